Context: an optimization exercise on an open-source flow, tuned for small area, a short achievable clock period and few clock cycles. The choices shown serve that exercise and are no tape-out recipe.
RTL that was checked went through simulation tests only; none was proved equivalent to the original.
Order is by start time. A run may have started before the one above it ended, and the first run may already hold edits.
The series may have gaps, and a smaller design here may also do less where the tests do not look.
For runs 2 and 3, only the layout was checked, not whether the RTL still works.

==> design.v <==
module time_codec (
    input  wire        clk,
    input  wire        rst,         
    input  wire        start,
    input  wire [2:0]  op,
    input  wire [31:0] a,
    input  wire [31:0] b,
    input  wire [31:0] timebase,
    input  wire [15:0] fps,
    input  wire [31:0] tqmask,
    input  wire [7:0]  tq,
    output wire        done,
    output wire        err,
    output wire [31:0] res_hi,
    output wire [31:0] res_lo,
    output wire [7:0]  res_tq
);
    localparam [31:0] NS_PER_S = 32'd1000000000;
    localparam [31:0] HALF_S   = 32'd500000000;
    localparam [2:0] OP_TOWIRE   = 3'd0,
                     OP_TOWIREHP = 3'd1,
                     OP_FROMWIRE = 3'd2,
                     OP_PACKRT   = 3'd3,
                     OP_UNPACKRT = 3'd4;
    localparam [2:0] S_IDLE = 3'd0,
                     S_MUL  = 3'd1,
                     S_DIV  = 3'd2,
                     S_NEXT = 3'd3,
                     S_DONE = 3'd4;
    reg  [2:0]  state;
    reg  [1:0]  step;         
    reg         err_q;
    reg  [31:0] hi_q, lo_q;
    reg  [7:0]  tq_q;
    reg  [63:0] quo;          
    reg  [32:0] rem;
    reg  [31:0] dvsr;
    reg  [6:0]  cnt;
    reg  [63:0] q1;           
    wire [31:0] frac_in = b & ~tqmask;
    reg  [31:0] mul_x, mul_y, mul_add, div_by;
    always @(*) begin
        mul_x = 32'd0; mul_y = 32'd0; mul_add = 32'd0; div_by = NS_PER_S;
        case (op)
            OP_TOWIRE: begin
                mul_x = b; mul_y = timebase; mul_add = HALF_S; div_by = NS_PER_S;
            end
            OP_TOWIREHP: begin
                if (fps == 16'd0) begin
                    mul_x = b; mul_y = timebase; mul_add = HALF_S; div_by = NS_PER_S;
                end else if (step == 2'd0) begin
                    mul_x = b; mul_y = {16'd0, fps}; mul_add = HALF_S; div_by = NS_PER_S;
                end else begin
                    mul_x = timebase; mul_y = q1[31:0]; mul_add = {17'd0, fps[15:1]};
                    div_by = {16'd0, fps};
                end
            end
            OP_FROMWIRE: begin
                if (step == 2'd0) begin
                    mul_x = frac_in; mul_y = NS_PER_S; mul_add = {1'b0, timebase[31:1]};
                    div_by = timebase;
                end else begin
                    mul_x = 32'd0; mul_y = 32'd0; mul_add = 32'd0; div_by = NS_PER_S;
                end
            end
            default: ;
        endcase
    end
    wire [63:0] product  = mul_x * mul_y;
    wire [63:0] dividend = (op == OP_FROMWIRE && step == 2'd1) ? q1 : product + {32'd0, mul_add};
    wire [32:0] rem_sh  = {rem[31:0], quo[63]};
    wire [32:0] rem_sub = rem_sh - {1'b0, dvsr};
    wire        q_bit   = !rem_sub[32];
    wire tb_bad = (timebase == 32'd0) || (timebase > 32'h01000000);
    wire ns_bad = (b >= NS_PER_S);
    wire fps_zero = (fps == 16'd0);
    wire start_ok = start && (state == S_IDLE || state == S_DONE);
    always @(posedge clk) begin
        if (rst) begin
            state <= S_IDLE;
            err_q <= 1'b0;
        end else begin
            case (state)
                S_IDLE, S_DONE: begin
                    state <= S_IDLE;
                    if (start_ok) begin
                        err_q <= 1'b0;
                        step  <= 2'd0;
                        tq_q  <= 8'd0;
                        case (op)
                            OP_TOWIRE, OP_TOWIREHP: begin
                                if (tb_bad || ns_bad) begin
                                    err_q <= 1'b1;
                                    state <= S_DONE;
                                end else begin
                                    state <= S_MUL;
                                end
                            end
                            OP_FROMWIRE: begin
                                if (tb_bad) begin
                                    err_q <= 1'b1;
                                    state <= S_DONE;
                                end else begin
                                    state <= S_MUL;
                                end
                            end
                            OP_PACKRT: begin
                                hi_q  <= a;
                                lo_q  <= {b[23:0], tq};
                                state <= S_DONE;
                            end
                            OP_UNPACKRT: begin
                                hi_q  <= a;
                                lo_q  <= {8'd0, b[31:8]};
                                tq_q  <= b[7:0];
                                state <= S_DONE;
                            end
                            default: begin
                                err_q <= 1'b1;
                                state <= S_DONE;
                            end
                        endcase
                    end
                end
                S_MUL: begin
                    quo   <= dividend;
                    rem   <= 33'd0;
                    dvsr  <= div_by;
                    cnt   <= 7'd0;
                    state <= S_DIV;
                end
                S_DIV: begin
                    rem <= q_bit ? rem_sub : rem_sh;
                    quo <= {quo[62:0], q_bit};
                    cnt <= cnt + 7'd1;
                    if (cnt == 7'd63)
                        state <= S_NEXT;
                end
                S_NEXT: begin
                    q1 <= quo;
                    case (op)
                        OP_TOWIREHP: begin
                            if (step == 2'd0 && !fps_zero) begin
                                step  <= 2'd1;
                                state <= S_MUL;
                            end else begin
                                if (quo[31:0] == timebase) begin
                                    hi_q <= a + 32'd1;
                                    lo_q <= 32'd0;
                                end else begin
                                    hi_q <= a;
                                    lo_q <= quo[31:0];
                                end
                                state <= S_DONE;
                            end
                        end
                        OP_FROMWIRE: begin
                            if (step == 2'd0) begin
                                step  <= 2'd1;
                                state <= S_MUL;
                            end else begin
                                hi_q  <= a + quo[31:0];
                                lo_q  <= rem[31:0];
                                state <= S_DONE;
                            end
                        end
                        default: begin   
                            if (quo[31:0] == timebase) begin
                                hi_q <= a + 32'd1;
                                lo_q <= 32'd0;
                            end else begin
                                hi_q <= a;
                                lo_q <= quo[31:0];
                            end
                            state <= S_DONE;
                        end
                    endcase
                end
                default: state <= S_IDLE;
            endcase
        end
    end
    assign done   = (state == S_DONE);
    assign err    = err_q;
    assign res_hi = hi_q;
    assign res_lo = lo_q;
    assign res_tq = tq_q;
endmodule
==> run.sh <==
#!/bin/bash
# synth_recipe.tcl (not shown) runs the flow's synth.tcl, then flattens the netlist and writes it again
# the make line also repeats each setting of config.mk as NAME=value (left out here)
make -C /OpenROAD-flow-scripts/flow DESIGN_CONFIG=/design/flow/config.mk WORK_HOME=/design/flow/orfs CLKGATE_MAP_FILE= SYNTH_SCRIPT=/design/flow/synth_recipe.tcl finish
==> config.mk <==
export PLATFORM = sky130hd
export DESIGN_NAME = time_codec
export DESIGN_NICKNAME = time_codec
export VERILOG_FILES = /design/flow/design.v
export SDC_FILE = /design/flow/constraint.sdc
export NUM_CORES = 4
export LEC_CHECK = 0
export CAP_MARGIN = 20
export CORE_MARGIN = 2
export CORE_UTILIZATION = 40
export PLACE_DENSITY = 0.6
export SLEW_MARGIN = 20
==> constraint.sdc <==
create_clock -name core_clock -period 14.0 [get_ports {clk}]
set_input_delay 2.8000 -clock core_clock [delete_from_list [all_inputs] [get_ports {clk}]]
set_output_delay 2.8000 -clock core_clock [all_outputs]
set_load 0.01 [all_outputs]
==> flow_summary.ini, run 1 <==
[synthesis]
netlist_area_um2 = 51300
avgSynthCellArea_um2 = 8.82
yosys_register_bits = 276
ys_types = 95
synth_top_area_frac = 0.363
yosys.area.top_type = fa_1
synth_flop_cell = edfxtp_1
yosys-top-cells-area = fa_1 36%, edfxtp_1 16%, ha_1 8.0%, inv_1 7.9%, nor2_1 5.5%
synth_edf_count = 272
synthArstFlopShare = 0
yosysWarnings = 1
synth_cells = 5815
synth_seq_area_share = 0.161

[timing]
final-hold-violation-count = 0
worstMarginPinSlew_ns = 1.16
rsz0062_at_grt = false
timing.final.ws_setup_ns = 0.851
drv_slew = 0
clock.fmax_ghz = 0.0760
slew_headroom = 0.227
period_share = 0.939
fin_tns_setup_ns = 0
setup-violations-final = 0
period_minus_slack_ns = 13.15
fin_worst_skew_ns = 0.0380

[global_route]
grt_use_met1 = 0.404
antenna_found_initial = 12
busiest_layer = met2
grt_max_degree = 92
grt_pass1_wl_um = 293000
grt_overflow = 0
track_usage = 0.306
grt_pass1_vias = 43900
use_met2 = 0.477
use_met3 = 0.0655

[worst_setup_path]
crit_buf_inv = 8
worst_path_most_repeated_cell = fa_1
r2r-start = step[0]
endpoint_kind = flip-flop
max_stage_delay_ns = 0.79
r2r_cells = 31
cp_num_cells = 34
slowest_stage = nor2_2
start_kind = input pin
cp.arrival_ns = 13.46
cp.required_ns = 14.31
critPathKind = in2reg
setup.worst_path.start = op[2]
path_max_fanout = 21
cp_top_family = adder cells

[clocking]
clockBufferDepth = 3
cts_tree = built
cts_root_buf = clkbuf_16
cts_sinks = 276
clk_pin_slew_worst_paths_ns = 0.07
cts_resized = 0
hold_buffers = 0
postCtsSetupBuffers = 0
clk_latency_ns = 0.59
cts_buffers = 27
htree_num_levels = 1

[die]
die_w_um = 362
boundaryPins = 232
rows = 131
die-area_um2 = 131000
coreArea_um2 = 127000
initial_core_util = 0.403
fp.dieH_um = 362

[drt]
wl_per_cell_um = 26.3
ant_nets = 0
totalWireLength_um = 201000
drt-initial-drc-count = 4688
via_count = 43500
remaining_drc_errors = 0
via_per_inst = 5.70
dr.pass1.iters = 8

[min_path]
min_path_type = reg2reg
worstHoldStart = quo[53]
holdPathStages = 0

[placement]
place_ws_ns = 0.458
io_buffer_count = 231
finalWeightedCongestion = 1.05
dp_hpwl_um = 163000

[run_status]
status = no timing/DRC/antenna violations

[layout]
mostFrequentLayoutCell = inv_1
fin_util = 0.448
area_delta_synth_final_pct = 11.2
fin_nets = 7358
final_cell_mix = 1084 x inv_1, 929 x fa_1, 753 x nor2_1
drive_above_1_share = 0.0545

[job]
drv_cap = 0
## per-stage QoR
| stage | cell area, um2 | hold slack, ns | cells |
|---|---|---|---|
| after floorplan | 51300 | 0.421 | 5815 |
| after global placement | 56100 | 0.426 | 7572 |
| after detailed placement | 56100 | 0.439 | 7574 |
| after CTS | 57000 | 0.449 | 7624 |
| after global routing | 57000 | 0.454 | 7625 |
| final | 57000 | 0.446 | 7628 |
## final cells by class
| class | count | area (um2) |
|---|---|---|
| inverter | 1084 | 4070 |
| timing repair buffer | 446 | 3980 |
| clock buffer | 31 | 691 |
| sequential | 276 | 8250 |
| multi-input combinational | 4107 | 37800 |
| antenna | 3 | 7.51 |
| tap | 1662 | 2080 |
| fill | 12500 | 70300 |
| clock inverter | 19 | 159 |
## final timing paths
check | end | slack, ns
worst min-delay path | q1[53] | 0.45
worst min register to register | q1[53] | 0.45
worst max register to register | quo[59] | 3.76
worst max-delay path | quo[59] | 0.85
## kinds of logic (layout without fill, tap and decap cells)
family	Yosys count	in the layout	share of synthesized area
AND/OR/NAND/NOR	1772	1772	0.143
buffers and inverters	1432	1580	0.106
adder cells (fa/ha/maj)	1258	1258	0.443
AO/OA/AOI/OAI	900	900	0.116
flip-flops	276	276	0.161
XOR/XNOR	147	147	0.0254
multiplexers	30	30	0.00588
other	0	3	0
## flip-flops by register name (all words and copies together), names as in the netlist
signal and flops:
step 1, q1 64, hi_q 32, rem 32
state 3, err_q 1, tq_q 8, lo_q 32
dvsr 32, quo 64, cnt 7
## synthesized netlist by cell type (6+ instances only)
cell and instances:
a211o_1 7, a211oi_1 45, a21o_1 72, a21oi_1 279
a221o_1 25, a221oi_1 10, a22o_1 58, a22oi_1 64
a31oi_1 30, and2_1 41, and3_1 21, buf_1 21
buf_2 28, clkbuf_1 298, edfxtp_1 272, fa_1 929
ha_1 329, inv_1 1084, mux2i_1 29, nand2_1 737
nand2b_1 11, nand3_1 44, nand3b_1 6, nand4_1 42
nor2_1 757, nor2b_1 16, nor3_1 19, nor3b_1 9
nor4_1 25, o211ai_1 11, o21a_1 20, o21ai_0 160
o21ai_1 8, o21bai_1 18, o22ai_1 12, o31ai_1 10
or2_2 14, or3_1 13, xnor2_1 67, xor2_1 78
## layer usage
layer / up-vias / wire length [um]
met1: 22100 / 78800
met4: 2 / 12400
met2: 2284 / 89800
li1: 18600 / -
met3: 504 / 19800
met5: - / 15
## worst register-to-register path, delay by kind of cell, from the launching register on
kind | cells | cell delay (ns)
and+or+nand+nor | 5 | 1.47
DFF | 1 | 0.32
buffers and inverters | 7 | 0.90
adders and majority gates | 9 | 4.24
AOI/OAI and AO/OA | 9 | 2.99
xor gates and xnor gates | 1 | 0.10
Testbench counts, summed over its fixed seeds: cycles 59,194.
Power of run 1 is not shown: the default activity estimate is doubtful for this run.
==> run 2: changes to the inputs <==
==> design.v (replaced) <==
module time_codec (
    input  wire        clk,
    input  wire        rst,         
    input  wire        start,
    input  wire [2:0]  op,
    input  wire [31:0] a,
    input  wire [31:0] b,
    input  wire [31:0] timebase,
    input  wire [15:0] fps,
    input  wire [31:0] tqmask,
    input  wire [7:0]  tq,
    output wire        done,
    output wire        err,
    output wire [31:0] res_hi,
    output wire [31:0] res_lo,
    output wire [7:0]  res_tq
);
    localparam [31:0] NS_PER_S = 32'd1000000000;
    localparam [2:0] OP_TOWIRE   = 3'd0,
                     OP_TOWIREHP = 3'd1,
                     OP_FROMWIRE = 3'd2,
                     OP_PACKRT   = 3'd3,
                     OP_UNPACKRT = 3'd4;
    localparam [2:0] S_IDLE  = 3'd0,
                     S_STEP  = 3'd1,
                     S_ROUND = 3'd2,
                     S_INC   = 3'd3,
                     S_DONE  = 3'd4;
    localparam [1:0] PH_TB  = 2'd0,    
                     PH_FPS = 2'd1,    
                     PH_FA  = 2'd2,    
                     PH_FB  = 2'd3;    
    reg  [2:0]  state;
    reg  [1:0]  ph;
    reg         err_q;
    reg  [29:0] R;            
    reg  [31:0] Q;            
    reg  [29:0] K;            
    reg  [29:0] D;            
    reg  [31:0] H;            
    reg  [4:0]  cnt;          
    reg         yb;           
    reg         ab;           
    reg         chk;          
    reg         big;          
    reg         sadd;         
    reg         sc;           
    wire [31:0] fr = b & ~tqmask;
    wire        is_step = (state == S_STEP);
    wire        lsb_in  = is_step && (ph == PH_FA) && yb;
    wire        x_in    = is_step && (ph != PH_FA) && yb;
    wire [31:0] opA = {1'b0, R, lsb_in};
    wire [31:0] opB = x_in ? {2'b00, K} : 32'd0;
    wire [31:0] V   = opA + opB;
    wire [32:0] c1  = {1'b0, V} - {3'b000, D};
    wire [32:0] c2  = {1'b0, V} - {2'b00, D, 1'b0};
    wire [1:0]  d   = !c2[32] ? 2'd2 : (!c1[32] ? 2'd1 : 2'd0);
    wire [29:0] Rn  = !c2[32] ? c2[29:0] : (!c1[32] ? c1[29:0] : V[29:0]);
    wire        rnd     = (state == S_ROUND);
    wire [30:0] qs_hi   = rnd ? Q[31:1] : Q[30:0];
    wire [30:0] qs_hi1  = qs_hi + 31'd1;
    wire        qh_c    = rnd ? (Q[0] & d[0]) : d[1];
    wire [31:0] Qn      = rnd ? {qh_c ? qs_hi1 : qs_hi, Q[0] ^ d[0]}
                              : {qh_c ? qs_hi1 : qs_hi, d[0]};
    wire [31:0] Qp1     = Q[0] ? {qs_hi1, 1'b0} : {Q[31:1], 1'b1};    
    wire [24:0] cmpv = (ph == PH_FPS) ? {9'd0, fps} : timebase[24:0];
    wire        eq0  = (Q[24:0] == cmpv);
    wire        eq1  = (Qp1[24:0] == cmpv);
    wire        hit  = d[0] ? eq1 : eq0;
    function ybit;
        input [1:0]  p;
        input [4:0]  i;
        begin
            case (p)
                PH_TB:  ybit = (i[4:3] == 2'b11) ? 1'b0 : timebase[i];
                PH_FPS: ybit = fps[i[3:0]] & ~i[4];
                PH_FA:  ybit = fr[i];
                default: ybit = NS_PER_S[i];
            endcase
        end
    endfunction
    wire [4:0] cnt_m1 = cnt - 5'd1;
    reg  [3:0] fmsb;
    integer j;
    always @(*) begin
        fmsb = 4'd0;
        for (j = 0; j < 16; j = j + 1)
            if (fps[j]) fmsb = j[3:0];
    end
    wire [3:0] fmsb_m1 = fmsb - 4'd1;
    wire tb_bad   = (timebase == 32'd0) || (timebase > 32'h01000000);
    wire ns_bad   = (b >= NS_PER_S);
    wire fps_zero = (fps == 16'd0);
    wire start_ok = start && (state == S_IDLE || state == S_DONE);
    wire sz  = sadd & ab;
    wire ssum = H[0] ^ sz ^ sc;
    wire scy  = (H[0] & sz) | (H[0] & sc) | (sz & sc);
    always @(posedge clk) begin
        if (rst) begin
            state <= S_IDLE;
        end else begin
            case (state)
                S_IDLE, S_DONE: begin
                    state <= S_IDLE;
                    if (start_ok) begin
                        err_q <= 1'b0;
                        H     <= a;
                        K     <= (op == OP_FROMWIRE) ? fr[29:0] : b[29:0];
                        big   <= |fr[31:30];
                        chk   <= 1'b0;
                        sadd  <= 1'b0;
                        Q     <= 32'd0;
                        case (op)
                            OP_TOWIRE, OP_TOWIREHP: begin
                                D <= NS_PER_S[29:0];
                                if (tb_bad || ns_bad) begin
                                    err_q <= 1'b1;
                                    state <= S_DONE;
                                end else if (op == OP_TOWIRE || fps_zero) begin
                                    ph    <= PH_TB;
                                    R     <= timebase[24] ? b[29:0] : 30'd0;
                                    cnt   <= 5'd23;
                                    yb    <= timebase[23];
                                    state <= S_STEP;
                                end else begin
                                    ph    <= PH_FPS;
                                    R     <= b[29:0];
                                    cnt   <= {1'b0, fmsb_m1};
                                    yb    <= fps[fmsb_m1];
                                    state <= (fmsb == 4'd0) ? S_ROUND : S_STEP;
                                end
                            end
                            OP_FROMWIRE: begin
                                D <= timebase[29:0];
                                if (tb_bad) begin
                                    err_q <= 1'b1;
                                    state <= S_DONE;
                                end else begin
                                    ph    <= PH_FB;
                                    R     <= 30'd0;
                                    cnt   <= 5'd29;
                                    yb    <= 1'b1;
                                    chk   <= 1'b1;
                                    state <= S_STEP;
                                end
                            end
                            OP_PACKRT: begin
                                Q     <= {b[23:0], tq};
                                state <= S_DONE;
                            end
                            OP_UNPACKRT: begin
                                Q     <= {8'd0, b[31:8]};
                                state <= S_DONE;
                            end
                            default: begin
                                err_q <= 1'b1;
                                state <= S_DONE;
                            end
                        endcase
                    end
                end
                S_STEP: begin
                    chk <= 1'b0;
                    if (sadd) begin
                        H  <= {ssum, H[31:1]};
                        sc <= scy;
                    end
                    ab <= a[~cnt_m1];
                    if (chk && (big || d != 2'd0)) begin
                        ph    <= PH_FA;
                        R     <= 30'd0;
                        Q     <= 32'd0;
                        cnt   <= 5'd31;
                        yb    <= fr[31];
                    end else if (cnt == 5'd0) begin
                        if (ph == PH_FA) begin
                            H     <= Qn;
                            K     <= Rn;
                            R     <= 30'd0;
                            Q     <= 32'd0;
                            ph    <= PH_FB;
                            cnt   <= 5'd31;
                            yb    <= 1'b0;
                            ab    <= a[0];
                            sadd  <= 1'b1;
                            sc    <= 1'b0;
                        end else begin
                            R     <= Rn;
                            Q     <= Qn;
                            state <= S_ROUND;
                        end
                    end else begin
                        R   <= Rn;
                        Q   <= Qn;
                        cnt <= cnt_m1;
                        yb  <= ybit(ph, cnt_m1);
                    end
                end
                S_ROUND: begin
                    sadd <= 1'b0;
                    if (ph == PH_FB) begin
                        Q     <= Qn;
                        state <= S_DONE;
                    end else if (hit) begin
                        Q     <= 32'd0;
                        cnt   <= 5'd31;
                        sc    <= 1'b1;
                        state <= S_INC;
                    end else if (ph == PH_FPS) begin
                        K     <= Qn[29:0];
                        D     <= {14'd0, fps};
                        R     <= timebase[24] ? Qn[29:0] : 30'd0;
                        Q     <= 32'd0;
                        ph    <= PH_TB;
                        cnt   <= 5'd23;
                        yb    <= timebase[23];
                        state <= S_STEP;
                    end else begin
                        Q     <= Qn;
                        state <= S_DONE;
                    end
                end
                S_INC: begin
                    H   <= {H[0] ^ sc, H[31:1]};
                    sc  <= H[0] & sc;
                    cnt <= cnt_m1;
                    if (cnt == 5'd0)
                        state <= S_DONE;
                end
                default: state <= S_IDLE;
            endcase
        end
    end
    assign done   = (state == S_DONE);
    assign err    = err_q;
    assign res_hi = H;
    assign res_lo = Q;
    assign res_tq = K[7:0];
endmodule
==> flow_summary.ini, run 2 <==
[worst_setup_path]
path_max_fanout = 30
cp.required_ns = 14.16
max_stage_delay_ns = 0.74
slowest_stage = nor2_1
critPathKind = reg2reg
endpoint_kind = flip-flop
crit_buf_inv = 7
start_kind = flip-flop
cp_top_family = simple AND/OR/NAND/NOR gates
cp.arrival_ns = 11.68

[layout]
fin_cells = 3076
drive_above_1_share = 0.0729
area_delta_synth_final_pct = 18.1
final_cell_mix = 268 x nand2_1, 231 x clkdlybuf4s50_1, 195 x nor2_1
largestRegisters = H x32, Q x32
fin_nets = 2713
mostFrequentLayoutCell = nand2_1
multi_input_area_um2 = 12800
seq_area_um2 = 5100
nFillCells = 4571

[drt]
ant_nets = 0
wl_per_cell_um = 28.4
via_per_inst = 6.53
totalWireLength_um = 87300
dr.pass1.iters = 6
drt-initial-drc-count = 2860
remaining_drc_errors = 0
via_count = 20100

[synthesis]
synth_edf_count = 168
ys_types = 101
yosys-top-cells-area = edfxtp_1 27%, ha_1 6.4%, nand2_1 5.3%, a21oi_1 5.0%, o21ai_0 4.9%
synthArstFlopShare = 0
synth_common_cells = 268 x nand2_1, 197 x nor2_1, 190 x a21oi_1
synth_cells = 2320
yosys.area.top_type = edfxtp_1
synth_top_area_frac = 0.267
yosys_register_bits = 171
synth_seq_area_share = 0.270
netlist_area_um2 = 18900
yosysWarnings = 1
yosysMostFrequentCell = nand2_1
avgSynthCellArea_um2 = 8.15
synth_flop_cell = edfxtp_1

[timing]
worstMarginPinSlew_ns = 1.23
drv_slew = 0
fin_worst_skew_ns = 0.0170
fin_tns_setup_ns = 0
period_minus_slack_ns = 11.52
slew_headroom = 0.173
final-hold-violation-count = 0
period_share = 0.823
setup-violations-final = 0
clock.fmax_ghz = 0.0868
rsz0062_at_grt = false
whs_ns = 0.722

[clocking]
cts_resized = 0
clk_latency_ns = 0.47
htree_num_levels = 4
clk_pin_slew_worst_paths_ns = 0.08
cts_buffers = 17
clockBufferDepth = 2
hold_buffers = 0
postCtsSetupBuffers = 0
cts_root_buf = clkbuf_16
cts_tree = built
cts_sinks = 171

[global_route]
busiest_layer = met2
grt_pass1_vias = 19300
antenna_found_initial = 3
track_usage = 0.346
grt_overflow = 0
use_met3 = 0.0620
grt_pass1_wl_um = 128000
grt_max_degree = 65
grt_use_met1 = 0.455
use_met2 = 0.548

[die]
rows = 79
die-area_um2 = 49000
boundaryPins = 232
coreArea_um2 = 46600
fp.dieH_um = 221
die_w_um = 221
initial_core_util = 0.406

[placement]
finalWeightedCongestion = 0.979
io_buffer_count = 231
place_inst = 3041
dp_hpwl_um = 68500

[min_path]
min_path_type = reg2reg

[job]
drv_cap = 0

[run_status]
status = no timing/DRC/antenna violations
[run 2: changes by cell type after synthesis, moves of 26 or more]
| cell | delta |
|---|---|
| nor2_1 | -560 |
| clkbuf_1 | -190 |
| a21oi_1 | -89 |
| inv_1 | -992 |
| nand2_1 | -469 |
| edfxtp_1 | -104 |
| ha_1 | -233 |
| nor3_1 | +26 |
| a21o_1 | -37 |
| fa_1 | -925 |
| a22o_1 | -48 |
| mux4_2 | +26 |
[run 2: through the flow]
step	util	setup WS, ns	area, um2
detailed placement	0.465	2.75	21700
finish	0.480	2.48	22300
CTS	0.478	2.66	22300
global placement	0.465	3.17	21700
floorplan	-	3.31	18900
global route	0.480	1.65	22300
[run 2: metal layers]
layer  vias up  share of wire
met2      1140           0.45
met5         -        0.00032
met3       260          0.090
met1      9698           0.41
met4         4          0.055
li1       8978              -
[run 2: path summary, 6_finish.rpt]
check                           startpoint    end  slack, ns  cells past startpoint
worst min register to register       H[11]  H[10]       0.72                      2
worst min-delay path                 H[11]  H[10]       0.72                      2
worst max-delay path              state[0]   D[7]       2.48                     42
worst max register to register    state[0]   D[7]       2.48                     42
[run 2: tightest hold or removal path, stage by stage (launching register included)]
cell	delay, ns
edfxtp_1	0.38
o22ai_1	0.10
o21ai_0	0.13
[run 2: cell type report]
class | count | area share
flip-flops and latches | 171 | 0.229
well taps | 607 | 0.0340
diodes | 1 | 0.000112
clock inverters | 15 | 0.00751
repair buffers | 275 | 0.120
multi-input cells | 1898 | 0.575
inverters | 92 | 0.0155
clock buffers | 17 | 0.0191
[run 2: cells by family after synthesis]
kind of cell	count (synthesis)	share of synthesized area
compound gates	802	0.285
xor+xnor	150	0.0695
fa+ha+maj	100	0.0678
buf+inv	251	0.0550
flops	171	0.270
mux	77	0.0584
simple gates	769	0.194
Power of run 2 is not shown: the default activity estimate is doubtful for this run.
==> run 3: changes to the inputs <==
==> design.v (replaced) <==
module time_codec (
    input  wire        clk,
    input  wire        rst,         
    input  wire        start,
    input  wire [2:0]  op,
    input  wire [31:0] a,
    input  wire [31:0] b,
    input  wire [31:0] timebase,
    input  wire [15:0] fps,
    input  wire [31:0] tqmask,
    input  wire [7:0]  tq,
    output wire        done,
    output wire        err,
    output wire [31:0] res_hi,
    output wire [31:0] res_lo,
    output wire [7:0]  res_tq
);
    localparam [31:0] NS_PER_S = 32'd1000000000;
    localparam [2:0] OP_TOWIRE   = 3'd0,
                     OP_TOWIREHP = 3'd1,
                     OP_FROMWIRE = 3'd2,
                     OP_PACKRT   = 3'd3,
                     OP_UNPACKRT = 3'd4;
    localparam [1:0] PH_TB  = 2'd0,    
                     PH_FPS = 2'd1,    
                     PH_FA  = 2'd2,    
                     PH_FB  = 2'd3;    
    reg         s_step, s_round, s_inc, s_ainit, s_done;
    reg  [1:0]  ph;
    reg         err_q;
    reg  [29:0] R;            
    reg  [31:0] Q;            
    reg  [29:0] K;            
    reg  [29:0] D;            
    reg  [31:0] H;            
    reg  [4:0]  cnt;          
    reg         yx;           
    reg         yl;           
    reg         ab;           
    reg         chk;          
    reg         big;          
    reg         sadd;         
    reg         sc;           
    wire idle = !(s_step | s_round | s_inc | s_ainit);
    wire [31:0] fr = b & ~tqmask;
    wire [32:0] opA = {2'b00, R, yl};
    wire [32:0] opB = yx ? {3'b000, K} : 33'd0;
    wire [32:0] nD1 = ~{3'b000, D};
    wire [32:0] nD2 = ~{2'b00, D, 1'b0};
    wire [32:0] s1  = opA ^ opB ^ nD1;
    wire [32:0] k1  = (opA & opB) | (opA & nD1) | (opB & nD1);
    wire [32:0] s2  = opA ^ opB ^ nD2;
    wire [32:0] k2  = (opA & opB) | (opA & nD2) | (opB & nD2);
    wire [32:0] V, c1, c2;
    bk_add #(33) u_v  (.x(opA), .y(opB), .ci(1'b0), .s(V));
    bk_add #(33) u_c1 (.x(s1), .y({k1[31:0], 1'b0}), .ci(1'b1), .s(c1));    
    bk_add #(33) u_c2 (.x(s2), .y({k2[31:0], 1'b0}), .ci(1'b1), .s(c2));    
    wire        ge2 = !c2[32];
    wire        ge1 = !c1[32];
    wire [1:0]  d   = ge2 ? 2'd2 : (ge1 ? 2'd1 : 2'd0);
    wire [29:0] Rn  = ge2 ? c2[29:0] : (ge1 ? c1[29:0] : V[29:0]);
    wire [30:0] qs_hi   = s_round ? Q[31:1] : Q[30:0];
    wire [30:0] qs_hi1  = qs_hi + 31'd1;
    wire        qh_c    = s_round ? (Q[0] & d[0]) : d[1];
    wire [31:0] Qn      = {qh_c ? qs_hi1 : qs_hi, s_round ? (Q[0] ^ d[0]) : d[0]};
    wire [31:0] Qp1     = Q[0] ? {qs_hi1, 1'b0} : {Q[31:1], 1'b1};    
    wire [24:0] cmpv = (ph == PH_FPS) ? {9'd0, fps} : timebase[24:0];
    wire        eq0  = (Q[24:0] == cmpv);
    wire        eq1  = (Qp1[24:0] == cmpv);
    wire        hit  = d[0] ? eq1 : eq0;
    function ybit;
        input [1:0]  p;
        input [4:0]  i;
        begin
            case (p)
                PH_TB:  ybit = (i[4:3] == 2'b11) ? 1'b0 : timebase[i];
                PH_FPS: ybit = fps[i[3:0]] & ~i[4];
                PH_FA:  ybit = fr[i];
                default: ybit = NS_PER_S[i];
            endcase
        end
    endfunction
    wire [4:0] cnt_m1 = cnt - 5'd1;
    wire       ynext  = ybit(ph, cnt_m1);
    reg  [3:0] fmsb;
    reg        f2nd;
    integer j;
    always @(*) begin
        fmsb = 4'd0;
        f2nd = 1'b0;
        for (j = 0; j < 16; j = j + 1)
            if (fps[j]) begin
                fmsb = j[3:0];
                f2nd = (j == 0) ? 1'b0 : fps[j-1];
            end
    end
    wire is_fw   = (op == OP_FROMWIRE);
    wire is_hpf  = (op == OP_TOWIREHP) && (fps != 16'd0);
    wire tb_bad  = (timebase == 32'd0) || (timebase > 32'h01000000);
    wire ns_bad  = (b >= NS_PER_S);
    wire bad     = (op > OP_UNPACKRT) ||
                   ((op == OP_TOWIRE || op == OP_TOWIREHP) && (tb_bad || ns_bad)) ||
                   (is_fw && tb_bad);
    wire quick   = bad || (op == OP_PACKRT) || (op == OP_UNPACKRT);
    wire sz   = sadd & ab;
    wire ssum = H[0] ^ sz ^ sc;
    wire scy  = (H[0] & sz) | (H[0] & sc) | (sz & sc);
    always @(posedge clk) begin
        if (rst) begin
            s_step  <= 1'b0;
            s_round <= 1'b0;
            s_inc   <= 1'b0;
            s_ainit <= 1'b0;
            s_done  <= 1'b0;
        end else begin
            s_done <= 1'b0;
            if (idle) begin
                if (start) begin
                    s_done  <= quick;
                    s_round <= !quick && is_hpf && (fmsb == 4'd0);
                    s_step  <= !quick && !(is_hpf && (fmsb == 4'd0));
                end
            end
            if (s_step) begin
                if (chk && (big || d != 2'd0)) begin
                    s_step  <= 1'b0;
                    s_ainit <= 1'b1;
                end else if (cnt == 5'd0 && ph != PH_FA) begin
                    s_step  <= 1'b0;
                    s_round <= 1'b1;
                end
            end
            if (s_ainit) begin
                s_ainit <= 1'b0;
                s_step  <= 1'b1;
            end
            if (s_round) begin
                s_round <= 1'b0;
                if (hit)
                    s_inc <= 1'b1;
                else if (ph == PH_FPS)
                    s_step <= 1'b1;
                else
                    s_done <= 1'b1;
            end
            if (s_inc && cnt == 5'd0) begin
                s_inc  <= 1'b0;
                s_done <= 1'b1;
            end
        end
    end
    always @(posedge clk) begin
        if (idle) begin
            err_q <= bad;
            H     <= a;
            K     <= is_fw ? fr[29:0] : b[29:0];
            D     <= is_fw ? timebase[29:0] : NS_PER_S[29:0];
            big   <= |fr[31:30];
            chk   <= is_fw;
            sadd  <= 1'b0;
            yl    <= 1'b0;
            case (op)
                OP_PACKRT:   Q <= {b[23:0], tq};
                OP_UNPACKRT: Q <= {8'd0, b[31:8]};
                default:     Q <= 32'd0;
            endcase
            if (is_fw) begin
                ph  <= PH_FB;
                R   <= 30'd0;
                cnt <= 5'd29;
                yx  <= 1'b1;
            end else if (is_hpf) begin
                ph  <= PH_FPS;
                R   <= b[29:0];
                cnt <= {1'b0, fmsb - 4'd1};
                yx  <= f2nd;
            end else begin
                ph  <= PH_TB;
                R   <= timebase[24] ? b[29:0] : 30'd0;
                cnt <= 5'd23;
                yx  <= timebase[23];
            end
        end
        if (s_step) begin
            chk <= 1'b0;
            if (sadd) begin
                H  <= {ssum, H[31:1]};
                sc <= scy;
            end
            ab  <= a[~cnt_m1];
            cnt <= cnt_m1;
            yx  <= (ph != PH_FA) && ynext && (cnt != 5'd0);
            yl  <= (ph == PH_FA) && ynext && (cnt != 5'd0);
            if (cnt == 5'd0 && ph == PH_FA) begin
                H    <= Qn;
                K    <= Rn;
                R    <= 30'd0;
                Q    <= 32'd0;
                ph   <= PH_FB;
                cnt  <= 5'd31;
                yx   <= 1'b0;
                yl   <= 1'b0;
                ab   <= a[0];
                sadd <= 1'b1;
                sc   <= 1'b0;
            end else begin
                R <= Rn;
                Q <= Qn;
            end
        end
        if (s_ainit) begin
            R   <= 30'd0;
            Q   <= 32'd0;
            ph  <= PH_FA;
            cnt <= 5'd31;
            yx  <= 1'b0;
            yl  <= fr[31];
        end
        if (s_round) begin
            sadd <= 1'b0;
            sc   <= 1'b1;
            cnt  <= hit ? 5'd31 : 5'd23;
            if (ph == PH_FPS) begin
                K  <= Qn[29:0];
                D  <= {14'd0, fps};
                R  <= timebase[24] ? Qn[29:0] : 30'd0;
                Q  <= 32'd0;
                ph <= PH_TB;
                yx <= timebase[23];
            end else begin
                Q  <= Qn;
            end
        end
        if (s_inc) begin
            H   <= {H[0] ^ sc, H[31:1]};
            sc  <= H[0] & sc;
            Q   <= 32'd0;
            cnt <= cnt_m1;
        end
    end
    assign done   = s_done;
    assign err    = err_q;
    assign res_hi = H;
    assign res_lo = Q;
    assign res_tq = K[7:0];
endmodule
module bk_add #(parameter N = 32) (
    input  wire [N-1:0] x,
    input  wire [N-1:0] y,
    input  wire         ci,
    output reg  [N-1:0] s
);
    reg [N-1:0] g, p, G, P;
    integer l, i, dd;
    always @(*) begin
        g = x & y;
        p = x ^ y;
        G = g;
        P = p;
        G[0] = g[0] | (p[0] & ci);
        for (l = 0; (1 << l) < N; l = l + 1) begin
            dd = 1 << l;
            for (i = 0; i < N; i = i + 1)
                if (((i + 1) % (2 * dd)) == 0) begin
                    G[i] = G[i] | (P[i] & G[i - dd]);
                    P[i] = P[i] & P[i - dd];
                end
        end
        for (l = 6; l >= 0; l = l - 1) begin
            dd = 1 << l;
            for (i = 0; i < N; i = i + 1)
                if (((i + 1) % (2 * dd)) == dd && i >= 2 * dd) begin
                    G[i] = G[i] | (P[i] & G[i - dd]);
                    P[i] = P[i] & P[i - dd];
                end
        end
        s = p ^ {G[N-2:0], ci};
    end
endmodule
==> flow_summary.ini, run 3 <==
[synthesis]
ys_types = 95
yosysMostFrequentCell = nand2_1
yosys-top-cells-area = dfxtp_1 17%, fa_1 11%, a21oi_1 6.3%, ha_1 6.0%, nand2_1 5.8%
synth_cells = 2508
yosysWarnings = 2
synth_seq_area_share = 0.188
synth_top_area_frac = 0.172
avgSynthCellArea_um2 = 7.62
netlist_area_um2 = 19100
synth_flop_cell = dfxtp_1
yosys_register_bits = 174
synth_common_cells = 293 x nand2_1, 240 x a21oi_1, 214 x inv_1
yosys.area.top_type = dfxtp_1
synthArstFlopShare = 0
synth_edf_count = 10

[layout]
final_cell_mix = 292 x nand2_1, 240 x a21oi_1, 231 x clkdlybuf4s50_1
mostFrequentLayoutCell = nand2_1
multi_input_area_um2 = 14100
largestRegisters = H x32, Q x32
fin_nets = 2989
fin_util = 0.474
area_delta_synth_final_pct = 17.8
nFillCells = 4782
seq_area_um2 = 3590
drive_above_1_share = 0.0536
fin_cells = 3268

[timing]
fin_tns_setup_ns = 0
setup-violations-final = 0
rsz0062_at_grt = false
slew_headroom = 0.178
whs_ns = 0.458
drv_slew = 0
period_minus_slack_ns = 6.31
fin_worst_skew_ns = 0.0151
worstMarginPinSlew_ns = 1.22
clock.fmax_ghz = 0.158
final-hold-violation-count = 0
period_share = 0.451

[global_route]
grt_use_met1 = 0.462
grt_max_degree = 66
busiest_layer = met2
track_usage = 0.349
antenna_found_initial = 4
use_met2 = 0.531
grt_overflow = 0
grt_pass1_wl_um = 130000
use_met3 = 0.0701
grt_pass1_vias = 20000

[clocking]
clk_latency_ns = 0.47
postCtsSetupBuffers = 0
clk_pin_slew_worst_paths_ns = 0.08
cts_sinks = 174
cts_root_buf = clkbuf_16
clockBufferDepth = 2
htree_num_levels = 4
hold_buffers = 0
cts_tree = built
cts_buffers = 17
cts_resized = 0

[die]
boundaryPins = 232
fp.dieH_um = 223
initial_core_util = 0.403
coreArea_um2 = 47400
die_w_um = 223
die-area_um2 = 49500
rows = 80

[worst_setup_path]
critPathKind = reg2reg
endpoint_kind = flip-flop
start_kind = flip-flop
slowest_stage = dfxtp_1
path_max_fanout = 43
max_stage_delay_ns = 0.59
cp.arrival_ns = 6.68
cp.required_ns = 14.37
r2r_cells = 18
crit_chain = buf_4 > nand2_1 > fa_1 > inv_1 > ha_1 > and3_1 > nand3_1 > a211oi_1 > o21ai_0 > nand3_1 > and2_2 > buf_4 > nand2_1 > a211oi_1 > a211o_1 > o2111a_1 > o2111ai_1 > o221a_1

[drt]
drt-initial-drc-count = 2650
via_per_inst = 6.38
totalWireLength_um = 88000
via_count = 20800
dr.pass1.iters = 6
ant_nets = 0
remaining_drc_errors = 0
wl_per_cell_um = 26.9

[run_status]
status = no timing/DRC/antenna violations

[placement]
place_inst = 3232
io_buffer_count = 231
dp_hpwl_um = 67700
finalWeightedCongestion = 1.01

[min_path]
min_path_type = reg2reg
holdPathStages = 2

[job]
drv_cap = 0
==> run 3: cell types whose count changed in the layout (fill, tap and decap cells not counted), sizes merged, moves of 36 or more <==
cell,before,now
a21oi,191,240
edfxtp,168,10
dfxtp,3,164
fa,4,103
nand3,54,97
inv,95,219
a22oi,61,25
o21ai,197,142
xnor2,92,51
==> run 3: final timing paths <==
check                           start  slack (ns)  endpoint
worst min register to register  D[22]        0.46     D[22]
worst max register to register     yx        7.69    s_step
worst min-delay path            D[22]        0.46     D[22]
worst max-delay path               yx        7.69    s_step
==> run 3: stage by stage <==
stage	setup slack, ns	cell area [um2]
after global routing	7.42	22500
final	7.69	22500
after detailed placement	7.71	21900
after floorplan	8.99	19100
after global placement	7.66	21900
after CTS	7.83	22500
==> run 3: cell type report <==
| class | instances | area share |
|---|---|---|
| inverters | 215 | 0.0359 |
| repair buffers | 273 | 0.117 |
| clock buffers | 19 | 0.0197 |
| multi-input cells | 1955 | 0.626 |
| flip-flops and latches | 174 | 0.159 |
| well taps | 615 | 0.0342 |
| clock inverters | 13 | 0.00801 |
| diodes | 4 | 0.000445 |
==> run 3: kinds of logic after synthesis <==
kind of cell / after synthesis / share of synthesized area
simple gates: 794 / 0.194
compound gates: 772 / 0.262
buf+inv: 383 / 0.0793
fa+ha+maj: 197 / 0.169
flops: 174 / 0.188
xor+xnor: 100 / 0.0458
mux: 87 / 0.0620
other cells: 1 / 0.000196
==> run 3: routing by layer <==
metal | up-vias | wire (um)
met4 | 2 | 5440
met2 | 1305 | 38000
met3 | 275 | 8870
met5 | - | 13
met1 | 10000 | 35800
li1 | 9220 | -
==> run 3: critical path, delay by kind of cell, from the launching register on <==
family | cells | cell delay, ns
AOI/OAI and AO/OA | 7 | 2.21
and+or+nand+nor | 6 | 1.59
DFF | 1 | 0.59
buffers and inverters | 3 | 0.89
adders and majority gates | 2 | 0.87
Power of run 3 is not shown: the default activity estimate is doubtful for this run.
==> run 4: changes to the inputs <==
--- a/design.v
+++ b/design.v
@@ -37,6 +37,9 @@
     reg         yx;           
     reg         yl;           
+    reg         dbl;          
+    reg         ylo;          
     reg         ab;           
     reg         chk;          
+    reg         chkf;         
     reg         big;          
     reg         sadd;         
@@ -44,6 +47,6 @@
     wire idle = !(s_step | s_round | s_inc | s_ainit);
     wire [31:0] fr = b & ~tqmask;
-    wire [32:0] opA = {2'b00, R, yl};
-    wire [32:0] opB = yx ? {3'b000, K} : 33'd0;
+    wire [32:0] opA = dbl ? {1'b0, R, 2'b00} : {2'b00, R, yl};
+    wire [32:0] opB = dbl ? ~{3'b000, D} : (yx ? {3'b000, K} : 33'd0);
     wire [32:0] nD1 = ~{3'b000, D};
     wire [32:0] nD2 = ~{2'b00, D, 1'b0};
@@ -53,44 +56,53 @@
     wire [32:0] k2  = (opA & opB) | (opA & nD2) | (opB & nD2);
     wire [32:0] V, c1, c2;
-    bk_add #(33) u_v  (.x(opA), .y(opB), .ci(1'b0), .s(V));
-    bk_add #(33) u_c1 (.x(s1), .y({k1[31:0], 1'b0}), .ci(1'b1), .s(c1));    
-    bk_add #(33) u_c2 (.x(s2), .y({k2[31:0], 1'b0}), .ci(1'b1), .s(c2));    
+    bk_add #(33) u_v  (.x(opA), .y(opB), .ci(dbl), .s(V));                      
+    bk_add #(33) u_c1 (.x(s1), .y({k1[31:0], 1'b1}), .ci(dbl), .s(c1));          
+    bk_add #(33) u_c2 (.x(s2), .y({k2[31:0], 1'b1}), .ci(dbl), .s(c2));          
+    wire        geV = !V[32];
+    wire        ge1 = !c1[32];
     wire        ge2 = !c2[32];
-    wire        ge1 = !c1[32];
-    wire [1:0]  d   = ge2 ? 2'd2 : (ge1 ? 2'd1 : 2'd0);
-    wire [29:0] Rn  = ge2 ? c2[29:0] : (ge1 ? c1[29:0] : V[29:0]);
-    wire [30:0] qs_hi   = s_round ? Q[31:1] : Q[30:0];
-    wire [30:0] qs_hi1  = qs_hi + 31'd1;
-    wire        qh_c    = s_round ? (Q[0] & d[0]) : d[1];
-    wire [31:0] Qn      = {qh_c ? qs_hi1 : qs_hi, s_round ? (Q[0] ^ d[0]) : d[0]};
-    wire [31:0] Qp1     = Q[0] ? {qs_hi1, 1'b0} : {Q[31:1], 1'b1};    
+    wire [29:0] Rn  = ge2 ? c2[29:0] : (ge1 ? c1[29:0] : (geV ? V[29:0] : {R[27:0], 2'b00}));
+    wire [1:0]  qd  = dbl ? (ge2 ? 2'd3 : ge1 ? 2'd2 : geV ? 2'd1 : 2'd0)
+                          : (ge2 ? 2'd2 : ge1 ? 2'd1 : 2'd0);
+    wire        dfin = s_step & dbl & (cnt == 5'd0);
+    wire        fin  = s_round | dfin;
+    wire [30:0] qs_hi  = s_round ? Q[31:1] : Q[30:0];
+    wire [30:0] qs_hi1 = qs_hi + 31'd1;
+    wire        qh_c   = s_round ? (Q[0] & qd[0]) : dfin ? (qd[1] & qd[0]) : qd[1];
+    wire        q_lb   = s_round ? (Q[0] ^ qd[0]) : dfin ? (qd[1] ^ qd[0]) : qd[0];
+    wire [31:0] Qn     = (dbl && !dfin) ? {Q[29:0], qd} : {qh_c ? qs_hi1 : qs_hi, q_lb};
     wire [24:0] cmpv = (ph == PH_FPS) ? {9'd0, fps} : timebase[24:0];
-    wire        eq0  = (Q[24:0] == cmpv);
-    wire        eq1  = (Qp1[24:0] == cmpv);
-    wire        hit  = d[0] ? eq1 : eq0;
-    function ybit;
+    wire        eqA  = (qs_hi[24:0]  == {1'b0, cmpv[24:1]});
+    wire        eqB  = (qs_hi1[24:0] == {1'b0, cmpv[24:1]});
+    wire        hit  = (qh_c ? eqB : eqA) & (q_lb == cmpv[0]);
+    function [1:0] ypair;
         input [1:0]  p;
-        input [4:0]  i;
+        input [3:0]  i;
+        reg   [32:0] w;
         begin
             case (p)
-                PH_TB:  ybit = (i[4:3] == 2'b11) ? 1'b0 : timebase[i];
-                PH_FPS: ybit = fps[i[3:0]] & ~i[4];
-                PH_FA:  ybit = fr[i];
-                default: ybit = NS_PER_S[i];
+                PH_TB:   w = {8'd0, timebase[24:0], 1'b0};
+                PH_FPS:  w = {16'd0, fps, 1'b0};
+                PH_FA:   w = {fr, 1'b1};            
+                default: w = {NS_PER_S, 1'b0};
             endcase
+            ypair = {w[{i, 1'b1}], w[{i, 1'b0}]};
         end
     endfunction
     wire [4:0] cnt_m1 = cnt - 5'd1;
-    wire       ynext  = ybit(ph, cnt_m1);
+    wire [4:0] cnt_m2 = cnt - 5'd2;
+    wire [1:0] yp     = ypair(ph, cnt_m1[4:1]);
     reg  [3:0] fmsb;
-    reg        f2nd;
+    reg        f2nd, f3rd;
     integer j;
     always @(*) begin
         fmsb = 4'd0;
         f2nd = 1'b0;
+        f3rd = 1'b0;
         for (j = 0; j < 16; j = j + 1)
             if (fps[j]) begin
                 fmsb = j[3:0];
-                f2nd = (j == 0) ? 1'b0 : fps[j-1];
+                f2nd = (j < 1) ? 1'b0 : fps[j-1];
+                f3rd = (j < 2) ? 1'b0 : fps[j-2];
             end
     end
@@ -123,10 +135,10 @@
             end
             if (s_step) begin
-                if (chk && (big || d != 2'd0)) begin
+                if (chkf) begin
                     s_step  <= 1'b0;
                     s_ainit <= 1'b1;
                 end else if (cnt == 5'd0 && ph != PH_FA) begin
                     s_step  <= 1'b0;
-                    s_round <= 1'b1;
+                    s_round <= !dbl;
                 end
             end
@@ -135,8 +147,7 @@
                 s_step  <= 1'b1;
             end
-            if (s_round) begin
-                s_round <= 1'b0;
-                if (hit)
-                    s_inc <= 1'b1;
+            if (fin) begin
+                if (hit && ph != PH_FB)
+                    s_inc  <= 1'b1;
                 else if (ph == PH_FPS)
                     s_step <= 1'b1;
@@ -144,5 +155,7 @@
                     s_done <= 1'b1;
             end
-            if (s_inc && cnt == 5'd0) begin
+            if (s_round)
+                s_round <= 1'b0;
+            if (s_inc && cnt[2:0] == 3'd0) begin
                 s_inc  <= 1'b0;
                 s_done <= 1'b1;
@@ -158,6 +171,8 @@
             big   <= |fr[31:30];
             chk   <= is_fw;
+            chkf  <= 1'b0;
             sadd  <= 1'b0;
             yl    <= 1'b0;
+            dbl   <= 1'b0;
             case (op)
                 OP_PACKRT:   Q <= {b[23:0], tq};
@@ -175,4 +190,5 @@
                 cnt <= {1'b0, fmsb - 4'd1};
                 yx  <= f2nd;
+                ylo <= f3rd;
             end else begin
                 ph  <= PH_TB;
@@ -183,5 +199,6 @@
         end
         if (s_step) begin
-            chk <= 1'b0;
+            chk  <= 1'b0;
+            chkf <= chk && (big || ge1);
             if (sadd) begin
                 H  <= {ssum, H[31:1]};
@@ -189,7 +206,21 @@
             end
             ab  <= a[~cnt_m1];
-            cnt <= cnt_m1;
-            yx  <= (ph != PH_FA) && ynext && (cnt != 5'd0);
-            yl  <= (ph == PH_FA) && ynext && (cnt != 5'd0);
+            if (dbl || cnt[0]) begin
+                cnt <= dbl ? cnt_m2 : cnt_m1;
+                dbl <= (yp == 2'b00) && !sadd;
+                yx  <= (ph != PH_FA) && yp[1];
+                yl  <= (ph == PH_FA) && yp[1];
+                ylo <= yp[0];
+            end else begin
+                cnt <= cnt_m1;
+                dbl <= 1'b0;
+                yx  <= (ph != PH_FA) && ylo;
+                yl  <= (ph == PH_FA) && ylo;
+            end
+            if (cnt == 5'd0) begin
+                yx  <= 1'b0;
+                yl  <= 1'b0;
+                dbl <= 1'b0;
+            end
             if (cnt == 5'd0 && ph == PH_FA) begin
                 H    <= Qn;
@@ -201,4 +232,5 @@
                 yx   <= 1'b0;
                 yl   <= 1'b0;
+                dbl  <= 1'b0;
                 ab   <= a[0];
                 sadd <= 1'b1;
@@ -216,23 +248,28 @@
             yx  <= 1'b0;
             yl  <= fr[31];
-        end
-        if (s_round) begin
+            dbl <= 1'b0;
+        end
+        if (s_round)
+            Q <= Qn;
+        if (fin) begin
             sadd <= 1'b0;
             sc   <= 1'b1;
-            cnt  <= hit ? 5'd31 : 5'd23;
+            dbl  <= 1'b0;
+            yl   <= 1'b0;
             if (ph == PH_FPS) begin
-                K  <= Qn[29:0];
-                D  <= {14'd0, fps};
-                R  <= timebase[24] ? Qn[29:0] : 30'd0;
-                Q  <= 32'd0;
-                ph <= PH_TB;
-                yx <= timebase[23];
+                cnt <= 5'd23;
+                K   <= Qn[29:0];
+                D   <= {14'd0, fps};
+                R   <= timebase[24] ? Qn[29:0] : 30'd0;
+                Q   <= 32'd0;
+                ph  <= PH_TB;
+                yx  <= timebase[23];
             end else begin
-                Q  <= Qn;
+                cnt <= 5'd31;
             end
         end
         if (s_inc) begin
-            H   <= {H[0] ^ sc, H[31:1]};
-            sc  <= H[0] & sc;
+            H   <= {H[3:0] + {3'd0, sc}, H[31:4]};
+            sc  <= sc & (&H[3:0]);
             Q   <= 32'd0;
             cnt <= cnt_m1;
==> flow/run.sh (new file) <==
#!/bin/bash
set -o pipefail
export SETUP_SLACK_MARGIN=${MARGIN:-8.0}
cp standard.sh standard_sh.log
bash standard.sh > standard.log 2>&1
==> standard.sh (new file) <==
#!/bin/bash
# synth_recipe.tcl (not shown) runs the flow's synth.tcl, then flattens the netlist and writes it again
# the make line also repeats each setting of config.mk as NAME=value (left out here)
make -C /OpenROAD-flow-scripts/flow DESIGN_CONFIG=/design/flow/config.mk WORK_HOME=/design/flow/orfs CLKGATE_MAP_FILE= SYNTH_SCRIPT=/design/flow/synth_recipe.tcl "${@:-finish}"
removed: run.sh
==> flow_summary.ini, run 4 <==
[drt]
wl_per_cell_um = 27.8
via_count = 23400
ant_nets = 0
dr.pass1.iters = 8
totalWireLength_um = 101000
drt-initial-drc-count = 2950
remaining_drc_errors = 0
via_per_inst = 6.44

[global_route]
grt_max_degree = 83
grt_pass1_vias = 22300
track_usage = 0.363
grt_pass1_wl_um = 145000
antenna_found_initial = 1
grt_overflow = 0

[synthesis]
synth_flop_cell = dfxtp_1
ys_types = 93
yosys_register_bits = 177
avgSynthCellArea_um2 = 7.48
synth_common_cells = 320 x nand2_1, 257 x a21oi_1, 226 x nor2_1
netlist_area_um2 = 20700
synth_edf_count = 10
synthArstFlopShare = 0
yosys.area.top_type = dfxtp_1
synth_top_area_frac = 0.161
yosys-top-cells-area = dfxtp_1 16%, fa_1 10%, a21oi_1 6.2%, ha_1 6.0%, nand2_1 5.8%
synth_cells = 2768
yosysMostFrequentCell = nand2_1
synth_seq_area_share = 0.176
yosysWarnings = 2

[clocking]
htree_num_levels = 4
cts_tree = built
clockBufferDepth = 2
cts_root_buf = clkbuf_16
cts_sinks = 177
cts_buffers = 17
clk_latency_ns = 0.47
clk_pin_slew_worst_paths_ns = 0.07

[layout]
drive_above_1_share = 0.142
fin_nets = 3298
area_delta_synth_final_pct = 25.9
final_cell_mix = 306 x nand2_1, 246 x a21oi_1, 231 x clkdlybuf4s50_1
mostFrequentLayoutCell = nand2_1
largestRegisters = H x32, Q x32

[worst_setup_path]
cp.arrival_ns = 6.66
regToRegSetupSlack_ns = 7.73
r2r-start = dbl
start_kind = flip-flop
timing.rr.end = H[0]
path_max_fanout = 33
cp.required_ns = 14.39
endpoint_kind = flip-flop
r2r_cells = 22
max_stage_delay_ns = 0.79
slowest_stage = a211oi_1
worst_path_most_repeated_cell = o211ai_1
crit_chain = buf_12 > nor2b_4 > buf_12 > clkbuf_16 > nand2_4 > o21ai_4 > fa_1 > ha_4 > o211ai_1 > a21oi_4 > o211ai_1 > a21o_1 > o211ai_1 > buf_4 > buf_4 > a31o_2 > a211oi_1 > o221ai_1 > o21ai_2 > o21ai_0 > a32o_1 > o21ai_0
critPathKind = reg2reg

[placement]
dp_hpwl_um = 74400
io_buffer_count = 231
finalWeightedCongestion = 1.01

[timing]
period_minus_slack_ns = 6.27
fin_tns_setup_ns = 0
drv_slew = 0
setup-violations-final = 0
slew_headroom = 0.200
fin_worst_skew_ns = 0.0185
worstMarginPinSlew_ns = 1.20
clock.fmax_ghz = 0.159
final-hold-violation-count = 0
rsz0062_at_grt = true
period_share = 0.448

[min_path]
min_path_type = reg2reg
worstHoldStart = chk
holdPathStages = 2
whs_endpoint = chk

[die]
initial_core_util = 0.404
fp.dieH_um = 232
coreArea_um2 = 51300
rows = 83
die_w_um = 232
boundaryPins = 232
die-area_um2 = 53600

[job]
drv_cap = 0

[run_status]
status = no timing/DRC/antenna violations
run 4: final cells by class:
type / count / area (um2)
inverters: 171 / 648
well taps: 680 / 851
clock buffers: 19 / 433
diodes: 1 / 2.50
clock inverters: 13 / 150
multi-input cells: 2202 / 16700
fillers: 4976 / 25200
repair buffers: 366 / 3590
flip-flops and latches: 177 / 3660
run 4: worst max path at each step:
stage	startpoint	end	slack, ns	depth (start not counted)
after floorplan	dbl	s_done	8.02	25
after global placement	dbl	H[29]	6.42	25
after detailed placement	dbl	s_done	6.18	24
after CTS	dbl	s_done	7.98	26
after global routing	dbl	s_step	7.73	28
final	dbl	H[0]	7.73	22
run 4: layer usage:
layer | up-vias | GRT usage | routed length (um)
met5 | - | 0 | 0
met4 | 0 | 0.220 | 7130
met3 | 338 | 0.0792 | 11200
met2 | 1498 | 0.549 | 43400
met1 | 11300 | 0.472 | 39200
li1 | 10300 | - | -
run 4: critical path, delay by kind of cell (launching register included):
kind	cells	cell delay [ns]
compound gates	13	3.86
buf+inv	5	0.92
fa+ha+maj	2	0.72
flops	1	0.39
simple gates	2	0.30
run 4: kinds of logic after synthesis:
logic type | after synthesis | synth area share
simple gates | 894 | 0.197
other cells | 1 | 0.000181
flops | 177 | 0.176
fa+ha+maj | 205 | 0.162
buf+inv | 393 | 0.0742
xor+xnor | 118 | 0.0559
compound gates | 855 | 0.265
mux | 125 | 0.0693
run 4: timing repair:
item,in CTS,in global routing
hold buffers,0,0
hold endpoints to repair,0,0
endpoints found under the setup margin,127,66
cloned,8,2
setup buffers,39,36
pin swaps,37,77
resized for setup,145,120
run 4: through the flow:
stage                util  instances  hold WS, ns  cell area (um2)  setup slack (ns)
floorplan               -       2771        0.423            20700              8.02
global placement    0.457       3511        0.436            23400              6.42
detailed placement  0.457       3511        0.437            23400              6.18
CTS                 0.490       3590        0.451            25100              7.98
global route        0.508       3629        0.484            26100              7.73
finish              0.508       3629        0.451            26100              7.73
Testbench counts for the RTL of run 4, summed over its fixed seeds: cycles 11,467.
Power of run 4 is not shown: the default activity estimate is doubtful for this run.
==> run 5: changes to the inputs <==
==> flow/run.sh (replaced) <==
#!/bin/bash
set -o pipefail
export SETUP_SLACK_MARGIN=${MARGIN:-9.3}
export BUFFER_PORTS_ARGS="-buffer_cell sky130_fd_sc_hd__buf_1"
cp standard.sh standard_sh.log
bash standard.sh > standard.log 2>&1
--- a/config.mk
+++ b/config.mk
@@ -6,4 +6,5 @@
 export NUM_CORES = 4
 export LEC_CHECK = 0
+export ABC_AREA = 1
 export CAP_MARGIN = 20
 export CORE_MARGIN = 2
==> flow_summary.ini, run 5 <==
[synthesis]
synth_common_cells = 645 x nand2_1, 437 x inv_1, 375 x o21ai_0
synth_flop_cell = dfxtp_1
yosys.area.top_type = dfxtp_1
synth_cells = 3183
synth_edf_count = 10
yosys-top-cells-area = dfxtp_1 16%, nand2_1 12%, fa_1 10%, o21ai_0 9.0%, inv_1 7.9%
yosysMostFrequentCell = nand2_1
synthArstFlopShare = 0
ys_types = 64
avgSynthCellArea_um2 = 6.52
yosys_register_bits = 177
synth_seq_area_share = 0.176
synth_top_area_frac = 0.161
yosysWarnings = 2
netlist_area_um2 = 20800

[clocking]
cts_tree = built
cts_sinks = 177
hold_buffers = 0
clockBufferDepth = 2
clk_latency_ns = 0.48
cts_buffers = 17
clk_pin_slew_worst_paths_ns = 0.08
cts_root_buf = clkbuf_16
htree_num_levels = 4

[drt]
via_count = 24700
totalWireLength_um = 101000
drt-initial-drc-count = 3254
wl_per_cell_um = 24.7
ant_nets = 0
via_per_inst = 6.05
remaining_drc_errors = 0
dr.pass1.iters = 6

[worst_setup_path]
cp.required_ns = 14.34
critPathKind = reg2reg
crit_path_end = H[30]
endpoint_kind = flip-flop
r2r_cells = 32
regToRegSetupSlack_ns = 8.97
start_kind = flip-flop
max_stage_delay_ns = 0.49
path_max_fanout = 8
timing.rr.end = H[30]
slowest_stage = fa_1
cp.arrival_ns = 5.37
worst_path_most_repeated_cell = nand2_4
r2r-start = dbl
setup.worst_path.start = dbl

[layout]
fin_nets = 3754
drive_above_1_share = 0.155
area_delta_synth_final_pct = 22.4
mostFrequentLayoutCell = nand2_1
largestRegisters = H x32, Q x32
fin_cells = 4085
final_cell_mix = 570 x nand2_1, 399 x inv_1, 255 x o21ai_0
final_area_um2 = 25400

[timing]
rsz0062_at_grt = true
drv_slew = 0
whs_ns = 0.457
fin_tns_setup_ns = 0
final-hold-violation-count = 0
period_minus_slack_ns = 5.03
setup-violations-final = 0
worstMarginPinSlew_ns = 1.09
period_share = 0.359
slew_headroom = 0.270
clock.fmax_ghz = 0.199
fin_worst_skew_ns = 0.0196

[die]
coreArea_um2 = 51300
boundaryPins = 232
die_w_um = 232
rows = 83
fp.dieH_um = 232
initial_core_util = 0.405
die-area_um2 = 53700

[placement]
io_buffer_count = 231
place_inst = 3948
finalWeightedCongestion = 1.02
dp_hpwl_um = 74600
placed_area_um2 = 22000

[global_route]
grt_pass1_wl_um = 146000
antenna_found_initial = 1
grt_max_degree = 90
grt_overflow = 0
grt_pass1_vias = 22700
track_usage = 0.362

[min_path]
min_path_type = reg2reg

[run_status]
status = no timing/DRC/antenna violations

[job]
drv_cap = 0
-- run 5: what timing repair did --
action / 4_1_cts / 5_1_grt
cloned: 15 / 6
endpoints found under the setup margin: 161 / 144
gates resized for setup: 280 / 257
setup buffers: 44 / 38
pin swaps: 55 / 96
-- run 5: cell type report --
type | instances | area, um2
diodes | 1 | 2.50
clock buffers | 24 | 503
clock inverters | 8 | 92.6
fillers | 5327 | 25900
inverters | 465 | 1800
multi-input cells | 2373 | 16400
flip-flops and latches | 177 | 3650
well taps | 680 | 851
repair buffers | 354 | 2090
repair inverters | 3 | 21.3
-- run 5: metrics by stage --
stage          setup WS, ns  utilization
2_1_floorplan          9.32            -
6_report               8.97        0.495
3_5_place_dp           6.34        0.428
5_1_grt                8.84        0.495
3_3_place_gp           6.46        0.428
4_1_cts                9.13        0.473
-- run 5: per-layer routing --
layer	vias up	global-route usage	wire length (um)
li1	11200	-	-
met1	11600	0.475	39600
met2	1583	0.541	43300
met3	334	0.0842	11300
met4	0	0.208	6750
met5	-	0	0
-- run 5: cell families after synthesis --
| group | count (synthesis) | synth area share |
|---|---|---|
| other | 1 | 0.000181 |
| AOI/OAI and AO/OA | 955 | 0.275 |
| and+or+nand+nor | 1100 | 0.222 |
| xor gates and xnor gates | 71 | 0.0300 |
| DFF | 177 | 0.176 |
| buffers and inverters | 648 | 0.123 |
| muxes | 26 | 0.0125 |
| adders and majority gates | 205 | 0.162 |
-- run 5: worst min-delay path by stage --
stage	startpoint	to	slack, ns	cells past startpoint
floorplan	chk	chk	0.43	2
global placement	chk	chk	0.45	2
detailed placement	chk	chk	0.45	2
CTS	chk	chk	0.46	2
global route	chk	chk	0.49	2
finish	chk	chk	0.46	2
-- run 5: worst max-delay path: cells and delay by family (launching register included) --
| family | cells | cell delay [ns] |
|---|---|---|
| AND/OR/NAND/NOR | 17 | 1.79 |
| adder cells (fa/ha/maj) | 3 | 0.94 |
| buffers and inverters | 7 | 0.93 |
| AO/OA/AOI/OAI | 4 | 0.64 |
| flip-flops | 1 | 0.38 |
| XOR/XNOR | 1 | 0.17 |
Power of run 5 is not shown: the default activity estimate is doubtful for this run.
==> run 6: changes to the inputs <==
--- a/design.v
+++ b/design.v
@@ -26,5 +26,5 @@
                      PH_FA  = 2'd2,    
                      PH_FB  = 2'd3;    
-    reg         s_step, s_round, s_inc, s_ainit, s_done;
+    reg         s_step, s_round, s_inc, s_ainit, s_atr, s_done;
     reg  [1:0]  ph;
     reg         err_q;
@@ -45,6 +45,37 @@
     reg         sadd;         
     reg         sc;           
-    wire idle = !(s_step | s_round | s_inc | s_ainit);
+    wire idle = !(s_step | s_round | s_inc | s_ainit | s_atr);
     wire [31:0] fr = b & ~tqmask;
+    function [32:0] bk_add;
+        input [32:0] x;
+        input [32:0] y;
+        input        ci;
+        reg   [32:0] g, p, G, P;
+        integer l, i, dd;
+        begin
+            g = x & y;
+            p = x ^ y;
+            G = g;
+            P = p;
+            G[0] = g[0] | (p[0] & ci);
+            for (l = 0; l < 6; l = l + 1) begin
+                dd = 1 << l;
+                for (i = 0; i < 33; i = i + 1)
+                    if (((i + 1) % (2 * dd)) == 0) begin
+                        G[i] = G[i] | (P[i] & G[i - dd]);
+                        P[i] = P[i] & P[i - dd];
+                    end
+            end
+            for (l = 5; l >= 0; l = l - 1) begin
+                dd = 1 << l;
+                for (i = 0; i < 33; i = i + 1)
+                    if (((i + 1) % (2 * dd)) == dd && i >= 2 * dd) begin
+                        G[i] = G[i] | (P[i] & G[i - dd]);
+                        P[i] = P[i] & P[i - dd];
+                    end
+            end
+            bk_add = p ^ {G[31:0], ci};
+        end
+    endfunction
     wire [32:0] opA = dbl ? {1'b0, R, 2'b00} : {2'b00, R, yl};
     wire [32:0] opB = dbl ? ~{3'b000, D} : (yx ? {3'b000, K} : 33'd0);
@@ -55,8 +86,7 @@
     wire [32:0] s2  = opA ^ opB ^ nD2;
     wire [32:0] k2  = (opA & opB) | (opA & nD2) | (opB & nD2);
-    wire [32:0] V, c1, c2;
-    bk_add #(33) u_v  (.x(opA), .y(opB), .ci(dbl), .s(V));                      
-    bk_add #(33) u_c1 (.x(s1), .y({k1[31:0], 1'b1}), .ci(dbl), .s(c1));          
-    bk_add #(33) u_c2 (.x(s2), .y({k2[31:0], 1'b1}), .ci(dbl), .s(c2));          
+    wire [32:0] V   = bk_add(opA, opB, dbl);                    
+    wire [32:0] c1  = bk_add(s1, {k1[31:0], 1'b1}, dbl);        
+    wire [32:0] c2  = bk_add(s2, {k2[31:0], 1'b1}, dbl);        
     wire        geV = !V[32];
     wire        ge1 = !c1[32];
@@ -73,6 +103,6 @@
     wire [31:0] Qn     = (dbl && !dfin) ? {Q[29:0], qd} : {qh_c ? qs_hi1 : qs_hi, q_lb};
     wire [24:0] cmpv = (ph == PH_FPS) ? {9'd0, fps} : timebase[24:0];
-    wire        eqA  = (qs_hi[24:0]  == {1'b0, cmpv[24:1]});
-    wire        eqB  = (qs_hi1[24:0] == {1'b0, cmpv[24:1]});
+    wire        eqA, eqB;
+    eq2 u_eq (.x(qs_hi[24:0]), .y(qs_hi1[24:0]), .c({1'b0, cmpv[24:1]}), .ex(eqA), .ey(eqB));
     wire        hit  = (qh_c ? eqB : eqA) & (q_lb == cmpv[0]);
     function [1:0] ypair;
@@ -124,4 +154,5 @@
             s_inc   <= 1'b0;
             s_ainit <= 1'b0;
+            s_atr   <= 1'b0;
             s_done  <= 1'b0;
         end else begin
@@ -138,11 +169,13 @@
                     s_step  <= 1'b0;
                     s_ainit <= 1'b1;
-                end else if (cnt == 5'd0 && ph != PH_FA) begin
+                end else if (cnt == 5'd0) begin
                     s_step  <= 1'b0;
-                    s_round <= !dbl;
+                    s_round <= !dbl && ph != PH_FA;
+                    s_atr   <= ph == PH_FA;
                 end
             end
-            if (s_ainit) begin
+            if (s_ainit | s_atr) begin
                 s_ainit <= 1'b0;
+                s_atr   <= 1'b0;
                 s_step  <= 1'b1;
             end
@@ -223,21 +256,20 @@
                 dbl <= 1'b0;
             end
-            if (cnt == 5'd0 && ph == PH_FA) begin
-                H    <= Qn;
-                K    <= Rn;
-                R    <= 30'd0;
-                Q    <= 32'd0;
-                ph   <= PH_FB;
-                cnt  <= 5'd31;
-                yx   <= 1'b0;
-                yl   <= 1'b0;
-                dbl  <= 1'b0;
-                ab   <= a[0];
-                sadd <= 1'b1;
-                sc   <= 1'b0;
-            end else begin
-                R <= Rn;
-                Q <= Qn;
-            end
+            R <= Rn;
+            Q <= Qn;
+        end
+        if (s_atr) begin
+            H    <= Q;
+            K    <= R;
+            R    <= 30'd0;
+            Q    <= 32'd0;
+            ph   <= PH_FB;
+            cnt  <= 5'd31;
+            yx   <= 1'b0;
+            yl   <= 1'b0;
+            dbl  <= 1'b0;
+            ab   <= a[0];
+            sadd <= 1'b1;
+            sc   <= 1'b0;
         end
         if (s_ainit) begin
@@ -282,35 +314,12 @@
     assign res_tq = K[7:0];
 endmodule
-module bk_add #(parameter N = 32) (
-    input  wire [N-1:0] x,
-    input  wire [N-1:0] y,
-    input  wire         ci,
-    output reg  [N-1:0] s
+module eq2 (
+    input  wire [24:0] x,
+    input  wire [24:0] y,
+    input  wire [24:0] c,
+    output wire        ex,
+    output wire        ey
 );
-    reg [N-1:0] g, p, G, P;
-    integer l, i, dd;
-    always @(*) begin
-        g = x & y;
-        p = x ^ y;
-        G = g;
-        P = p;
-        G[0] = g[0] | (p[0] & ci);
-        for (l = 0; (1 << l) < N; l = l + 1) begin
-            dd = 1 << l;
-            for (i = 0; i < N; i = i + 1)
-                if (((i + 1) % (2 * dd)) == 0) begin
-                    G[i] = G[i] | (P[i] & G[i - dd]);
-                    P[i] = P[i] & P[i - dd];
-                end
-        end
-        for (l = 6; l >= 0; l = l - 1) begin
-            dd = 1 << l;
-            for (i = 0; i < N; i = i + 1)
-                if (((i + 1) % (2 * dd)) == dd && i >= 2 * dd) begin
-                    G[i] = G[i] | (P[i] & G[i - dd]);
-                    P[i] = P[i] & P[i - dd];
-                end
-        end
-        s = p ^ {G[N-2:0], ci};
-    end
+    assign ex = (x == c);
+    assign ey = (y == c);
 endmodule
==> flow_summary.ini, run 6 <==
[run_status]
status = no timing/DRC/antenna violations

[global_route]
grt_max_degree = 80
grt_overflow = 0
grt_pass1_wl_um = 150000
grt_pass1_vias = 23200
antenna_found_initial = 1
track_usage = 0.379

[synthesis]
yosysWarnings = 1
avgSynthCellArea_um2 = 6.61
synth_seq_area_share = 0.179
yosys.area.top_type = dfxtp_1
ys_types = 65
synth_compound_area_frac = 0.263
synth_comb_area_leader = compound AO/OA/AOI/OAI gates
synth-simple-area-share = 0.235
synth_fa_ha_area_frac = 0.165
synth_common_cells = 625 x nand2_1, 471 x inv_1, 260 x o21ai_0
synth_top_area_frac = 0.165
yosys-top-cells-area = dfxtp_1 16%, nand2_1 11%, fa_1 10%, inv_1 8.6%, o21ai_0 6.4%
yosys_register_bits = 178
synth_mux_area_frac = 0.000490
netlist_area_um2 = 20400
synthArstFlopShare = 0
synth-xor-area-share = 0.0291
synth_flop_cell = dfxtp_1
yosysMostFrequentCell = nand2_1
synth_cells = 3092
synth_edf_count = 10

[drt]
totalWireLength_um = 105000
ant_nets = 0
dr.pass1.iters = 7
via_count = 24600
drt-initial-drc-count = 3306
wl_per_cell_um = 26.5
remaining_drc_errors = 0
via_per_inst = 6.21

[layout]
drive_above_1_share = 0.125
area_delta_synth_final_pct = 18.2
mostFrequentLayoutCell = nand2_1
final_cell_mix = 575 x nand2_1, 459 x inv_1, 226 x buf_1
fin_nets = 3635
largestRegisters = H x32, Q x32

[worst_setup_path]
regToRegSetupSlack_ns = 8.95
endpoint_kind = flip-flop
critPathKind = reg2reg
slowest_stage = dfxtp_4
cp.required_ns = 14.34
setup.worst_path.start = dbl
r2r-start = dbl
timing.rr.end = s_step
r2r_cells = 37
cp.arrival_ns = 5.39
max_stage_delay_ns = 0.41
start_kind = flip-flop
path_max_fanout = 8
crit_path_end = s_step
worst_path_most_repeated_cell = nand2_1

[timing]
rsz0062_at_grt = true
final-hold-violation-count = 0
drv_slew = 0
clock.fmax_ghz = 0.198
period_minus_slack_ns = 5.05
fin_tns_setup_ns = 0
worstMarginPinSlew_ns = 1.19
whs_ns = 0.457
slew_headroom = 0.206
timing.final.ws_setup_ns = 8.95
setup-violations-final = 0
fin_worst_skew_ns = 0.0151
period_share = 0.361

[min_path]
min_path_type = reg2reg

[placement]
dp_hpwl_um = 79100
io_buffer_count = 231
finalWeightedCongestion = 1.04
place_ws_ns = 7.03

[die]
rows = 82
die-area_um2 = 52900
initial_core_util = 0.407
boundaryPins = 232
coreArea_um2 = 50300
fp.dieH_um = 230
die_w_um = 230

[clocking]
clk_pin_slew_worst_paths_ns = 0.08
clk_latency_ns = 0.47
clockBufferDepth = 2
htree_num_levels = 4
cts_sinks = 178
cts_tree = built
cts_buffers = 17
cts_root_buf = clkbuf_16

[job]
drv_cap = 0
## run 6: cell types whose count changed after synthesis, moves of 21 or more
cell      delta
a211oi_1    -24
a221oi_1    +37
a22oi_1     +21
inv_1       +34
mux2i_1     -25
nand3_1     +22
nor2_1      -28
o211ai_1    +44
o21ai_0    -115
o31ai_1     -33
## run 6: timing repair
item	4_1_cts	5_1_grt
gates cloned	10	2
setup buffers	31	19
hold buffers	0	0
resized for setup	180	164
pin swaps	25	33
setup endpoints to repair	122	120
## run 6: metrics by stage
step,cell area (um2),util,std cells
final,24200,0.481,3957
after global routing,24200,0.481,3956
after CTS,23300,0.463,3935
after detailed placement,21700,0.432,3862
after global placement,21700,0.432,3862
after floorplan,20500,-,3095
## run 6: per-layer routing
layer	GRT usage	vias to the layer above	part of all wire
met3	0.0874	389	0.11
met1	0.495	11600	0.39
met5	0	-	0.00014
met2	0.574	1650	0.42
met4	0.219	2	0.073
li1	-	10900	-
## run 6: how the worst min path moves through the flow
stage          slack [ns]  cells after the start   to  startpoint
2_1_floorplan        0.42                      2  chk         chk
3_3_place_gp         0.43                      2  chk         chk
3_5_place_dp         0.44                      2  chk         chk
4_1_cts              0.45                      2  chk         chk
5_1_grt              0.49                      2  chk         chk
6_report             0.46                      2  chk         chk
## run 6: kinds of logic (layout without fill, tap and decap cells)
kind of cell	Yosys count	in the layout
flops	178	178
compound gates	861	861
xor+xnor	67	67
buf+inv	667	848
mux	1	1
fa+ha+maj	206	206
other cells	1	5
simple gates	1111	1119
## run 6: final cells by class
| class | instances | area, um2 |
|---|---|---|
| Timing Repair Buffer | 325 | 1800 |
| Sequential cell | 178 | 3670 |
| Tap cell | 672 | 841 |
| Multi-Input combinational cell | 2258 | 15400 |
| Clock inverter | 11 | 118 |
| Antenna cell | 1 | 2.50 |
| Fill cell | 5271 | 26100 |
| Clock buffer | 21 | 460 |
| Inverter | 491 | 1890 |
## run 6: worst max-delay path, delay by kind of cell (launching register included)
family                     cells  cell delay, ns
buffers and inverters          9            1.02
adders and majority gates      3            0.80
DFF                            1            0.41
and+or+nand+nor               21            2.17
AOI/OAI and AO/OA              4            0.48
Testbench counts for the RTL of run 6, summed over its fixed seeds: cycles 11,486.
Power of run 6 is not shown: the default activity estimate is doubtful for this run.

-- afterwards: timing with drivers on the ports --
The flow's constraints put no driver on any port. The routed layouts listed below were extracted and timed again, unchanged, in two steps.
Step 1 sets driving cells, clkbuf_16 on the clock port and buf_2 on the other inputs (assumed; they add their load-dependent delay and slew).
Step 2 also shifts input and output timing later by t, the mid clock arrival at the registers, as if the neighbouring blocks saw the same clock.
Three values: no drivers, after step 1, after step 2; two values: the first two.
run | shift t [ns] | setup WS [ns] | hold slack, ns | worst setup path at the end | slew at the worst register clock pin (ns)
run 1 | 0.623 | 0.851 / 0.834 / 0.211 | 0.446 / 0.446 / 0.446 | input to register | 0.08 / 0.08
run 2 | 0.514 | 2.476 / 2.476 / 2.476 | 0.722 / 0.722 / 0.722 | register to register | 0.08 / 0.08
run 3 | 0.518 | 7.688 / 7.688 / 7.577 | 0.458 / 0.458 / 0.458 | input to register | 0.08 / 0.08
run 4 | 0.515 | 7.729 / 7.729 / 7.489 | 0.451 / 0.451 / 0.451 | input to register | 0.08 / 0.08
run 5 | 0.522 | 8.967 / 8.967 / 8.775 | 0.457 / 0.457 / 0.457 | input to register | 0.08 / 0.08
run 6 | 0.520 | 8.950 / 8.950 / 8.676 | 0.457 / 0.457 / 0.457 | input to register | 0.08 / 0.08
After both steps setup and hold are still met in every run listed. For run 1, which loses most, drivers alone change the setup slack by -0.017 ns; drivers and shift together by -0.640 ns.
